Source: an optimization exercise on an open RTL-to-GDS flow (aim: small area, a short achievable clock period and few clock cycles per item). Production flows keep margins and buffers that such runs may drop. Where RTL was checked, it was by simulation tests only, not by an equivalence proof against the original. Runs are listed by start time; runs that overlapped did not see each other's results, and the first one shown may already differ from the original design. Some runs may be left out. An edit can pass the tests and still lose a function that they never use. For run 1, only the layout was checked, not whether the RTL still works. Power figures rest on the tool's default switching activity, not on a simulated workload.

==> flow/design.v <==
module lzw_dec (
    input  wire        clk,
    input  wire        rst,             
    input  wire        in_valid,
    output wire        in_ready,
    input  wire [15:0] in_code,
    input  wire        in_last,         
    output wire        out_valid,
    input  wire        out_ready,
    output wire [7:0]  out_data,
    output wire        out_last,        
    output wire        out_err          
);
    localparam integer DICT_MAX = 512;
    localparam integer NDYN     = DICT_MAX - 256;
    localparam integer CW       = 9;
    localparam integer SDEPTH   = DICT_MAX - 255;    
    localparam [2:0] S_IN = 3'd0, S_WALK = 3'd1, S_POP = 3'd2, S_ERR = 3'd3, S_DRAIN = 3'd4;
    reg [2:0]    state;
    reg [CW-1:0] ent_prefix [0:NDYN-1];
    reg [7:0]    ent_byte   [0:NDYN-1];
    reg [9:0]    next_code;      
    reg          have_prev;      
    reg [CW-1:0] prev;           
    reg [7:0]    prev_first;     
    reg          frame_last;     
    reg          cscsc;          
    reg [CW-1:0] new_code;       
    reg [CW-1:0] ptr;            
    reg [7:0]    stk [0:SDEPTH-1];
    reg [8:0]    sp;             
    assign in_ready = (state == S_IN) || (state == S_DRAIN);
    wire accept = in_valid && in_ready;
    wire code_ok = have_prev ? (in_code < {6'd0, next_code} ||
                                (in_code == {6'd0, next_code} && next_code < DICT_MAX))
                             : (in_code < 16'd256);
    wire [8:0] top = sp - 9'd1;
    assign out_valid = (state == S_POP) || (state == S_ERR);
    assign out_err   = (state == S_ERR);
    assign out_data  = (state == S_POP) ? stk[top] : 8'd0;
    assign out_last  = (state == S_ERR) || (frame_last && sp == 9'd1);
    wire   take      = out_valid && out_ready;
    wire [7:0] ptr_off = ptr[7:0];
    always @(posedge clk) begin
        if (rst) begin
            state     <= S_IN;
            next_code <= 10'd256;
            have_prev <= 1'b0;
            sp        <= 9'd0;
            frame_last <= 1'b0;
            cscsc     <= 1'b0;
        end else begin
            case (state)
                S_IN: if (accept) begin
                    frame_last <= in_last;
                    if (!code_ok) begin
                        state <= S_ERR;
                    end else if (have_prev && in_code == {6'd0, next_code}) begin
                        stk[0]   <= prev_first;
                        sp       <= 9'd1;
                        ptr      <= prev;
                        new_code <= in_code[CW-1:0];
                        cscsc    <= 1'b1;
                        state    <= S_WALK;
                    end else begin
                        sp       <= 9'd0;
                        ptr      <= in_code[CW-1:0];
                        new_code <= in_code[CW-1:0];
                        cscsc    <= 1'b0;
                        state    <= S_WALK;
                    end
                end
                S_WALK: begin
                    if (ptr[8]) begin
                        stk[sp] <= ent_byte[ptr_off];
                        sp      <= sp + 9'd1;
                        ptr     <= ent_prefix[ptr_off];
                    end else begin
                        stk[sp] <= ptr[7:0];
                        sp      <= sp + 9'd1;
                        if (have_prev && next_code < DICT_MAX) begin
                            ent_prefix[next_code[7:0]] <= prev;
                            ent_byte[next_code[7:0]]   <= cscsc ? prev_first : ptr[7:0];
                            next_code <= next_code + 10'd1;
                        end
                        have_prev  <= 1'b1;
                        prev       <= new_code;
                        prev_first <= ptr[7:0];
                        state      <= S_POP;
                    end
                end
                S_POP: if (take) begin
                    sp <= sp - 9'd1;
                    if (sp == 9'd1) begin
                        state <= S_IN;
                        if (frame_last) begin
                            have_prev <= 1'b0;
                            next_code <= 10'd256;
                        end
                    end
                end
                S_ERR: if (take) begin
                    have_prev <= 1'b0;
                    next_code <= 10'd256;
                    state     <= frame_last ? S_IN : S_DRAIN;
                end
                S_DRAIN: if (accept && in_last) begin
                    state <= S_IN;
                end
                default: state <= S_IN;
            endcase
        end
    end
endmodule
==> flow/run.sh <==
#!/bin/bash
# synth_recipe.tcl (not shown) runs the flow's synth.tcl, then flattens the netlist and writes it again
# the make line also repeats each setting of config.mk as NAME=value (left out here)
make -C /OpenROAD-flow-scripts/flow DESIGN_CONFIG=/design/flow/config.mk WORK_HOME=/design/flow/orfs CLKGATE_MAP_FILE= SYNTH_SCRIPT=/design/flow/synth_recipe.tcl finish
==> flow/config.mk <==
export PLATFORM = sky130hd
export DESIGN_NAME = lzw_dec
export DESIGN_NICKNAME = lzw_dec
export VERILOG_FILES = /design/flow/design.v
export SDC_FILE = /design/flow/constraint.sdc
export NUM_CORES = 4
export LEC_CHECK = 0
export CAP_MARGIN = 20
export CORE_MARGIN = 2
export CORE_UTILIZATION = 30
export SLEW_MARGIN = 20
==> flow/constraint.sdc <==
create_clock -name core_clock -period 10.0 [get_ports {clk}]
set_input_delay 2.0000 -clock core_clock [delete_from_list [all_inputs] [get_ports {clk}]]
set_output_delay 2.0000 -clock core_clock [all_outputs]
set_load 0.01 [all_outputs]
==> out/metrics.cfg, run 1 <==
[outcome]
status = complete, no violations

[die]
io_pins = 33
start_util_pct = 30.1
std_cell_rows = 335
die_h_um = 917
core_sq_mm = 0.832
dieArea_sq_mm = 0.841
die_x_um = 917

[synthesis]
ys_warn_count = 1
synthesis.nets = 11300
synth_cell_type_count = 85
synth_top_area_cell = edfxtp_1
avgSynthCellArea_sq_um = 22.2
async_flop_share_pct = 0
yosysSeqAreaShare_pct = 77.6
syn_area_sq_mm = 0.250
synthTopCellsByArea = edfxtp_1 (77%), mux4_2 (15%), nor2_1 (0.97%)
synthTopCellsByCount = edfxtp_1 (6443), mux4_2 (1674), nor2_1 (648)
netlist_instances = 11300
yosysMostFrequentCell = edfxtp_1
synth-seq-cells = 6476
yosysTopAreaCellShare_pct = 77.3
synth_flop_cell = edfxtp_1
synth_edf_count = 6443

[timing]
fmax_mhz = 110
max-slew-margin-rel_pct = 18.1
setup_ws_ns = 0.868
report.final.setup_viol = 0
fin_crit_sh_pct = 91.3
worst_pin_slew_ns = 1.22
fin_skew_ns = 0.132
whs_ns = 0.407
slew_violations = 0
rsz0062_at_grt = false
post-route-min-period_ns = 9.13
hold_viol = 0
setup_tns_ns = 0

[power]
max-vdd-ir-drop_mv = 0.330
total_power_mw = 67.2
p_leak_nw = 84.9
p_per_area_mw_per_mm2 = 236

[global_route]
grt_pass1_wl_um = 974000
antenna_found_initial = 60
grt_usage_pct = 16.1
gr-total-overflow = 0
grt_pass1_vias = 121000
grt_max_degree = 222

[routing]
drc = 0
wire_per_inst_um = 30.2
routed_wirelength_um = 703000
vias = 122000
first_pass_iters = 6
postRouteAntennaNets = 0
drtIter0Drc = 16800
viasPerCell = 5.25

[critical_path]
cp-end-kind = primary output
crit_required_ns = 8.00
cp_max_fo = 44
arrival_ns = 7.13
critical_path_class = reg2out
start_kind = flop

[clocking]
cts_max_level = 6
post-cts-setup-buffers = 0
insertion_delay_ns = 1.15
cts_buffers = 622
cts.reportedPaths.clkPinSlew_ns = 0.07
clock-sinks = 6476
cts_tree = built
cts_hold_buf = 0
cts_resized = 0
root_buffer = clkbuf_16
cts_max_path_buffers = 4

[placement]
place_inst = 22200
place_ws_ns = 2.07
port-buffer-count = 32
place_congestion = 0.869
dp_hpwl_um = 420000
place_area_sq_mm = 0.265

[cells_and_area]
finish.utilization_pct = 34.3
syn2layout_area_growth_pct = 14.0
n_fill_cell = 76800
fin_nets = 11700
layout-drive-gt1-share_pct = 26.8
final_cells = 23300
design_area_sq_mm = 0.285

[flow_run]
maxCapViolations = 0

[hold_path]
hold_path_class = reg2reg

## registers in the layout, summed over array words and instances (netlist names), 3 cells and up, named ones only
| name | cells |
|---|---|
| new_code | 9 |
| state | 3 |
| stk | 2056 |
| ptr | 9 |
| next_code | 10 |
| ent_prefix | 2304 |
| prev_first | 8 |
| prev | 9 |
| sp | 9 |
| ent_byte | 2048 |
## cell usage in the layout, fill, tap and decap left out, types with 32 or more instances in the layout
master	netlist	final
clkbuf_1	246	134
diode_2	0	33
mux2i_1	235	235
edfxtp_1	6443	6443
buf_12	3	43
nor2_1	648	404
nor2_2	0	209
mux4_2	1674	1674
a211oi_1	49	49
clkbuf_16	0	625
o21ai_0	90	86
a21oi_1	115	111
buf_4	87	322
o22ai_1	128	128
nor2_4	0	35
a22oi_1	143	143
clkinv_2	0	89
clkinv_1	4	147
nand2_1	367	349
nand3_1	104	93
bufinv_16	0	33
nor3_1	74	69
clkdlybuf4s50_1	0	32
## report_power, final
| part | internal [mW] | leakage [nW] | switching (mW) |
|---|---|---|---|
| Clock | 12.4 | 9.43 | 10.5 |
| Sequential | 30.5 | 58.1 | 0.152 |
| Combinational | 5.08 | 17.3 | 8.53 |
| Total | 48.0 | 84.9 | 19.2 |
## worst paths after layout
kind | to | slack (ns) | from | cells after the start
max reg2reg | stk[220][6] | 3.17 | flop | 9
min | prev[0] | 0.41 | new_code[0] | 0
min reg2reg | prev[0] | 0.41 | new_code[0] | 0
max | out_data[4] | 0.87 | sp[0] | 9
## layer usage
metal	GRT usage, %	up-vias	part of all wire, %
li1	-	48600	-
met1	21.7	66400	39
met2	25.8	6083	47
met3	3.52	1237	9.4
met4	6.18	36	4.5
met5	0	-	0.035
## cell families after synthesis
family / after synthesis / synth area share, %
and+or+nand+nor: 1373 / 2.37
buffers and inverters: 659 / 1.53
AOI/OAI and AO/OA: 787 / 2.19
muxes: 1938 / 16.1
adders and majority gates: 17 / 0.0850
xor gates and xnor gates: 19 / 0.0695
DFF: 6476 / 77.6
## area by class of cell
cell class	instances	area, sq um	share of cell area, %
diodes	33	82.6	0.0290
clock buffers	759	16100	5.66
inverters	29	118	0.0412
multi-input cells	4134	53600	18.8
repair buffers	418	3920	1.37
clock inverters	350	3270	1.15
well taps	11100	13900	4.88
flip-flops and latches	6476	194000	68.1
## worst max-delay path, cell delays in order, from the launching register on
cell,delay [ns]
dfxtp_4,0.70
buf_4,0.78
buf_4,0.66
mux4_2,0.58
mux4_2,0.55
o22ai_1,0.48
nor3_1,0.20
a311oi_1,0.92
nand3_1,0.44
clkdlybuf4s50_1,0.62
==> run 2, diff against run 1 <==
==> flow/design.v (replaced) <==
module lzw_dec (
    input  wire        clk,
    input  wire        rst,             
    input  wire        in_valid,
    output wire        in_ready,
    input  wire [15:0] in_code,
    input  wire        in_last,         
    output wire        out_valid,
    input  wire        out_ready,
    output wire [7:0]  out_data,
    output wire        out_last,        
    output wire        out_err          
);
    localparam integer AW = 5;           
    localparam integer RN = 1 << AW;     
    localparam integer DW = AW + 3;      
    reg [8:0] dpre [0:255];
    reg [7:0] dbyt [0:255];
    reg          wbusy;      
    reg          chk;        
    reg          hi;         
    reg          lastf;      
    reg          first;      
    reg          drain;      
    reg [8:0]    ptr;        
    reg [8:0]    cur;        
    reg [8:0]    prev;       
    reg [7:0]    pfirst;     
    reg [9:0]    nxt;        
    reg [AW-1:0] wpos;       
    reg [AW:0]   used;       
    reg [8:0]    cnt;        
    reg          ovr;        
    reg          rnd;        
    reg          rfresh;     
    reg [8:0]    rem;        
    reg [8:0]    q;          
    reg [7:0]    rbuf [0:RN-1];
    reg [DW-1:0] fq [0:3];
    reg [1:0]    fw, fr;
    reg [2:0]    fcnt;
    reg          ov, ol, oe;
    reg [7:0]    od;
    reg          rcur;       
    reg [AW-1:0] rp;         
    reg [AW-1:0] rstop;      
    reg          rlast;      
    reg [AW-1:0] prev_s;     
    wire [8:0] dp = dpre[ptr[7:0]];
    wire [7:0] db = dbyt[ptr[7:0]];
    wire err_c = chk & (hi | (first ? cur[8] : (!nxt[9] & (cur > nxt[8:0]))));
    wire cs_c  = chk & !hi & !first & !nxt[9] & (cur == nxt[8:0]);
    wire rootstep = !ptr[8] & !(chk & hi);
    wire fifo_ok = !fcnt[2];
    wire full_r  = used[AW];
    wire ovr_now = !ovr & full_r & (cnt == RN);
    wire ovr_any = ovr | ovr_now;
    wire [AW-1:0] lim = rcur ? rstop : prev_s - 1'b1;
    wire room    = (wpos != lim) | (used == 0) | ovr_any;
    wire go_p1 = wbusy & !rnd & (err_c ? fifo_ok : (room & (!rootstep | fifo_ok)));
    wire p1_err  = go_p1 & err_c;
    wire p1_wr   = go_p1 & !err_c;
    wire p1_root = p1_wr & rootstep;
    wire wrstep = (q <= RN);
    wire q1     = (q == 9'd1);
    wire rfinal = (rem <= RN);
    wire go_r  = wbusy & rnd & (!wrstep | ((!rfresh | (used == 0)) & (!q1 | fifo_ok)));
    wire r_wr  = go_r & wrstep;
    wire done_code = (p1_root & !ovr_any) | (go_r & q1 & rfinal);
    assign in_ready = drain | !wbusy | done_code;
    wire ld = in_valid & !drain & (!wbusy | done_code);
    wire [7:0] sbyte = cs_c ? pfirst : (ptr[8] ? db : ptr[7:0]);
    wire [8:0] snext = cs_c ? prev : dp;
    wire       wr_any = p1_wr | r_wr;
    wire       wr_inc = (p1_wr & !ovr_any) | r_wr;
    wire       push   = p1_err | p1_root | (go_r & q1);
    wire [DW-1:0] pdesc = p1_err  ? {1'b0, 1'b1, 1'b1, wpos + 1'b1} :
                          p1_root ? {ovr_any, 1'b0, lastf & !ovr_any, wpos} :
                                    {1'b0, 1'b0, lastf & rfinal, wpos};
    wire [DW-1:0] fh = fq[fr];
    wire          fne = (fcnt != 0);
    wire [AW-1:0] hs  = fh[AW-1:0];
    wire          hl  = fh[AW];
    wire          he  = fh[AW+1];
    wire          hf  = fh[AW+2];
    wire [AW-1:0] hstop  = hf ? hs - 1'b1 : prev_s - 1'b1;
    wire [AW-1:0] raddr  = rcur ? rp : hs;
    wire          rlastb = rcur ? (rp == rstop) : (hs == hstop);
    wire          adv    = !ov | out_ready;
    wire          pop    = adv & !rcur & fne;
    wire          rd_dec = adv & (rcur | (fne & !he));
    assign out_valid = ov;
    assign out_data  = od;
    assign out_last  = ol;
    assign out_err   = oe;
    always @(posedge clk) begin
        if (p1_wr | r_wr)
            rbuf[wpos] <= sbyte;
        if (p1_root & !first & !nxt[9]) begin
            dpre[nxt[7:0]] <= prev;
            dbyt[nxt[7:0]] <= ptr[7:0];
        end
        if (push)
            fq[fw] <= pdesc;
        if (adv)
            od <= rbuf[raddr];
    end
    always @(posedge clk) begin
        if (rst) begin
            wbusy  <= 1'b0;
            drain  <= 1'b0;
            first  <= 1'b1;
            nxt    <= 10'd256;
            wpos   <= {AW{1'b1}};
            used   <= 0;
            ovr    <= 1'b0;
            rnd    <= 1'b0;
            fw     <= 2'd0;
            fr     <= 2'd0;
            fcnt   <= 3'd0;
            ov     <= 1'b0;
            rcur   <= 1'b0;
            prev_s <= {AW{1'b0}};
        end else begin
            if (drain && in_valid && in_last)
                drain <= 1'b0;
            if (p1_err) begin
                wbusy <= 1'b0;
                first <= 1'b1;
                nxt   <= 10'd256;
                drain <= !lastf;
            end
            if (wr_any) begin
                wpos <= wpos - 1'b1;
            end
            if (p1_wr) begin
                chk <= 1'b0;
                cnt <= cnt + 1'b1;
                if (ovr_now) ovr <= 1'b1;
                if (!rootstep) begin
                    ptr <= snext;
                end else begin
                    if (!first && !nxt[9]) nxt <= nxt + 1'b1;
                    first  <= 1'b0;
                    if (lastf) begin
                        first <= 1'b1;
                        nxt   <= 10'd256;
                    end
                    prev   <= cur;
                    pfirst <= ptr[7:0];
                    if (ovr_any) begin
                        ovr    <= 1'b0;
                        rnd    <= 1'b1;
                        rfresh <= 1'b1;
                        ptr    <= cur;
                        rem    <= cnt + 1'b1 - RN;
                        q      <= cnt + 1'b1 - RN;
                    end
                end
            end
            if (go_r) begin
                ptr <= dp;
                q   <= q - 1'b1;
                if (wrstep) rfresh <= 1'b0;
                if (q1) begin
                    if (rfinal) begin
                        rnd <= 1'b0;
                    end else begin
                        rem    <= rem - RN;
                        q      <= rem - RN;
                        ptr    <= cur;
                        rfresh <= 1'b1;
                    end
                end
            end
            if (done_code) wbusy <= 1'b0;
            if (ld) begin
                wbusy <= 1'b1;
                chk   <= 1'b1;
                ptr   <= in_code[8:0];
                cur   <= in_code[8:0];
                hi    <= |in_code[15:9];
                lastf <= in_last;
                cnt   <= 9'd0;
            end
            if (push) fw <= fw + 1'b1;
            if (pop)  fr <= fr + 1'b1;
            fcnt <= fcnt + push - pop;
            used <= used + wr_inc - rd_dec;
            if (adv) begin
                ov <= rcur | fne;
                if (rcur) begin
                    ol <= rlast & rlastb;
                    oe <= 1'b0;
                    if (rlastb) rcur <= 1'b0;
                    rp <= rp + 1'b1;
                end else if (fne) begin
                    if (he) begin
                        ol <= 1'b1;
                        oe <= 1'b1;
                    end else begin
                        ol     <= hl & rlastb;
                        oe     <= 1'b0;
                        prev_s <= hs;
                        rcur   <= !rlastb;
                        rp     <= hs + 1'b1;
                        rstop  <= hstop;
                        rlast  <= hl;
                    end
                end
            end
        end
    end
endmodule
==> run 2 against run 1 <==
Sequential share of layout area is 1.1 points lower. Power shrank 22%. Combinational power is 15% lower. Utilization increased by 0.21 points. Synthesized cell count is 23% lower. Highest routed layer unchanged.
==> out/metrics.cfg, run 2 <==
[clocking]
cts.reportedPaths.clkPinSlew_ns = 0.06
cts_resized = 0
insertion_delay_ns = 1.06
root_buffer = clkbuf_16
post-cts-setup-buffers = 0
clock-sinks = 4777
cts_hold_buf = 0
cts_tree = built
cts_max_path_buffers = 4
cts_max_level = 5
cts_buffers = 472

[cells_and_area]
largest_reg_flops = 2304
finish.utilization_pct = 34.5
layout_commonest_cell = edfxtp_1
final_cells = 17700
layout-drive-gt1-share_pct = 25.9
syn2layout_area_growth_pct = 14.7
n_fill_cell = 56600
fin_nets = 9041
design_area_sq_mm = 0.213
final_cell_mix = edfxtp_1 (4727), mux4_2 (1207), clkbuf_16 (475)

[timing]
post-route-min-period_ns = 7.02
fin_skew_ns = 0.0823
hold_viol = 0
worst_pin_slew_ns = 1.27
fmax_mhz = 142
slew_violations = 0
rsz0062_at_grt = false
max-slew-margin-rel_pct = 14.2
fin_crit_sh_pct = 70.2
setup_tns_ns = 0
report.final.setup_viol = 0

[placement]
port-buffer-count = 32
place_congestion = 0.900
dp_hpwl_um = 311000
place_inst = 16800
place_area_sq_mm = 0.197

[power]
p_per_area_mw_per_mm2 = 245
clkPwrFrac_pct = 34.1
p_int_mw = 37.1
combPwrFrac_pct = 22.1
p_leak_nw = 65.1
seqPwrFrac_pct = 43.8
p_switching_mw = 15.1
total_power_mw = 52.3
max-vdd-ir-drop_mv = 0.230
p_sw_share_pct = 29.0

[critical_path]
critical_path_class = reg2out
worstReg2RegStart = nxt[3]
cp-end-kind = primary output
crit_path_start = nxt[3]
crit_required_ns = 8.00
crit_path_frequent_cell = a21oi_1
start_kind = flop
critPathMaxStageDelay_ns = 0.75
cp_max_fo = 11
crit_slowest_cell = dfxtp_1
arrival_ns = 5.02
path_delay_family = compound AO/OA/AOI/OAI gates
crit_chain = inv_1 -> ha_1 -> a41o_1 -> a21oi_1 -> o211ai_1 -> a21o_1 -> a211oi_2 -> a21oi_1 -> nand2b_1 -> clkdlybuf4s50_1
cp_num_buf_inv = 2

[synthesis]
synth_edf_count = 4727
yosysSeqAreaShare_pct = 76.8
synth_top_area_cell = edfxtp_1
synthTopCellsByArea = edfxtp_1 (76%), mux4_2 (15%), mux2i_1 (1.6%)
synth_flop_cell = edfxtp_1
synth-seq-cells = 4777
netlist_instances = 8685
yosysTopAreaCellShare_pct = 76.3
async_flop_share_pct = 0
avgSynthCellArea_sq_um = 21.4
syn_area_sq_mm = 0.186
ys_warn_count = 1
synthTopCellsByCount = edfxtp_1 (4727), mux4_2 (1207), nor2_1 (446)
yosysMostFrequentCell = edfxtp_1
synthesis.nets = 8748
synth_cell_type_count = 87

[global_route]
grt_pass1_wl_um = 710000
antenna_found_initial = 48
gr-total-overflow = 0
grt_max_degree = 210
grt_usage_pct = 15.7
grt_pass1_vias = 91400

[die]
dieArea_sq_mm = 0.627
die_x_um = 792
io_pins = 33
die_h_um = 792
start_util_pct = 30.1
std_cell_rows = 289
core_sq_mm = 0.619

[outcome]
status = complete, no violations

[routing]
postRouteAntennaNets = 0
wire_per_inst_um = 28.7
drc = 0
first_pass_iters = 6
viasPerCell = 5.21
vias = 92100
drtIter0Drc = 12700
routed_wirelength_um = 508000

[hold_path]
hold_path_class = reg2reg
hp-start = drain

[flow_run]
maxCapViolations = 0

-- run 2: worst paths after layout --
| check | cells past startpoint | slack [ns] | to |
|---|---|---|---|
| worst max-delay path | 10 | 2.98 | in_ready |
| worst min register to register | 2 | 0.48 | drain |
| worst max register to register | 11 | 3.32 | dbyt[138][0] |
| worst min-delay path | 2 | 0.48 | drain |
-- run 2: cell families (layout without fill, tap and decap cells) --
kind of cell,Yosys count,in the layout,share of synthesized area (%)
AOI/OAI and AO/OA,545,545,2.08
xor gates and xnor gates,53,53,0.249
adders and majority gates,42,42,0.290
buffers and inverters,547,1241,1.44
DFF,4777,4777,76.8
muxes,1516,1516,16.3
other,0,16,0
and+or+nand+nor,1205,1205,2.85
-- run 2: stage by stage --
stage,hold WS (ns),setup WS (ns)
2_1_floorplan,0.450,4.94
3_3_place_gp,0.466,3.63
3_5_place_dp,0.471,3.48
4_1_cts,0.479,2.95
5_1_grt,0.509,2.72
6_report,0.478,2.98
-- run 2: worst reg2reg max path: cells and delay by family (launching register included) --
| family | cells | cell delay [ns] |
|---|---|---|
| AND/OR/NAND/NOR | 4 | 3.47 |
| buffers and inverters | 1 | 0.27 |
| flip-flops | 1 | 0.75 |
| AO/OA/AOI/OAI | 5 | 1.43 |
| adder cells (fa/ha/maj) | 1 | 0.39 |
-- run 2: cell type report --
cell class              instances  area, sq um  share of cell area, %
diodes                         16         40.0                 0.0188
multi-input cells            3361        41700                   19.5
clock inverters               292         3170                   1.49
repair buffers                303         2720                   1.27
flip-flops and latches       4777       143000                   67.0
well taps                    8293        10400                   4.86
inverters                      63          239                  0.112
clock buffers                 583        12300                   5.77
-- run 2: per-layer routing --
metal  wire length (um)  part of all wire [%]  vias to the layer above  global-route usage (%)
li1                   -                     -                    36900                       -
met1             202000                    40                    49300                    21.8
met2             231000                    45                     5000                    24.1
met3              53100                    10                      864                    3.54
met4              21600                   4.2                       16                    6.07
met5                 97                 0.019                        -                       0
-- run 2: power groups by stage --
stage	combinational, mW	sequential (mW)	clock (mW)
after global routing	12.0	22.9	18.8
after CTS	11.5	22.9	18.0
after global placement	11.3	23.3	0
final	11.6	22.9	17.8
after detailed placement	11.4	23.3	0
after floorplan	6.85	23.5	0
Testbench counts for the RTL of run 2, summed over its fixed seeds: cycles 158,473, bytes 151,420.
==> run 3, diff against run 2 <==
==> flow/design.v (replaced) <==
module lzw_dec (
    input  wire        clk,
    input  wire        rst,             
    input  wire        in_valid,
    output wire        in_ready,
    input  wire [15:0] in_code,
    input  wire        in_last,         
    output wire        out_valid,
    input  wire        out_ready,
    output wire [7:0]  out_data,
    output wire        out_last,        
    output wire        out_err          
);
    localparam integer AW = 6;           
    localparam integer RN = 1 << AW;     
    localparam integer DW = AW + 3;      
    reg [8:0] dpre [0:255];
    reg [7:0] dbyt [0:255];
    reg [10:0]   ib0, ib1;
    reg [1:0]    icnt;
    reg          inr;        
    reg          wbusy;      
    reg          chk;        
    reg          hi;         
    reg          lastf;      
    reg          first;      
    reg          drain;      
    reg [8:0]    ptr;        
    reg [8:0]    cur;        
    reg [8:0]    prev;       
    reg [8:0]    pprev;      
    reg [7:0]    pfirst;     
    reg [9:0]    nxt;        
    reg          justmade;   
    reg          wdict;      
    reg [7:0]    wadr;       
    reg [8:0]    wpre;
    reg [7:0]    wbyt;
    reg [AW-1:0] wpos;       
    reg [AW:0]   used;       
    reg [8:0]    cnt;        
    reg          ovr;        
    reg          rnd;        
    reg          rfresh;     
    reg [8:0]    rem;        
    reg [8:0]    q;          
    reg          bv;         
    reg [AW-1:0] bpos;
    reg [8:0]    bsrc;       
    reg          wv;         
    reg [AW-1:0] wa;
    reg [7:0]    wd;
    reg [7:0]    rbuf [0:RN-1];
    reg          pv1, pv2;
    reg [DW-1:0] pd1, pd2;
    reg [2:0]    fcnt;       
    reg [DW-1:0] fq [0:3];
    reg [1:0]    fw, fr;
    reg [2:0]    acnt;       
    reg          hvld;       
    reg [DW-1:0] hd;
    reg          ov, ol, oe;
    reg [7:0]    od;
    reg          rcur;       
    reg [AW-1:0] rp;         
    reg [AW-1:0] rstop;      
    reg          rlast;      
    reg [AW-1:0] prev_s;     
    wire [8:0] dp = dpre[ptr[7:0]];
    wire err_c  = chk & (hi | (first ? cur[8] : (!nxt[9] & (cur > nxt[8:0]))));
    wire cs_c   = chk & !hi & !first & !nxt[9] & (cur == nxt[8:0]);
    wire nw_c   = chk & !hi & !first & justmade & cur[8] & (cur[7:0] == wadr);
    wire spec_c = cs_c | nw_c;
    wire rootstep = !ptr[8] & !(chk & hi);
    wire fifo_ok = !fcnt[2];
    wire ovr_now = !ovr & used[AW] & (cnt == RN);
    wire ovr_any = ovr | ovr_now;
    wire [AW-1:0] lim = rcur ? rstop : prev_s - 1'b1;
    wire room    = (wpos != lim) | (used == 0) | ovr_any;
    wire p1_go   = wbusy & !rnd & room & (!rootstep | fifo_ok);
    wire p1_err  = wbusy & !rnd & err_c & fifo_ok;
    wire p1_wr   = p1_go & !err_c;
    wire p1_root = wbusy & !rnd & rootstep & room & fifo_ok;
    wire mk_ent  = p1_root & !first & !nxt[9];
    wire wrstep = (q <= RN);
    wire q1     = (q == 9'd1);
    wire rfinal = (rem <= RN);
    wire go_r   = wbusy & rnd & !wdict &
                  (!wrstep | ((!rfresh | (used == 0)) & (!q1 | fifo_ok)));
    wire r_wr   = go_r & wrstep;
    wire done_code = (p1_root & !ovr_any) | (go_r & q1 & rfinal);
    wire        hv    = (icnt != 2'd0);
    wire [10:0] head  = ib0;
    wire        ld    = hv & !drain & (!wbusy | done_code);
    wire        ipop  = ld | (hv & drain);
    wire        ipush = in_valid & inr;
    assign in_ready = inr;
    wire [8:0] ssrc  = spec_c ? {1'b0, pfirst} : ptr;
    wire [8:0] snext = cs_c ? prev : (nw_c ? pprev : dp);
    wire       wr_any = p1_wr | r_wr;
    wire       wr_en  = p1_go | r_wr;
    wire       wr_inc = (p1_wr & !ovr_any) | r_wr;
    wire       push   = p1_err | p1_root | (go_r & q1);
    wire [DW-1:0] pdesc = p1_err  ? {1'b0, 1'b1, 1'b1, wpos + 1'b1} :
                          p1_root ? {ovr_any, 1'b0, lastf & !ovr_any, wpos} :
                                    {1'b0, 1'b0, lastf & rfinal, wpos};
    wire [7:0] bbyte = bsrc[8] ? dbyt[bsrc[7:0]] : bsrc[7:0];
    wire [AW-1:0] hs  = hd[AW-1:0];
    wire          hl  = hd[AW];
    wire          he  = hd[AW+1];
    wire          hf  = hd[AW+2];
    wire [AW-1:0] hstop  = hf ? hs - 1'b1 : prev_s - 1'b1;
    wire [AW-1:0] raddr  = rcur ? rp : hs;
    wire          rlastb = rcur ? (rp == rstop) : (hs == hstop);
    wire          adv    = !ov | out_ready;
    wire          pop    = adv & !rcur & hvld;
    wire          rd_dec = adv & (rcur | (hvld & !he));
    wire          refill = !hvld | pop;
    wire          a_pop  = refill & (acnt != 3'd0);
    wire          a_push = pv2 & !(refill & (acnt == 3'd0));
    assign out_valid = ov;
    assign out_data  = od;
    assign out_last  = ol;
    assign out_err   = oe;
    always @(posedge clk) begin
        if (ipush) begin
            if (icnt == 2'd0 || (icnt == 2'd1 && ipop))
                ib0 <= {in_last, |in_code[15:9], in_code[8:0]};
            else
                ib1 <= {in_last, |in_code[15:9], in_code[8:0]};
        end
        if (ipop && icnt == 2'd2)
            ib0 <= ib1;
        if (mk_ent) begin
            wadr <= nxt[7:0];
            wpre <= prev;
            wbyt <= ptr[7:0];
        end
        if (wdict) begin
            dpre[wadr] <= wpre;
            dbyt[wadr] <= wbyt;
        end
        bpos <= wpos;
        bsrc <= ssrc;
        wa   <= bpos;
        wd   <= bbyte;
        if (wv)
            rbuf[wa] <= wd;
        pd1 <= pdesc;
        pd2 <= pd1;
        if (a_push)
            fq[fw] <= pd2;
        if (refill)
            hd <= (acnt != 3'd0) ? fq[fr] : pd2;
        if (adv)
            od <= rbuf[raddr];
    end
    always @(posedge clk) begin
        if (rst) begin
            icnt     <= 2'd0;
            inr      <= 1'b1;
            wbusy    <= 1'b0;
            drain    <= 1'b0;
            first    <= 1'b1;
            nxt      <= 10'd256;
            justmade <= 1'b0;
            wdict    <= 1'b0;
            wpos     <= {AW{1'b1}};
            used     <= 0;
            ovr      <= 1'b0;
            rnd      <= 1'b0;
            bv       <= 1'b0;
            wv       <= 1'b0;
            pv1      <= 1'b0;
            pv2      <= 1'b0;
            fcnt     <= 3'd0;
            fw       <= 2'd0;
            fr       <= 2'd0;
            acnt     <= 3'd0;
            hvld     <= 1'b0;
            ov       <= 1'b0;
            rcur     <= 1'b0;
            prev_s   <= {AW{1'b0}};
        end else begin
            icnt <= icnt + ipush - ipop;
            inr  <= !((icnt == 2'd2 && !ipop) || (icnt == 2'd1 && ipush && !ipop));
            if (drain && hv && head[10])
                drain <= 1'b0;
            if (p1_err) begin
                wbusy <= 1'b0;
                first <= 1'b1;
                nxt   <= 10'd256;
                drain <= !lastf;
            end
            wdict <= mk_ent;
            if (p1_root) justmade <= !first & !nxt[9];
            if (wr_any)
                wpos <= wpos - 1'b1;
            if (p1_wr) begin
                chk <= 1'b0;
                cnt <= cnt + 1'b1;
                if (ovr_now) ovr <= 1'b1;
                if (!rootstep) begin
                    ptr <= snext;
                end else begin
                    if (!first && !nxt[9]) nxt <= nxt + 1'b1;
                    first <= 1'b0;
                    if (lastf) begin
                        first <= 1'b1;
                        nxt   <= 10'd256;
                    end
                    prev   <= cur;
                    pprev  <= prev;
                    pfirst <= ptr[7:0];
                    if (ovr_any) begin
                        ovr    <= 1'b0;
                        rnd    <= 1'b1;
                        rfresh <= 1'b1;
                        ptr    <= cur;
                        rem    <= cnt + 1'b1 - RN;
                        q      <= cnt + 1'b1 - RN;
                    end
                end
            end
            if (go_r) begin
                ptr <= dp;
                q   <= q - 1'b1;
                if (wrstep) rfresh <= 1'b0;
                if (q1) begin
                    if (rfinal) begin
                        rnd <= 1'b0;
                    end else begin
                        rem    <= rem - RN;
                        q      <= rem - RN;
                        ptr    <= cur;
                        rfresh <= 1'b1;
                    end
                end
            end
            if (done_code) wbusy <= 1'b0;
            if (ld) begin
                wbusy <= 1'b1;
                chk   <= 1'b1;
                ptr   <= head[8:0];
                cur   <= head[8:0];
                hi    <= head[9];
                lastf <= head[10];
                cnt   <= 9'd0;
            end
            used <= used + wr_inc - rd_dec;
            bv   <= wr_en;
            wv   <= bv;
            pv1  <= push;
            pv2  <= pv1;
            fcnt <= fcnt + push - pop;
            if (a_push) fw <= fw + 1'b1;
            if (a_pop)  fr <= fr + 1'b1;
            acnt <= acnt + a_push - a_pop;
            if (refill) hvld <= (acnt != 3'd0) | pv2;
            if (adv) begin
                ov <= rcur | hvld;
                if (rcur) begin
                    ol <= rlast & rlastb;
                    oe <= 1'b0;
                    if (rlastb) rcur <= 1'b0;
                    rp <= rp + 1'b1;
                end else if (hvld) begin
                    if (he) begin
                        ol <= 1'b1;
                        oe <= 1'b1;
                    end else begin
                        ol     <= hl & rlastb;
                        oe     <= 1'b0;
                        prev_s <= hs;
                        rcur   <= !rlastb;
                        rp     <= hs + 1'b1;
                        rstop  <= hstop;
                        rlast  <= hl;
                    end
                end
            end
        end
    end
endmodule
--- a/flow/config.mk
+++ b/flow/config.mk
@@ -7,5 +7,6 @@
 export LEC_CHECK = 0
 export CAP_MARGIN = 20
 export CORE_MARGIN = 2
-export CORE_UTILIZATION = 30
+export CORE_UTILIZATION = 40
+export SETUP_SLACK_MARGIN = 5
 export SLEW_MARGIN = 20
==> run 3 against run 2 <==
Design area up 6.7%. Clock skew down 0.015 ns. Synthesized area up 7.4%. Power up 20%. First-iteration DRC count up 8.7%. Utilization up 11 points. Via count up 8.8%. Sequential power up 9.2%. Register-to-register slack better by 1.8 ns. Largest power group unchanged. Highest routed layer unchanged.
==> out/metrics.cfg, run 3 <==
[outcome]
status = complete, no violations

[synthesis]
yosysMostFrequentCell = edfxtp_1
synth_edf_count = 5054
async_flop_share_pct = 0
synth-seq-cells = 5167
synth_flop_cell = edfxtp_1
syn_area_sq_mm = 0.200
ys_warn_count = 1
synth_cell_type_count = 77
synthesis.nets = 9714
synthTopCellsByArea = edfxtp_1 (76%), mux4_2 (14%), nand2_1 (1.3%)
avgSynthCellArea_sq_um = 20.7
synthTopCellsByCount = edfxtp_1 (5054), mux4_2 (1261), nand2_1 (667)
yosysSeqAreaShare_pct = 77.0
synth_top_area_cell = edfxtp_1
yosysTopAreaCellShare_pct = 75.9
netlist_instances = 9650

[power]
p_per_area_mw_per_mm2 = 275
p_int_mw = 42.6
p_leak_nw = 70.9
p_switching_mw = 20.1
clkPwrFrac_pct = 30.9
p_sw_share_pct = 32.0
max-vdd-ir-drop_mv = 0.253
total_power_mw = 62.6
combPwrFrac_pct = 29.2
seqPwrFrac_pct = 39.9

[critical_path]
cp-end-kind = flop
crit_required_ns = 10.92
arrival_ns = 5.81
start_kind = flop
critical_path_class = reg2reg
cp_max_fo = 96

[cells_and_area]
layout_commonest_cell = edfxtp_1
largest_reg_flops = 2304
final_cell_mix = edfxtp_1 (5054), mux4_2 (1261), nand2_1 (661)
layout-drive-gt1-share_pct = 26.4
n_fill_cell = 41200
multiInputGateArea_sq_mm = 0.0444
syn2layout_area_growth_pct = 14.0
fin_nets = 10200
design_area_sq_mm = 0.228
area.sequential_sq_mm = 0.154

[placement]
port-buffer-count = 32
place_area_sq_mm = 0.211
place_congestion = 0.873
dp_hpwl_um = 314000

[die]
dieArea_sq_mm = 0.506
die_h_um = 711
core_sq_mm = 0.498
std_cell_rows = 259
die_x_um = 711
io_pins = 33
start_util_pct = 40.2

[routing]
drc = 0
routed_wirelength_um = 532000
drtIter0Drc = 13800
vias = 100000
viasPerCell = 5.84
first_pass_iters = 8
wire_per_inst_um = 31.0
postRouteAntennaNets = 0

[clocking]
insertion_delay_ns = 1.07
root_buffer = clkbuf_16
cts_max_path_buffers = 4
clock-sinks = 5167
cts.reportedPaths.clkPinSlew_ns = 0.07
cts_buffers = 535
cts_max_level = 6
cts_tree = built

[timing]
fin_crit_sh_pct = 48.9
rsz0062_at_grt = true
post-route-min-period_ns = 4.89
fmax_mhz = 205
hold_viol = 0
max-slew-margin-rel_pct = 17.0
worst_pin_slew_ns = 1.24
whs_ns = 0.326
fin_skew_ns = 0.0669
report.final.setup_viol = 0
setup_tns_ns = 0
slew_violations = 0

[global_route]
grt_usage_pct = 20.5
grt_max_degree = 201
gr-total-overflow = 0
antenna_found_initial = 39
grt_pass1_wl_um = 751000
grt_pass1_vias = 99800

[flow_run]
maxCapViolations = 0

[hold_path]
hold_path_class = reg2reg

-- run 3: changes by cell type after synthesis, sizes merged, moves of 53 or more --
| cell | delta |
|---|---|
| a21oi | +58 |
| o22ai | +53 |
| mux4 | +54 |
| nand2 | +255 |
| a311oi | +69 |
| nand3 | +84 |
| dfxtp | +63 |
| clkbuf | +186 |
| a211oi | +60 |
| edfxtp | +327 |
| buf | -112 |
| mux2i | -158 |
-- run 3: through the flow --
stage | std cells | setup slack, ns | util [%]
2_1_floorplan | 9650 | 5.47 | -
6_report | 17200 | 5.11 | 45.8
4_1_cts | 17100 | 5.01 | 45.7
5_1_grt | 17200 | 4.89 | 45.8
3_3_place_gp | 16200 | 4.20 | 42.3
3_5_place_dp | 16200 | 4.30 | 42.3
-- run 3: worst paths after layout --
path | start | endpoint | slack [ns] | cells after the start
worst max-delay path | flop | flop | 5.11 | 10
worst min-delay path | bpos[1] | wa[1] | 0.33 | 0
worst max register to register | flop | flop | 5.11 | 10
worst min register to register | bpos[1] | wa[1] | 0.33 | 0
-- run 3: worst max-delay path: stages (launching register included) --
cell and delay, ns:
dfxtp_4 0.82, buf_12 0.50, buf_8 0.51, mux4_2 0.38, mux2i_1 0.38, nand2_1 0.16
nand3_1 0.45, a22oi_1 0.33, a211oi_1 0.52, a22oi_1 0.15, mux2_2 0.30
-- run 3: kinds of logic after synthesis --
kind of cell    synth area share [%]
flops                           77.0
simple gates                    3.59
mux                             15.2
compound gates                  2.36
buf+inv                         1.24
xor+xnor                       0.330
fa+ha+maj                      0.280
-- run 3: layout make-up --
type	count	area share, %
diodes	13	0.0143
clock buffers	667	6.26
clock inverters	282	1.13
inverters	59	0.0999
multi-input cells	3866	19.5
flip-flops and latches	5167	67.6
well taps	6655	3.65
repair buffers	458	1.72
-- run 3: layer usage --
metal	track usage [%]	part of all wire, %	wire length, um	vias up
li1	-	-	-	40800
met1	28.7	40	213000	53800
met2	32.5	47	251000	4804
met3	4.59	9.7	51400	800
met4	6.01	3.1	16400	10
met5	0	0.077	408	-
-- run 3: power groups by stage --
stage | clock (mW) | combinational, mW | sequential (mW)
3_3_place_gp | 0 | 18.1 | 25.5
4_1_cts | 19.6 | 18.3 | 25.0
6_report | 19.3 | 18.3 | 25.0
2_1_floorplan | 0 | 11.6 | 25.0
3_5_place_dp | 0 | 18.2 | 25.5
5_1_grt | 20.5 | 19.2 | 25.1
-- run 3: timing repair --
item / 4_1_cts / 5_1_grt
gates resized for setup: 11 / 9
endpoints found under the setup margin: 17 / 14
pin swaps: 0 / 0
hold buffers: 0 / 0
setup buffers: 0 / 2
Testbench counts for the RTL of run 3, summed over its fixed seeds: cycles 153,905, bytes 151,420.
==> run 4, diff against run 3 <==
--- a/flow/design.v
+++ b/flow/design.v
@@ -37,7 +37,8 @@
     reg [8:0]    wpre;
     reg [7:0]    wbyt;
     reg [AW-1:0] wpos;       
-    reg [AW:0]   used;       
+    reg [AW:0]   wcntr;      
+    reg [AW:0]   rcntr;      
     reg [8:0]    cnt;        
     reg          ovr;        
     reg          rnd;        
@@ -53,10 +54,10 @@
     reg [7:0]    rbuf [0:RN-1];
     reg          pv1, pv2;
     reg [DW-1:0] pd1, pd2;
-    reg [2:0]    fcnt;       
+    reg [2:0]    fpc;        
+    reg [2:0]    ftc;        
     reg [DW-1:0] fq [0:3];
-    reg [1:0]    fw, fr;
-    reg [2:0]    acnt;       
+    reg [2:0]    fw, fr;     
     reg          hvld;       
     reg [DW-1:0] hd;
     reg          ov, ol, oe;
@@ -72,6 +73,8 @@
     wire nw_c   = chk & !hi & !first & justmade & cur[8] & (cur[7:0] == wadr);
     wire spec_c = cs_c | nw_c;
     wire rootstep = !ptr[8] & !(chk & hi);
+    wire [AW:0] used = wcntr - rcntr;    
+    wire [2:0]  fcnt = fpc - ftc;        
     wire fifo_ok = !fcnt[2];
     wire ovr_now = !ovr & used[AW] & (cnt == RN);
     wire ovr_any = ovr | ovr_now;
@@ -96,7 +99,13 @@
     wire        ipush = in_valid & inr;
     assign in_ready = inr;
     wire [8:0] ssrc  = spec_c ? {1'b0, pfirst} : ptr;
-    wire [8:0] snext = cs_c ? prev : (nw_c ? pprev : dp);
+    wire       pt_cur  = (p1_wr & rootstep & ovr_any) | (go_r & q1 & !rfinal);
+    wire       pt_spec = p1_wr & spec_c;
+    wire       pt_dp   = (p1_wr & !rootstep) | go_r;
+    wire       ptr_en  = ld | pt_cur | pt_spec | pt_dp;
+    wire [8:0] ptr_side = ld ? head[8:0] : (pt_cur ? cur : (cs_c ? prev : pprev));
+    wire       use_dp  = !ld & !pt_cur & !pt_spec;
+    wire [8:0] ptr_nx  = use_dp ? dp : ptr_side;
     wire       wr_any = p1_wr | r_wr;
     wire       wr_en  = p1_go | r_wr;
     wire       wr_inc = (p1_wr & !ovr_any) | r_wr;
@@ -116,8 +125,9 @@
     wire          pop    = adv & !rcur & hvld;
     wire          rd_dec = adv & (rcur | (hvld & !he));
     wire          refill = !hvld | pop;
-    wire          a_pop  = refill & (acnt != 3'd0);
-    wire          a_push = pv2 & !(refill & (acnt == 3'd0));
+    wire          a_ne   = (fw != fr);
+    wire          a_pop  = refill & a_ne;
+    wire          a_push = pv2 & !(refill & !a_ne);
     assign out_valid = ov;
     assign out_data  = od;
     assign out_last  = ol;
@@ -149,9 +159,9 @@
         pd1 <= pdesc;
         pd2 <= pd1;
         if (a_push)
-            fq[fw] <= pd2;
+            fq[fw[1:0]] <= pd2;
         if (refill)
-            hd <= (acnt != 3'd0) ? fq[fr] : pd2;
+            hd <= a_ne ? fq[fr[1:0]] : pd2;
         if (adv)
             od <= rbuf[raddr];
     end
@@ -166,17 +176,18 @@
             justmade <= 1'b0;
             wdict    <= 1'b0;
             wpos     <= {AW{1'b1}};
-            used     <= 0;
+            wcntr    <= 0;
+            rcntr    <= 0;
             ovr      <= 1'b0;
             rnd      <= 1'b0;
             bv       <= 1'b0;
             wv       <= 1'b0;
             pv1      <= 1'b0;
             pv2      <= 1'b0;
-            fcnt     <= 3'd0;
-            fw       <= 2'd0;
-            fr       <= 2'd0;
-            acnt     <= 3'd0;
+            fpc      <= 3'd0;
+            ftc      <= 3'd0;
+            fw       <= 3'd0;
+            fr       <= 3'd0;
             hvld     <= 1'b0;
             ov       <= 1'b0;
             rcur     <= 1'b0;
@@ -200,9 +211,7 @@
                 chk <= 1'b0;
                 cnt <= cnt + 1'b1;
                 if (ovr_now) ovr <= 1'b1;
-                if (!rootstep) begin
-                    ptr <= snext;
-                end else begin
+                if (rootstep) begin
                     if (!first && !nxt[9]) nxt <= nxt + 1'b1;
                     first <= 1'b0;
                     if (lastf) begin
@@ -216,14 +225,12 @@
                         ovr    <= 1'b0;
                         rnd    <= 1'b1;
                         rfresh <= 1'b1;
-                        ptr    <= cur;
                         rem    <= cnt + 1'b1 - RN;
                         q      <= cnt + 1'b1 - RN;
                     end
                 end
             end
             if (go_r) begin
-                ptr <= dp;
                 q   <= q - 1'b1;
                 if (wrstep) rfresh <= 1'b0;
                 if (q1) begin
@@ -232,31 +239,31 @@
                     end else begin
                         rem    <= rem - RN;
                         q      <= rem - RN;
-                        ptr    <= cur;
                         rfresh <= 1'b1;
                     end
                 end
             end
+            if (ptr_en) ptr <= ptr_nx;
             if (done_code) wbusy <= 1'b0;
             if (ld) begin
                 wbusy <= 1'b1;
                 chk   <= 1'b1;
-                ptr   <= head[8:0];
                 cur   <= head[8:0];
                 hi    <= head[9];
                 lastf <= head[10];
                 cnt   <= 9'd0;
             end
-            used <= used + wr_inc - rd_dec;
+            if (wr_inc) wcntr <= wcntr + 1'b1;
+            if (rd_dec) rcntr <= rcntr + 1'b1;
             bv   <= wr_en;
             wv   <= bv;
             pv1  <= push;
             pv2  <= pv1;
-            fcnt <= fcnt + push - pop;
+            if (push) fpc <= fpc + 1'b1;
+            if (pop)  ftc <= ftc + 1'b1;
             if (a_push) fw <= fw + 1'b1;
             if (a_pop)  fr <= fr + 1'b1;
-            acnt <= acnt + a_push - a_pop;
-            if (refill) hvld <= (acnt != 3'd0) | pv2;
+            if (refill) hvld <= a_ne | pv2;
             if (adv) begin
                 ov <= rcur | hvld;
                 if (rcur) begin
==> flow/flow/run.sh (new file) <==
#!/bin/bash
set -euo pipefail
bash standard.sh SETUP_SLACK_MARGIN=7 MATCH_CELL_FOOTPRINT=0 finish > standard_flow.log 2>&1
==> flow/standard.sh (new file) <==
#!/bin/bash
# synth_recipe.tcl (not shown) runs the flow's synth.tcl, then flattens the netlist and writes it again
# the make line also repeats each setting of config.mk as NAME=value (left out here)
make -C /OpenROAD-flow-scripts/flow DESIGN_CONFIG=/design/flow/config.mk WORK_HOME=/design/flow/orfs CLKGATE_MAP_FILE= SYNTH_SCRIPT=/design/flow/synth_recipe.tcl "${@:-finish}"
--- a/flow/config.mk
+++ b/flow/config.mk
@@ -8,5 +8,4 @@
 export CAP_MARGIN = 20
 export CORE_MARGIN = 2
 export CORE_UTILIZATION = 40
-export SETUP_SLACK_MARGIN = 5
 export SLEW_MARGIN = 20
removed: flow/run.sh
==> run 4 against run 3 <==
Still clean on timing, DRC and antenna. Register-to-register slack gained 1.2 ns. Combinational power grew 29%. Sequential cell count grew 9. Die area grew 0.70%. Highest routed layer unchanged.
==> out/metrics.cfg, run 4 <==
[global_route]
grt_max_degree = 197
grt_pass1_wl_um = 814000
grt_pass1_vias = 106000
antenna_found_initial = 25
gr-total-overflow = 0
grt_usage_pct = 22.4

[power]
p_leak_nw = 76.1
p_sw_share_pct = 33.1
p_per_area_mw_per_mm2 = 283
clkPwrFrac_pct = 28.9
p_int_mw = 45.4
p_switching_mw = 22.5
max-vdd-ir-drop_mv = 0.203
seqPwrFrac_pct = 36.3
combPwrFrac_pct = 34.7

[synthesis]
synth_comb_area_leader = multiplexers
netlist_instances = 10100
yosysTopAreaCellShare_pct = 75.4
synth_xor_xnor_area_share_pct = 0.420
synthesis.nets = 10200
avgSynthCellArea_sq_um = 19.9
synthTopCellsByCount = edfxtp_1 (5054), mux4_2 (1081), nand2_1 (678)
synthTopCellsByArea = edfxtp_1 (75%), mux4_2 (12%), mux2i_1 (1.5%)
synth_cell_type_count = 81
synthSimpleGateAreaFrac_pct = 3.81
ys_warn_count = 1
synth-seq-cells = 5176
synth_flop_cell = edfxtp_1
yosysSeqAreaShare_pct = 76.6
syn_area_sq_mm = 0.201
synth_fa_ha_area_share_pct = 0.236
yosysMostFrequentCell = edfxtp_1
synth-compound-area-share_pct = 3.06
synth.area.mux_share_pct = 14.6
synth_top_area_cell = edfxtp_1
synth_edf_count = 5054
async_flop_share_pct = 0

[routing]
routedLengthMet1_um = 230000
routed_wirelength_um = 590000
drc = 0
first_pass_iters = 7
met2_length_um = 274000
drtIter0Drc = 15000
wire_per_inst_um = 32.6
vias = 108000
top_layer = met5
postRouteAntennaNets = 0
viasPerCell = 5.97
met3WireLength_um = 63200

[die]
dieArea_sq_mm = 0.509
std_cell_rows = 260
core_sq_mm = 0.501
die_x_um = 714
die_h_um = 714
io_pins = 33
start_util_pct = 40.2

[timing]
fin_crit_sh_pct = 36.7
fin_skew_ns = 0.0424
slew_violations = 0
max-slew-margin-rel_pct = 17.1
fmax_mhz = 273
worst_pin_slew_ns = 1.24
rsz0062_at_grt = true
hold_viol = 0
report.final.setup_viol = 0
post-route-min-period_ns = 3.67
setup_tns_ns = 0
setup_ws_ns = 6.33

[clocking]
cts_buffers = 545
insertion_delay_ns = 1.06
cts_max_level = 6
cts_tree = built
cts.reportedPaths.clkPinSlew_ns = 0.06
root_buffer = clkbuf_16
cts_hold_buf = 0
clock-sinks = 5176
cts_max_path_buffers = 4

[cells_and_area]
layout-drive-gt1-share_pct = 31.3
n_fill_cell = 40300
design_area_sq_mm = 0.240
fin_nets = 11100
finish.utilization_pct = 47.8
syn2layout_area_growth_pct = 19.1
final_cell_mix = edfxtp_1 (5054), mux4_2 (1081), nand2_1 (653)
layout_commonest_cell = edfxtp_1
largest_reg_flops = 2304

[critical_path]
start_kind = flop
critical_path_class = reg2reg
cp_max_fo = 7
cp-end-kind = flop
arrival_ns = 4.57
crit_required_ns = 10.91

[outcome]
status = complete, no violations

[hold_path]
hold_path_class = reg2reg

[placement]
place_ws_ns = 4.22
place_congestion = 0.874
dp_hpwl_um = 320000
place_area_sq_mm = 0.212
port-buffer-count = 32

[flow_run]
maxCapViolations = 0

[run 4: cell count changes after synthesis, sizes merged, moves of 34 or more]
| cell | previous run | this run |
|---|---|---|
| mux4 | 1261 | 1081 |
| mux2i | 138 | 298 |
| mux2 | 50 | 178 |
| o21ai | 52 | 126 |
| nor2 | 457 | 514 |
| a2111oi | 2 | 57 |
| nor2b | 40 | 74 |
[run 4: through the flow]
step | power (mW) | instances | hold WS [ns]
after global routing | 69.7 | 18100 | 0.343
final | 67.9 | 18100 | 0.326
after floorplan | 36.1 | 10100 | 0.310
after global placement | 42.9 | 16700 | 0.314
after CTS | 66.6 | 17900 | 0.328
after detailed placement | 43.1 | 16700 | 0.315
[run 4: power groups by stage]
stage | clock, mW | sequential, mW | combinational (mW)
2_1_floorplan | 0 | 25.0 | 11.2
3_3_place_gp | 0 | 25.4 | 17.5
3_5_place_dp | 0 | 25.4 | 17.7
4_1_cts | 19.9 | 24.7 | 22.1
5_1_grt | 20.8 | 24.7 | 24.3
6_report | 19.7 | 24.7 | 23.6
[run 4: final timing paths]
path | from | endpoint | slack (ns) | cells past startpoint
setup / recovery | bsrc[0] | wd[3] | 6.33 | 11
hold / removal | bpos[5] | wa[5] | 0.33 | 0
setup reg to reg | bsrc[0] | wd[3] | 6.33 | 11
hold reg to reg | bpos[5] | wa[5] | 0.33 | 0
[run 4: cell families after synthesis]
group / after synthesis
flip-flops: 5176
AND/OR/NAND/NOR: 1735
multiplexers: 1557
AO/OA/AOI/OAI: 881
buffers and inverters: 662
XOR/XNOR: 95
adder cells (fa/ha/maj): 38
[run 4: layout make-up]
class	count	area [sq um]	share of cell area (%)
repair buffers	883	10800	4.51
clock buffers	690	14500	6.03
flip-flops and latches	5176	154000	64.3
diodes	14	35.0	0.0146
multi-input cells	4312	48700	20.3
clock inverters	280	2730	1.14
inverters	74	359	0.150
repair inverters	2	22.5	0.00939
well taps	6681	8360	3.49
[run 4: repair_timing]
item / CTS / global route
resized for setup: 762 / 272
endpoints found under the setup margin: 2429 / 957
gates cloned: 98 / 27
pin swaps: 101 / 87
setup buffers: 187 / 123
[run 4: layer usage]
metal,vias up,track usage (%)
li1,43400,-
met5,-,0.0283
met3,1070,4.82
met1,57600,31.2
met2,6195,34.8
met4,4,8.12
[run 4: critical path, stage by stage, from the launching register on]
cell,delay (ns)
dfxtp_4,0.44
buf_12,0.20
buf_12,0.15
buf_16,0.16
clkbuf_16,0.18
mux4_2,0.50
mux4_2,0.61
mux4_2,0.71
mux2i_2,0.25
nand3_1,0.12
o21ai_2,0.11
nor2_1,0.07
Testbench counts for the RTL of run 4, summed over its fixed seeds: cycles 153,905, bytes 151,420.
==> run 5, diff against run 4 <==
--- a/flow/design.v
+++ b/flow/design.v
@@ -50,7 +50,9 @@
     reg [8:0]    bsrc;       
     reg          wv;         
     reg [AW-1:0] wa;
-    reg [7:0]    wd;
+    reg [7:0]    wde;        
+    reg [7:0]    wdr;        
+    reg          wds;        
     reg [7:0]    rbuf [0:RN-1];
     reg          pv1, pv2;
     reg [DW-1:0] pd1, pd2;
@@ -113,7 +115,6 @@
     wire [DW-1:0] pdesc = p1_err  ? {1'b0, 1'b1, 1'b1, wpos + 1'b1} :
                           p1_root ? {ovr_any, 1'b0, lastf & !ovr_any, wpos} :
                                     {1'b0, 1'b0, lastf & rfinal, wpos};
-    wire [7:0] bbyte = bsrc[8] ? dbyt[bsrc[7:0]] : bsrc[7:0];
     wire [AW-1:0] hs  = hd[AW-1:0];
     wire          hl  = hd[AW];
     wire          he  = hd[AW+1];
@@ -153,9 +154,11 @@
         bpos <= wpos;
         bsrc <= ssrc;
         wa   <= bpos;
-        wd   <= bbyte;
+        wde  <= dbyt[bsrc[7:0]];
+        wdr  <= bsrc[7:0];
+        wds  <= bsrc[8];
         if (wv)
-            rbuf[wa] <= wd;
+            rbuf[wa] <= wds ? wde : wdr;
         pd1 <= pdesc;
         pd2 <= pd1;
         if (a_push)
==> run 5 against run 4 <==
Still clean on timing, DRC and antenna. Design area is 0.12% higher. Non-clock buffer count is 38 higher. Combinational power hardly changed. Clock skew is 0.011 ns higher. Sequential power hardly changed. Synthesized area hardly changed. Cell count is 0.88% lower. Critical path type is now reg2out. Highest routed layer unchanged.
==> out/metrics.cfg, run 5 <==
[die]
die_h_um = 713
std_cell_rows = 260
die_x_um = 713
start_util_pct = 40.2
dieArea_sq_mm = 0.509
core_sq_mm = 0.501
io_pins = 33

[critical_path]
worstReg2RegStart = bsrc[0]
crit_path_start = od[7]
reg2regPathDepth = 8
crit_required_ns = 8.00
critical_path_class = reg2out
r2r-end = wde[3]
crit_slowest_cell = edfxtp_1
crit_chain = buf_2
cp-end-kind = primary output
rrSetupSlack_ns = 6.44
cp_num_buf_inv = 1
start_kind = flop
cp_max_fo = 1
path_delay_family = flip-flops
arrival_ns = 1.75
critPathMaxStageDelay_ns = 0.47
crit_end = out_data[7]
crit_cells = 1

[global_route]
grt_pass1_vias = 104000
grt_max_degree = 201
antenna_found_initial = 23
grt_usage_pct = 21.8
gr-total-overflow = 0
grt_pass1_wl_um = 798000

[routing]
postRouteAntennaNets = 0
drc = 0
drtIter0Drc = 14800
vias = 106000
viasPerCell = 5.89
routed_wirelength_um = 577000
first_pass_iters = 5
wire_per_inst_um = 32.1

[placement]
dp_hpwl_um = 309000
place_congestion = 0.858
port-buffer-count = 32

[clocking]
clock-sinks = 5185
cts.reportedPaths.clkPinSlew_ns = 0.06
insertion_delay_ns = 1.10
cts_hold_buf = 0
cts_max_level = 6
cts_tree = built
root_buffer = clkbuf_16
cts_max_path_buffers = 4
cts_buffers = 546

[timing]
setup_tns_ns = 0
rsz0062_at_grt = true
post-route-min-period_ns = 3.75
slew_violations = 0
fmax_mhz = 267
hold_viol = 0
fin_crit_sh_pct = 37.5
max-slew-margin-rel_pct = 17.2
report.final.setup_viol = 0
fin_skew_ns = 0.0534
worst_pin_slew_ns = 1.24

[cells_and_area]
largest_reg_flops = 2304
layout_commonest_cell = edfxtp_1
layout-drive-gt1-share_pct = 31.6
final_cell_mix = edfxtp_1 (5054), mux4_2 (1224), nand2_1 (733)
fin_nets = 10900
syn2layout_area_growth_pct = 19.3
n_fill_cell = 40300

[synthesis]
yosysMostFrequentCell = edfxtp_1
syn_area_sq_mm = 0.201
synth-seq-cells = 5185
synth_cell_type_count = 80
ys_warn_count = 1
synthTopCellsByCount = edfxtp_1 (5054), mux4_2 (1224), nand2_1 (755)
synthesis.nets = 9981
async_flop_share_pct = 0
yosysTopAreaCellShare_pct = 75.4
avgSynthCellArea_sq_um = 20.3
synth_flop_cell = edfxtp_1
synth_edf_count = 5054
synthTopCellsByArea = edfxtp_1 (75%), mux4_2 (14%), nand2_1 (1.4%)
netlist_instances = 9922
synth_top_area_cell = edfxtp_1
yosysSeqAreaShare_pct = 76.7

[power]
max-vdd-ir-drop_mv = 0.280
total_power_mw = 68.2
p_per_area_mw_per_mm2 = 284
p_leak_nw = 76.3

[hold_path]
hold_path_class = reg2reg

[flow_run]
maxCapViolations = 0

[outcome]
status = complete, no violations

-- run 5: changes by cell type after synthesis, sizes merged, moves of 55 or more --
cell	change
mux2	-142
nand3	+74
o22ai	-77
nand2b	+68
mux2i	-95
mux4	+143
o21ai	-67
nand2	+78
a2111oi	-55
nor2	-61
a22oi	+78
-- run 5: cells by family after synthesis --
kind of cell	count (synthesis)	synth area share [%]
compound gates	665	2.32
buf+inv	622	1.31
xor+xnor	94	0.409
simple gates	1855	4.11
flops	5185	76.7
fa+ha+maj	38	0.236
mux	1463	14.9
-- run 5: layer usage --
metal | vias up | track usage, % | share of wire, %
met5 | - | 0 | 0.020
met4 | 18 | 7.77 | 4.1
met3 | 1033 | 3.74 | 9.2
met2 | 5558 | 35.4 | 48
met1 | 56600 | 29.9 | 39
li1 | 42600 | - | -
-- run 5: power by group --
| group | internal (mW) | total (mW) | switching, mW |
|---|---|---|---|
| combinational | 10.2 | 23.3 | 13.1 |
| sequential | 24.5 | 25.0 | 0.497 |
| clock | 11.4 | 20.0 | 8.58 |
-- run 5: area by class of cell --
type                    instances  area [sq um]  share of cell area (%)
clock inverters               299          3100                    1.29
well taps                    6681          8360                    3.48
diodes                         12          30.0                  0.0125
flip-flops and latches       5185        154000                    64.3
repair buffers                921         11300                    4.70
clock buffers                 673         14500                    6.02
inverters                      49           246                   0.103
multi-input cells            4126         48100                    20.0
repair inverters                6           111                  0.0464
-- run 5: how the worst min path moves through the flow --
| stage | slack (ns) | endpoint | from | cells past startpoint |
|---|---|---|---|---|
| finish | 0.32 | pd2[1] | pd1[1] | 0 |
| global route | 0.33 | wa[3] | bpos[3] | 0 |
| CTS | 0.33 | wa[2] | bpos[2] | 0 |
| detailed placement | 0.31 | wa[0] | bpos[0] | 0 |
| global placement | 0.32 | wa[2] | bpos[2] | 0 |
| floorplan | 0.31 | pd2[0] | pd1[0] | 0 |
-- run 5: metrics by stage --
| step | setup slack [ns] | instance area (sq um) | hold slack [ns] | utilization, % | std cells |
|---|---|---|---|---|---|
| after floorplan | 5.95 | 202000 | 0.310 | - | 9922 |
| after global placement | 4.45 | 212000 | 0.316 | 42.2 | 16500 |
| after detailed placement | 4.37 | 212000 | 0.312 | 42.2 | 16500 |
| after CTS | 6.18 | 237000 | 0.325 | 47.2 | 17800 |
| after global routing | 6.22 | 240000 | 0.329 | 47.9 | 17900 |
| final | 6.25 | 240000 | 0.323 | 47.9 | 18000 |
-- run 5: what timing repair did --
action                     4_1_cts  5_1_grt
resized for setup              731      297
setup endpoints to repair     2646      568
setup buffers                  217      148
cloned                         101       35
pin swaps                       84      128
Testbench counts for the RTL of run 5, summed over its fixed seeds: cycles 153,905, bytes 151,420.
==> run 6, diff against run 5 <==
==> flow/flow/run.sh (replaced) <==
#!/bin/bash
set -euo pipefail
bash standard.sh SETUP_SLACK_MARGIN=6.5 MATCH_CELL_FOOTPRINT=0 finish > standard_flow.log 2>&1
==> run 6 against run 5 <==
Still clean. Design area decreased by 2.6%. Maximum frequency shrank 1.6%. Sequential power about the same. Largest power group unchanged.
==> out/metrics.cfg, run 6 <==
[outcome]
status = complete, no violations

[synthesis]
netlist_instances = 9922
synth_flop_cell = edfxtp_1
async_flop_share_pct = 0
yosysMostFrequentCell = edfxtp_1
synthesis.nets = 9981
ys_warn_count = 1
synthTopCellsByArea = edfxtp_1 (75%), mux4_2 (14%), nand2_1 (1.4%)
synth_edf_count = 5054
synth_top_area_cell = edfxtp_1
synth_cell_type_count = 80
synthTopCellsByCount = edfxtp_1 (5054), mux4_2 (1224), nand2_1 (755)
yosysSeqAreaShare_pct = 76.7
syn_area_sq_mm = 0.201
yosysTopAreaCellShare_pct = 75.4
synth-seq-cells = 5185
avgSynthCellArea_sq_um = 20.3

[timing]
post-route-min-period_ns = 3.81
setup_ws_ns = 6.19
max-slew-margin-rel_pct = 14.2
setup_tns_ns = 0
worst_pin_slew_ns = 1.29
fin_skew_ns = 0.0951
fmax_mhz = 263
slew_violations = 0
rsz0062_at_grt = true
hold_viol = 0
fin_crit_sh_pct = 38.1
report.final.setup_viol = 0

[global_route]
antenna_found_initial = 26
grt_max_degree = 192
grt_usage_pct = 21.3
grt_pass1_vias = 104000
grt_pass1_wl_um = 782000
gr-total-overflow = 0

[routing]
first_pass_iters = 8
postRouteAntennaNets = 0
wire_per_inst_um = 31.5
viasPerCell = 5.87
drtIter0Drc = 14400
drc = 0
vias = 104000
routed_wirelength_um = 557000

[power]
max-vdd-ir-drop_mv = 0.207
p_switching_mw = 20.6
p_sw_share_pct = 31.8
combPwrFrac_pct = 31.1
total_power_mw = 64.8
p_leak_nw = 73.9
seqPwrFrac_pct = 38.6
clkPwrFrac_pct = 30.3
p_int_mw = 44.2
p_per_area_mw_per_mm2 = 277

[placement]
port-buffer-count = 32
dp_hpwl_um = 308000
place_congestion = 0.852
place_inst = 16500
place_ws_ns = 4.46

[cells_and_area]
layout_commonest_cell = edfxtp_1
final_cells = 17700
final_cell_mix = edfxtp_1 (5054), mux4_2 (1224), nand2_1 (740)
largest_reg_flops = 2304
layout-drive-gt1-share_pct = 27.3
fin_nets = 10600
syn2layout_area_growth_pct = 16.2
finish.utilization_pct = 46.7

[hold_path]
hold_path_class = reg2reg

[clocking]
clock-sinks = 5185
cts.reportedPaths.clkPinSlew_ns = 0.07
cts_max_path_buffers = 4
cts_max_level = 6
cts_tree = built
cts_buffers = 534
root_buffer = clkbuf_16
insertion_delay_ns = 1.10

[critical_path]
cp_max_fo = 1
crit_chain = clkbuf_2
critPathMaxStageDelay_ns = 0.52
cp-end-kind = primary output
crit_required_ns = 8.00
critical_path_class = reg2out
path_delay_family = flip-flops
arrival_ns = 1.81
start_kind = flop
crit_slowest_cell = edfxtp_1
cp_num_buf_inv = 1

[die]
std_cell_rows = 260
start_util_pct = 40.2
dieArea_sq_mm = 0.509
die_h_um = 713
io_pins = 33
core_sq_mm = 0.501
die_x_um = 713

[flow_run]
maxCapViolations = 0

## run 6: cell types whose count changed in the layout (fill, tap and decap cells not counted), moves of 29 or more
cell       previous run  this run
a21oi_2              49         8
buf_4               535       439
clkbuf_16           636       606
mux2i_4              32         3
a21oi_1              92       139
buf_12              102        49
mux2i_1             157       195
nor2_4               78        42
buf_6                96        40
a22oi_1              94       135
a22oi_2              47         6
## run 6: power groups by stage
stage               logic [mW]  clock network [mW]  registers (mW)
global placement          16.9                   0            25.7
global route              21.1                20.7            25.0
finish                    20.2                19.6            25.0
floorplan                 11.5                   0            25.1
CTS                       19.7                19.9            25.0
detailed placement        17.1                   0            25.7
## run 6: path summary, 6_finish.rpt
kind / start / slack (ns) / end / cells past startpoint
worst max-delay path: od[2] / 6.19 / out_data[2] / 1
worst min-delay path: bpos[1] / 0.32 / wa[1] / 0
worst max register to register: bsrc[1] / 6.44 / wde[7] / 7
worst min register to register: bpos[1] / 0.32 / wa[1] / 0
## run 6: stage by stage
step,hold WS (ns),area (sq um)
after floorplan,0.310,201000
after global placement,0.313,211000
after detailed placement,0.312,212000
after CTS,0.325,233000
after global routing,0.330,234000
final,0.324,234000
## run 6: repair_timing
action | in CTS | in global routing
pin swaps | 15 | 29
hold buffers | 0 | 0
cloned | 75 | 18
resized for setup | 392 | 102
setup buffers | 104 | 27
setup endpoints to repair | 1430 | 333
## run 6: cells by family (layout without fill, tap and decap cells)
kind of cell / after synthesis / count (layout) / share of synthesized area [%]
multiplexers: 1463 / 1463 / 14.9
AND/OR/NAND/NOR: 1855 / 1857 / 4.11
buffers and inverters: 622 / 1678 / 1.31
flip-flops: 5185 / 5185 / 76.7
adder cells (fa/ha/maj): 38 / 38 / 0.236
AO/OA/AOI/OAI: 665 / 666 / 2.32
other: 0 / 22 / 0
XOR/XNOR: 94 / 94 / 0.409
## run 6: metal layers
metal	vias up	track usage [%]	wire, um	part of all wire, %
met2	5195	34.7	268000	48
met5	-	0	23	0.0041
met4	4	7.38	21700	3.9
li1	42000	-	-	-
met1	55700	29.0	218000	39
met3	907	3.82	49100	8.8
## run 6: area by class of cell
| class | instances | area (sq um) |
|---|---|---|
| antenna | 22 | 55.1 |
| clock buffer | 665 | 14100 |
| clock inverter | 290 | 3050 |
| fill | 40900 | 267000 |
| inverter | 49 | 226 |
| multi-input combinational | 4118 | 45800 |
| sequential | 5185 | 154000 |
| tap | 6681 | 8360 |
| timing repair buffer | 672 | 7890 |
| timing repair inverter | 2 | 20.0 |
==> run 7, diff against run 6 <==
--- a/flow/config.mk
+++ b/flow/config.mk
@@ -7,5 +7,5 @@
 export LEC_CHECK = 0
 export CAP_MARGIN = 20
 export CORE_MARGIN = 2
-export CORE_UTILIZATION = 40
+export CORE_UTILIZATION = 50
 export SLEW_MARGIN = 20
==> run 7 against run 6 <==
Still clean. Clock skew is 0.052 ns lower. Largest power group unchanged. Critical path depth stayed put. Sequential power hardly changed. Highest routed layer unchanged.
==> out/metrics.cfg, run 7 <==
[outcome]
status = complete, no violations

[synthesis]
ys_warn_count = 1
synth_cell_type_count = 80
yosysTopAreaCellShare_pct = 75.4
netlist_instances = 9922
yosysMostFrequentCell = edfxtp_1
synth_flop_cell = edfxtp_1
syn_area_sq_mm = 0.201
synthTopCellsByArea = edfxtp_1 (75%), mux4_2 (14%), nand2_1 (1.4%)
avgSynthCellArea_sq_um = 20.3
synthesis.nets = 9981
yosysSeqAreaShare_pct = 76.7
synth-seq-cells = 5185
synth_top_area_cell = edfxtp_1
synth_edf_count = 5054
synthTopCellsByCount = edfxtp_1 (5054), mux4_2 (1224), nand2_1 (755)
async_flop_share_pct = 0

[timing]
slew_violations = 0
fmax_mhz = 274
whs_ns = 0.325
fin_skew_ns = 0.0427
hold_viol = 0
rsz0062_at_grt = true
max-slew-margin-rel_pct = 16.8
report.final.setup_viol = 0
post-route-min-period_ns = 3.66
setup_tns_ns = 0
worst_pin_slew_ns = 1.25
setup_ws_ns = 6.34
fin_crit_sh_pct = 36.6

[cells_and_area]
design_area_sq_mm = 0.231
multiInputGateArea_sq_mm = 0.0459
final_cell_mix = edfxtp_1 (5054), mux4_2 (1224), nand2_1 (734)
layout-drive-gt1-share_pct = 27.1
fin_nets = 10600
n_fill_cell = 29400
largest_reg_flops = 2304
area.sequential_sq_mm = 0.154
layout_commonest_cell = edfxtp_1
syn2layout_area_growth_pct = 15.0

[routing]
first_pass_iters = 6
routed_wirelength_um = 554000
drc = 0
vias = 103000
drtIter0Drc = 13600
postRouteAntennaNets = 0
wire_per_inst_um = 34.1
viasPerCell = 6.35

[clocking]
root_buffer = clkbuf_16
cts_tree = built
cts_max_level = 6
cts.reportedPaths.clkPinSlew_ns = 0.06
clock-sinks = 5185
cts_hold_buf = 0
cts_max_path_buffers = 4
insertion_delay_ns = 1.06
cts_buffers = 544

[critical_path]
arrival_ns = 1.66
critPathMaxStageDelay_ns = 0.45
cp_max_fo = 1
path_delay_family = flip-flops
cp_num_buf_inv = 1
critical_path_class = reg2out
crit_slowest_cell = edfxtp_1
crit_chain = clkbuf_2
start_kind = flop
cp-end-kind = primary output
crit_required_ns = 8.00

[die]
core_sq_mm = 0.402
std_cell_rows = 233
dieArea_sq_mm = 0.408
io_pins = 33
die_h_um = 638
die_x_um = 638
start_util_pct = 50.1

[placement]
dp_hpwl_um = 304000
place_area_sq_mm = 0.210
place_ws_ns = 4.51
port-buffer-count = 32
place_congestion = 0.863

[flow_run]
maxCapViolations = 0

[global_route]
grt_max_degree = 257
gr-total-overflow = 0
grt_pass1_wl_um = 778000
antenna_found_initial = 27
grt_pass1_vias = 103000
grt_usage_pct = 26.8

[power]
p_leak_nw = 73.6
max-vdd-ir-drop_mv = 0.366
p_per_area_mw_per_mm2 = 279

[hold_path]
hold_path_class = reg2reg

## run 7: cell types whose count changed in the layout (fill, tap and decap cells not counted), sizes merged, moves of 5 or more
| cell | previous run | this run |
|---|---|---|
| bufinv | 42 | 33 |
| diode | 22 | 14 |
| clkbuf | 735 | 752 |
| clkinvlp | 7 | 12 |
| clkinv | 219 | 200 |
| buf | 583 | 538 |
## run 7: power breakdown
| group | switching, mW | total (mW) | internal (mW) |
|---|---|---|---|
| Clock | 8.23 | 19.4 | 11.2 |
| Sequential | 0.527 | 25.0 | 24.5 |
| Combinational | 11.6 | 20.1 | 8.42 |
| Total | 20.4 | 64.5 | 44.1 |
## run 7: cell families after synthesis
family | synth area share [%]
AO/OA/AOI/OAI | 2.32
XOR/XNOR | 0.409
adder cells (fa/ha/maj) | 0.236
buffers and inverters | 1.31
flip-flops | 76.7
multiplexers | 14.9
AND/OR/NAND/NOR | 4.11
## run 7: metal layers
metal,global-route usage (%),wire (um),vias up
met1,37.3,215000,55100
met4,9.19,21600,10
met2,43.1,267000,4964
met5,0,112,-
li1,-,-,42000
met3,5.15,49500,975
## run 7: what timing repair did
action                                  in CTS  in global routing
setup buffers                               89                 44
gates cloned                                59                 22
pin swaps                                   23                 20
gates resized for setup                    360                 88
endpoints found under the setup margin     677                311
## run 7: layout make-up
cell class              instances  area share, %
multi-input cells            4120           19.8
repair buffers                623           3.12
repair inverters                3         0.0124
diodes                         14         0.0151
inverters                      49          0.105
flip-flops and latches       5185           66.7
well taps                    5287           2.86
clock inverters               269          0.985
clock buffers                 686           6.34
## run 7: per-stage QoR
step	util (%)	power, mW	std cells
final	57.6	64.5	16200
after floorplan	-	36.6	9922
after global placement	52.2	42.9	15000
after global routing	57.6	66.4	16200
after detailed placement	52.2	42.9	15000
after CTS	57.3	64.2	16200
## run 7: worst paths after layout
kind | start | endpoint | slack (ns) | cells after the start
hold / removal | pd1[0] | pd2[0] | 0.32 | 0
hold reg to reg | pd1[0] | pd2[0] | 0.32 | 0
setup reg to reg | wadr[7] | dbyt[61][6] | 6.40 | 4
setup / recovery | od[5] | out_data[5] | 6.34 | 1
==> run 8, diff against run 7 <==
--- a/flow/config.mk
+++ b/flow/config.mk
@@ -7,5 +7,5 @@
 export LEC_CHECK = 0
 export CAP_MARGIN = 20
 export CORE_MARGIN = 2
-export CORE_UTILIZATION = 50
+export CORE_UTILIZATION = 55
 export SLEW_MARGIN = 20
==> run 8 against run 7 <==
Still clean on timing, DRC and antenna. Die area decreased by 9.0%. Synthesized cell count unchanged. Routed wire length increased by 0.47%. Critical path depth grew 9. Clock-buffer cell count grew 37. Maximum frequency decreased by 0.73%. Sequential share of layout area is 0.062 points lower. Combinational power up 2%. Non-clock buffer count grew 59. Cell count is 2.6% lower. Critical path type is now reg2reg.
==> out/metrics.cfg, run 8 <==
[routing]
routedLengthMet1_um = 217000
drc = 0
wire_per_inst_um = 35.2
viasPerCell = 6.54
met3WireLength_um = 50300
postRouteAntennaNets = 0
routed_wirelength_um = 556000
vias = 104000
first_pass_iters = 6
met2_length_um = 268000
drtIter0Drc = 13500
top_layer = met5

[die]
die_x_um = 609
core_sq_mm = 0.365
die_h_um = 609
std_cell_rows = 222
dieArea_sq_mm = 0.371
start_util_pct = 55.1
io_pins = 33

[timing]
rsz0062_at_grt = true
worst_pin_slew_ns = 1.26
slew_violations = 0
max-slew-margin-rel_pct = 15.8
setup_tns_ns = 0
whs_ns = 0.318
report.final.setup_viol = 0
fin_crit_sh_pct = 36.8
post-route-min-period_ns = 3.68
fin_skew_ns = 0.0321
fmax_mhz = 272
hold_viol = 0

[synthesis]
synth_edf_count = 5054
async_flop_share_pct = 0
synthTopCellsByArea = edfxtp_1 (75%), mux4_2 (14%), nand2_1 (1.4%)
netlist_instances = 9922
synthTopCellsByCount = edfxtp_1 (5054), mux4_2 (1224), nand2_1 (755)
syn_area_sq_mm = 0.201
synth-seq-cells = 5185
yosysSeqAreaShare_pct = 76.7
yosysMostFrequentCell = edfxtp_1
synth_cell_type_count = 80
synth_flop_cell = edfxtp_1
synthesis.nets = 9981
yosysTopAreaCellShare_pct = 75.4
avgSynthCellArea_sq_um = 20.3
ys_warn_count = 1
synth_top_area_cell = edfxtp_1

[critical_path]
cp-end-kind = flop
arrival_ns = 4.46
crit_required_ns = 10.78
critical_path_class = reg2reg
cp_max_fo = 50
start_kind = flop

[global_route]
grt_usage_pct = 29.7
antenna_found_initial = 25
grt_pass1_vias = 103000
grt_pass1_wl_um = 777000
gr-total-overflow = 0
grt_max_degree = 257

[flow_run]
maxCapViolations = 0

[clocking]
insertion_delay_ns = 1.04
cts_hold_buf = 0
cts_max_level = 6
root_buffer = clkbuf_16
cts_max_path_buffers = 4
cts_tree = built
clock-sinks = 5185
cts_buffers = 542
cts.reportedPaths.clkPinSlew_ns = 0.07

[cells_and_area]
layout_commonest_cell = edfxtp_1
largest_reg_flops = 2304
syn2layout_area_growth_pct = 15.1
area.sequential_sq_mm = 0.154
fin_nets = 10600
final_cell_mix = edfxtp_1 (5054), mux4_2 (1224), nand2_1 (740)
n_fill_cell = 24900
layout-drive-gt1-share_pct = 27.9
multiInputGateArea_sq_mm = 0.0461
finish.utilization_pct = 63.5

[power]
p_leak_nw = 73.9
p_per_area_mw_per_mm2 = 280
max-vdd-ir-drop_mv = 0.254

[placement]
port-buffer-count = 32
place_congestion = 0.869
dp_hpwl_um = 307000

[hold_path]
hold_path_class = reg2reg

[outcome]
status = complete, no violations

## run 8: what timing repair did
| action | 4_1_cts | 5_1_grt |
|---|---|---|
| pin swaps | 27 | 36 |
| endpoints found under the hold margin | 0 | 0 |
| cloned | 67 | 24 |
| endpoints found under the setup margin | 731 | 546 |
| resized for setup | 344 | 172 |
| setup buffers | 87 | 76 |
## run 8: through the flow
stage / cell area, sq um / total power, mW / worst slack, ns / std cells
3_3_place_gp: 209000 / 42.9 / 4.46 / 14600
6_report: 232000 / 64.9 / 6.32 / 15800
5_1_grt: 232000 / 66.7 / 6.32 / 15800
4_1_cts: 230000 / 64.3 / 6.15 / 15700
2_1_floorplan: 201000 / 36.6 / 5.95 / 9922
3_5_place_dp: 209000 / 43.0 / 4.49 / 14600
## run 8: cell families (layout without fill, tap and decap cells)
group / count (synthesis) / count (layout) / share of synthesized area (%)
compound gates: 665 / 665 / 2.32
flops: 5185 / 5185 / 76.7
other cells: 0 / 11 / 0
xor+xnor: 94 / 94 / 0.409
mux: 1463 / 1463 / 14.9
fa+ha+maj: 38 / 38 / 0.236
simple gates: 1855 / 1857 / 4.11
buf+inv: 622 / 1692 / 1.31
## run 8: layer usage
metal	vias up	GRT usage [%]
met5	-	0
met4	22	9.43
met3	917	4.65
met2	5098	47.4
met1	55400	42.8
li1	42000	-
## run 8: worst max-delay path: stages (launching register included)
cell      delay (ns)
dfxtp_4         0.39
buf_16          0.18
inv_8           0.29
buf_12          0.29
mux4_2          0.58
a22oi_2         0.43
nand2_2         0.16
a211oi_4        0.34
nor2_2          0.12
a311oi_1        0.21
o21ai_0         0.12
## run 8: final cells by class
class                      instances  area share (%)
antenna                           11          0.0119
clock buffer                     723            6.42
clock inverter                   236           0.806
inverter                          49           0.110
multi-input combinational       4117            19.9
sequential                      5185            66.7
tap                             4816            2.60
timing repair buffer             682            3.44
timing repair inverter             2         0.00756
## run 8: worst paths after layout
| path | startpoint | endpoint | slack (ns) | cells after the start |
|---|---|---|---|---|
| setup / recovery | flop | ptr[8] | 6.32 | 10 |
| hold / removal | bpos[1] | wa[1] | 0.32 | 0 |
| setup reg to reg | flop | ptr[8] | 6.32 | 10 |
| hold reg to reg | bpos[1] | wa[1] | 0.32 | 0 |
## run 8: report_power, final
part           total (mW)  internal (mW)  switching (mW)  leakage (nW)
registers            24.9           24.5           0.460          46.5
logic                20.6           8.73            11.9          19.2
clock network        19.3           11.1            8.18          8.19
==> run 9, diff against run 8 <==
==> flow/flow/run.sh (replaced) <==
#!/bin/bash
set -euo pipefail
bash standard.sh SETUP_SLACK_MARGIN=6 MATCH_CELL_FOOTPRINT=0 finish > standard_flow.log 2>&1
--- a/flow/config.mk
+++ b/flow/config.mk
@@ -7,5 +7,5 @@
 export LEC_CHECK = 0
 export CAP_MARGIN = 20
 export CORE_MARGIN = 2
-export CORE_UTILIZATION = 55
+export CORE_UTILIZATION = 50
 export SLEW_MARGIN = 20
==> run 9 against run 8 <==
Synthesized cell count unchanged. Highest routed layer unchanged. Still clean on timing, DRC and antenna. Critical path type unchanged. Largest cell class unchanged. Register-to-register slack got worse by 0.35 ns. Die area increased by 9.9%. Critical endpoint unchanged. Global-route usage decreased by 3.6 points.
==> out/metrics.cfg, run 9 <==
[timing]
fin_skew_ns = 0.0570
worst_pin_slew_ns = 1.29
report.final.setup_viol = 0
max-slew-margin-rel_pct = 13.8
hold_viol = 0
fmax_mhz = 248
whs_ns = 0.329
rsz0062_at_grt = true
setup_ws_ns = 5.97
fin_crit_sh_pct = 40.3
post-route-min-period_ns = 4.03
slew_violations = 0
setup_tns_ns = 0

[synthesis]
netlist_instances = 9922
synthTopCellsByArea = edfxtp_1 (75%), mux4_2 (14%), nand2_1 (1.4%)
synth-seq-cells = 5185
synth_top_area_cell = edfxtp_1
yosysSeqAreaShare_pct = 76.7
yosysMostFrequentCell = edfxtp_1
synthesis.nets = 9981
synth_flop_cell = edfxtp_1
synth_cell_type_count = 80
avgSynthCellArea_sq_um = 20.3
ys_warn_count = 1
yosysTopAreaCellShare_pct = 75.4
syn_area_sq_mm = 0.201
synthTopCellsByCount = edfxtp_1 (5054), mux4_2 (1224), nand2_1 (755)
async_flop_share_pct = 0
synth_edf_count = 5054

[placement]
place_area_sq_mm = 0.210
port-buffer-count = 32
place_inst = 15100
place_congestion = 0.880
dp_hpwl_um = 307000
place_ws_ns = 4.52

[routing]
met3WireLength_um = 44800
drc = 0
first_pass_iters = 6
drtIter0Drc = 12500
routed_wirelength_um = 535000
postRouteAntennaNets = 0
viasPerCell = 6.32
vias = 102000
met2_length_um = 259000
routedLengthMet1_um = 211000
top_layer = met5
wire_per_inst_um = 33.1

[critical_path]
reg2regPathDepth = 10
rrSetupSlack_ns = 5.97
cp_max_fo = 48
arrival_ns = 4.83
start_kind = flop
crit_required_ns = 10.80
cp-end-kind = flop
r2r-end = ptr[8]
critical_path_class = reg2reg

[power]
combPwrFrac_pct = 29.1
p_switching_mw = 19.8
seqPwrFrac_pct = 39.5
max-vdd-ir-drop_mv = 0.207
p_sw_share_pct = 31.3
p_int_mw = 43.5
p_per_area_mw_per_mm2 = 277
clkPwrFrac_pct = 31.3
total_power_mw = 63.3
p_leak_nw = 72.5

[clocking]
cts.reportedPaths.clkPinSlew_ns = 0.06
cts_max_path_buffers = 4
insertion_delay_ns = 1.05
root_buffer = clkbuf_16
cts_tree = built
cts_buffers = 545
cts_max_level = 6
clock-sinks = 5185

[global_route]
grt_usage_pct = 26.1
grt_pass1_wl_um = 760000
grt_max_degree = 257
gr-total-overflow = 0
antenna_found_initial = 21
grt_pass1_vias = 102000

[cells_and_area]
area.sequential_sq_mm = 0.154
n_fill_cell = 29500
syn2layout_area_growth_pct = 13.6
finish.utilization_pct = 56.9
layout-drive-gt1-share_pct = 25.3
largest_reg_flops = 2304
multiInputGateArea_sq_mm = 0.0450
fin_nets = 10500
final_cells = 16100
design_area_sq_mm = 0.229
final_cell_mix = edfxtp_1 (5054), mux4_2 (1224), nand2_1 (747)
layout_commonest_cell = edfxtp_1

[die]
core_sq_mm = 0.402
std_cell_rows = 233
die_h_um = 638
start_util_pct = 50.1
io_pins = 33
dieArea_sq_mm = 0.408
die_x_um = 638

[hold_path]
hold_end = wa[4]
whs_path_depth = 0
hp-start = bpos[4]
hold_path_class = reg2reg

[outcome]
status = complete, no violations

[flow_run]
maxCapViolations = 0

run 9: cell counts after synthesis:
No cell type changed its count.
run 9: per-layer routing:
metal	track usage (%)	vias up
met5	0	-
met4	8.70	6
met3	5.13	940
met2	42.1	4557
met1	36.0	54700
li1	-	41700
run 9: worst max path at each step:
stage,endpoint,from
finish,ptr[8],flop
global route,ptr[8],flop
CTS,ptr[8],flop
detailed placement,ptr[8],flop
global placement,ptr[8],flop
floorplan,dbyt[0][0],wbyt[0]
run 9: power groups by stage:
| stage | clock network, mW | logic, mW | registers (mW) |
|---|---|---|---|
| 2_1_floorplan | 0 | 11.5 | 25.1 |
| 3_3_place_gp | 0 | 17.4 | 25.6 |
| 3_5_place_dp | 0 | 17.4 | 25.6 |
| 4_1_cts | 20.1 | 18.3 | 25.0 |
| 5_1_grt | 21.0 | 19.3 | 25.0 |
| 6_report | 19.8 | 18.4 | 25.0 |
run 9: layout make-up:
cell class / count / area share [%]
diodes: 17 / 0.0186
flip-flops and latches: 5185 / 67.5
well taps: 5287 / 2.89
multi-input cells: 4116 / 19.7
repair buffers: 507 / 2.17
inverters: 49 / 0.0924
clock inverters: 284 / 1.17
clock buffers: 694 / 6.45
run 9: critical path, cell delays in order, from the launching register on:
cell      delay [ns]
dfxtp_4         0.50
buf_12          0.17
buf_16          0.31
mux4_2          0.57
mux4_2          0.55
a22oi_2         0.35
nand2_1         0.26
a211oi_4        0.39
nor2_1          0.14
a311oi_1        0.29
o21ai_0         0.13
run 9: cells by family (layout without fill, tap and decap cells):
| family | Yosys count | after routing | synth area share (%) |
|---|---|---|---|
| other | 0 | 17 | 0 |
| buffers and inverters | 622 | 1534 | 1.31 |
| flip-flops | 5185 | 5185 | 76.7 |
| AND/OR/NAND/NOR | 1855 | 1856 | 4.11 |
| AO/OA/AOI/OAI | 665 | 665 | 2.32 |
| adder cells (fa/ha/maj) | 38 | 38 | 0.236 |
| XOR/XNOR | 94 | 94 | 0.409 |
| multiplexers | 1463 | 1463 | 14.9 |
run 9: timing repair:
item | CTS | global route
setup endpoints to repair | 121 | 164
setup buffers | 31 | 7
hold buffers | 0 | 0
pin swaps | 2 | 1
cloned | 11 | 3
resized for setup | 116 | 43

## re-timing with driven ports
In the flow no input, the clock included, has a driving cell. The finished layouts below were timed again as built, in two steps.
Step 1: set_driving_cell puts a clkbuf_16 on clk and a buf_2 on each other input, an assumption about the parent block.
Step 2, shift: input delay + t, output delay - t, t = (earliest + latest rising clock arrival at the registers) / 2. This alone moves slack from input paths to output paths.
Slacks: ideal / step 1 / step 2; pairs: ideal / step 1.
| run | t (ns) | setup WS [ns] | slew at the worst register clock pin (ns) |
|---|---|---|---|
| run 1 | 1.218 | 0.868 / 0.736 / 1.954 | 0.08 / 0.08 |
| run 2 | 1.143 | 2.977 / 2.850 / 3.321 | 0.07 / 0.07 |
| run 3 | 1.146 | 5.112 / 5.112 / 4.355 | 0.07 / 0.07 |
| run 4 | 1.151 | 6.334 / 6.319 / 5.992 | 0.07 / 0.07 |
| run 5 | 1.196 | 6.252 / 6.138 / 5.967 | 0.07 / 0.07 |
| run 6 | 1.185 | 6.193 / 6.059 / 5.544 | 0.07 / 0.07 |
| run 7 | 1.151 | 6.344 / 6.234 / 5.566 | 0.07 / 0.07 |
| run 8 | 1.135 | 6.317 / 6.274 / 5.644 | 0.07 / 0.07 |
| run 9 | 1.139 | 5.972 / 5.972 / 5.198 | 0.07 / 0.07 |
After both steps setup and hold are still met in every run listed. The setup slack of run 7, which loses most, moves by -0.110 ns with the drivers and by -0.778 ns with both steps.
